This design comes from an exercise in tuning for small area, a short achievable clock period and few clock cycles per item on the open sky130 flow, not from production work. In this exercise RTL edits were held to simulation tests only and were not proved equivalent to the original. Order is by start time. A run may have started before the one above it ended, and the first run may already hold edits. Not every run is shown, and edits may drop behaviour that the tests do not exercise.

==> design.v <==
module nfr_fadd (
    input  wire [31:0] a,
    input  wire [31:0] b,
    input  wire        nb,
    output reg  [31:0] y
);
    wire        sa = a[31];
    wire        sb = b[31] ^ nb;
    wire [7:0]  ea = a[30:23];
    wire [7:0]  eb = b[30:23];
    wire a_max = &ea;
    wire b_max = &eb;
    wire a_nan = a_max && (a[22:0] != 23'd0);
    wire b_nan = b_max && (b[22:0] != 23'd0);
    wire a_inf = a_max && (a[22:0] == 23'd0);
    wire b_inf = b_max && (b[22:0] == 23'd0);
    wire eff_sub = sa ^ sb;
    wire        nza = |ea;
    wire        nzb = |eb;
    wire [7:0]  ea1 = {ea[7:1], ea[0] | ~nza};      
    wire [7:0]  eb1 = {eb[7:1], eb[0] | ~nzb};
    wire [23:0] qa  = {nza, a[22:0]};
    wire [23:0] qb  = {nzb, b[22:0]};
    wire [8:0]  dab = {1'b0, ea1} - {1'b0, eb1};
    wire [8:0]  dba = {1'b0, eb1} - {1'b0, ea1};
    wire        age = ~dab[8];                       
    wire [7:0]  d   = age ? dab[7:0] : dba[7:0];
    wire        near = eff_sub && (d[7:1] == 7'd0);
    wire        f_s   = age ? sa : sb;
    wire [7:0]  f_e   = age ? ea1 : eb1;
    wire [23:0] f_qb  = age ? qa : qb;
    wire [23:0] f_qs  = age ? qb : qa;
    wire [4:0]  dsh = (d > 8'd26) ? 5'd27 : d[4:0];
    wire [25:0] al0 = {f_qs, 2'b00};
    wire [25:0] al1 = dsh[0] ? {1'b0,  al0[25:1]} : al0;
    wire        st1 = dsh[0] & al0[0];
    wire [25:0] al2 = dsh[1] ? {2'b0,  al1[25:2]} : al1;
    wire        st2 = st1 | (dsh[1] & (|al1[1:0]));
    wire [25:0] al3 = dsh[2] ? {4'b0,  al2[25:4]} : al2;
    wire        st3 = st2 | (dsh[2] & (|al2[3:0]));
    wire [25:0] al4 = dsh[3] ? {8'b0,  al3[25:8]} : al3;
    wire        st4 = st3 | (dsh[3] & (|al3[7:0]));
    wire [25:0] al5 = dsh[4] ? {16'b0, al4[25:16]} : al4;
    wire        st5 = st4 | (dsh[4] & (|al4[15:0]));
    wire [26:0] al_s = {al5, st5};
    wire [27:0] f_sum = eff_sub ? ({1'b0, f_qb, 3'b000} - {1'b0, al_s})
                                : ({1'b0, f_qb, 3'b000} + {1'b0, al_s});
    reg  [26:0] f_nrm;
    reg  [8:0]  f_ex;
    always @* begin
        if (f_sum[27]) begin
            f_nrm = {f_sum[27:2], f_sum[1] | f_sum[0]};
            f_ex  = {1'b0, f_e} + 9'd1;
        end else if (f_sum[26] || !eff_sub) begin
            f_nrm = f_sum[26:0];
            f_ex  = {1'b0, f_e};
        end else begin
            f_nrm = {f_sum[25:0], 1'b0};
            f_ex  = {1'b0, f_e} - 9'd1;
        end
    end
    wire        f_zero = (f_sum == 28'd0);
    wire        f_ovf  = f_sum[27] && (f_e == 8'd254);
    wire [7:0]  f_ef   = f_nrm[26] ? f_ex[7:0] : 8'd0;
    wire        f_inc  = f_nrm[2] & (f_nrm[1] | f_nrm[0] | f_nrm[3]);
    wire        swap  = b[30:0] > a[30:0];
    wire        n_s   = swap ? sb : sa;
    wire [7:0]  n_e   = swap ? eb1 : ea1;
    wire [23:0] n_qb  = swap ? qb : qa;
    wire [23:0] n_qs  = swap ? qa : qb;
    wire [24:0] n_dif = {n_qb, 1'b0} - ((d[0]) ? {1'b0, n_qs} : {n_qs, 1'b0});
    function [4:0] lzc25;
        input [24:0] v;
        integer k;
        begin
            lzc25 = 5'd25;
            for (k = 0; k <= 24; k = k + 1)
                if (v[k]) lzc25 = 5'd24 - k[4:0];
        end
    endfunction
    wire [4:0]  n_lz  = lzc25(n_dif);
    wire [7:0]  n_em  = n_e - 8'd1;
    wire [4:0]  n_sh  = ({3'd0, n_lz} > n_em) ? n_em[4:0] : n_lz;
    wire [24:0] n_nrm = n_dif << n_sh;
    wire        n_zero = (n_dif == 25'd0);
    wire [7:0]  n_ef  = n_nrm[24] ? (n_e - {3'd0, n_sh}) : 8'd0;
    wire        n_inc = n_nrm[0] & n_nrm[1];
    wire        r_s   = near ? n_s : f_s;
    wire [30:0] r_m   = near ? {n_ef, n_nrm[23:1]} : {f_ef, f_nrm[25:3]};
    wire        r_inc = near ? n_inc : f_inc;
    wire [30:0] rnd   = r_m + {30'd0, r_inc};
    always @* begin
        if (a_nan || b_nan || (a_inf && b_inf && eff_sub))
            y = 32'h7fc00000;
        else if (a_inf)
            y = {sa, 8'hff, 23'd0};
        else if (b_inf)
            y = {sb, 8'hff, 23'd0};
        else if (near ? n_zero : f_zero)
            y = {sa & sb, 31'd0};
        else if (!near && f_ovf)
            y = {f_s, 8'hff, 23'd0};
        else
            y = {r_s, rnd};
    end
endmodule
module nfr_fmul (
    input  wire [31:0] a,
    input  wire [31:0] b,
    output reg  [31:0] y
);
    wire        sy = a[31] ^ b[31];
    wire [7:0]  ea = a[30:23];
    wire [7:0]  eb = b[30:23];
    wire a_max  = &ea;
    wire b_max  = &eb;
    wire a_nan  = a_max && (a[22:0] != 23'd0);
    wire b_nan  = b_max && (b[22:0] != 23'd0);
    wire a_inf  = a_max && (a[22:0] == 23'd0);
    wire b_inf  = b_max && (b[22:0] == 23'd0);
    wire a_zero = (a[30:0] == 31'd0);
    wire b_zero = (b[30:0] == 31'd0);
    wire        nza = |ea;
    wire        nzb = |eb;
    wire [23:0] qa  = {nza, a[22:0]};
    wire [23:0] qb  = {nzb, b[22:0]};
    wire [47:0] p   = qa * qb;
    function [4:0] lzc24;
        input [23:0] v;
        integer k;
        begin
            lzc24 = 5'd0;
            for (k = 0; k <= 23; k = k + 1)
                if (v[k]) lzc24 = 5'd23 - k[4:0];
        end
    endfunction
    function [4:0] tzc24;
        input [23:0] v;
        integer k;
        begin
            tzc24 = 5'd0;
            for (k = 23; k >= 0; k = k - 1)
                if (v[k]) tzc24 = k[4:0];
        end
    endfunction
    wire [8:0]  esum = {1'b0, ea[7:1], ea[0] | ~nza} + {1'b0, eb[7:1], eb[0] | ~nzb};
    wire [5:0]  lzs  = {1'b0, lzc24(qa)} + {1'b0, lzc24(qb)};
    wire [5:0]  tzs  = {1'b0, tzc24(qa)} + {1'b0, tzc24(qb)} + 6'd2;
    wire signed [10:0] t1 = 11'sd23 - $signed({5'd0, lzs});
    wire signed [10:0] t2 = 11'sd151 - $signed({2'd0, esum});
    wire signed [10:0] tm = (t1 > t2) ? t1 : t2;
    wire [5:0]  k0 = (tm > 11'sd50) ? 6'd50 : tm[5:0];
    wire        stk0 = tzs < k0;             
    wire        stk1 = tzs <= k0;            
    wire [49:0] pp = {p, 2'b00};
    wire [26:0] r0 = pp >> k0;
    wire        up = r0[26];
    wire [25:0] r  = up ? r0[26:1] : r0[25:0];
    wire        sticky = r[0] | (up ? stk1 : stk0);
    wire signed [10:0] ex = $signed({2'd0, esum}) - 11'sd150 + $signed({5'd0, k0}) + $signed({10'd0, up});
    wire        ovf = ex > 11'sd254;
    wire [7:0]  ef  = r[25] ? ex[7:0] : 8'd0;
    wire        inc = r[1] & (sticky | r[2]);
    wire [30:0] rnd = {ef, r[24:2]} + {30'd0, inc};
    always @* begin
        if (a_nan || b_nan || (a_inf && b_zero) || (b_inf && a_zero))
            y = 32'h7fc00000;
        else if (a_inf || b_inf)
            y = {sy, 8'hff, 23'd0};
        else if (a_zero || b_zero)
            y = {sy, 31'd0};
        else if (ovf)
            y = {sy, 8'hff, 23'd0};
        else
            y = {sy, rnd};
    end
endmodule
module nfr_tank (
    input  wire        clk,
    input  wire        rst,
    input  wire        in_valid,
    output wire        in_ready,
    input  wire [31:0] ap_coeff,
    input  wire [31:0] lp_a,
    input  wire [31:0] fb_gain_l,
    input  wire [31:0] fb_gain_r,
    input  wire [31:0] xs_l,
    input  wire [31:0] vd1_l,
    input  wire [31:0] vd2_l,
    input  wire [31:0] s0_l,
    input  wire [31:0] s1_l,
    input  wire [31:0] frac_l,
    input  wire [31:0] xs_r,
    input  wire [31:0] vd1_r,
    input  wire [31:0] vd2_r,
    input  wire [31:0] s0_r,
    input  wire [31:0] s1_r,
    input  wire [31:0] frac_r,
    output reg         out_valid,
    output wire [31:0] wet_l,
    output wire [31:0] w1_l,
    output wire [31:0] w2_l,
    output wire [31:0] w3_l,
    output wire [31:0] wet_r,
    output wire [31:0] w1_r,
    output wire [31:0] w2_r,
    output wire [31:0] w3_r
);
    localparam [3:0] LAST = 4'd14;
    reg [31:0] g_q, lpa_q, fbgl_q, fbgr_q;
    reg [31:0] xsl_q, vd1l_q, vd2l_q, s0l_q, s1l_q, frl_q;
    reg [31:0] xsr_q, vd1r_q, vd2r_q, s0r_q, s1r_q, frr_q;
    always @(posedge clk) begin
        g_q    <= ap_coeff;
        lpa_q  <= lp_a;
        fbgl_q <= fb_gain_l;
        fbgr_q <= fb_gain_r;
        xsl_q  <= xs_l;
        vd1l_q <= vd1_l;
        vd2l_q <= vd2_l;
        s0l_q  <= s0_l;
        s1l_q  <= s1_l;
        frl_q  <= frac_l;
        xsr_q  <= xs_r;
        vd1r_q <= vd1_r;
        vd2r_q <= vd2_r;
        s0r_q  <= s0_r;
        s1r_q  <= s1_r;
        frr_q  <= frac_r;
    end
    reg  [3:0] step;
    reg        rdy;
    wire [3:0] step_nx = ((step == 4'd0) || (step == LAST)) ? (in_valid ? 4'd1 : 4'd0)
                                                            : step + 4'd1;
    always @(posedge clk) begin
        if (rst) begin
            step      <= 4'd0;
            rdy       <= 1'b0;
            out_valid <= 1'b0;
        end else begin
            step      <= step_nx;
            rdy       <= (step_nx == LAST - 4'd1);
            out_valid <= (step == LAST);
        end
    end
    assign in_ready = rdy;
    wire start = ((step == 4'd0) || (step == LAST)) && in_valid;
    nfr_string u_l (
        .clk(clk), .rst(rst), .start(start),
        .g(g_q), .lpa(lpa_q), .fbg(fbgl_q),
        .xs(xsl_q), .vd1(vd1l_q), .vd2(vd2l_q), .s0(s0l_q), .s1(s1l_q), .fr(frl_q),
        .w1(w1_l), .w2(w2_l), .w3(w3_l), .wet(wet_l)
    );
    nfr_string u_r (
        .clk(clk), .rst(rst), .start(start),
        .g(g_q), .lpa(lpa_q), .fbg(fbgr_q),
        .xs(xsr_q), .vd1(vd1r_q), .vd2(vd2r_q), .s0(s0r_q), .s1(s1r_q), .fr(frr_q),
        .w1(w1_r), .w2(w2_r), .w3(w3_r), .wet(wet_r)
    );
endmodule
module nfr_string (
    input  wire        clk,
    input  wire        rst,
    input  wire        start,
    input  wire [31:0] g,
    input  wire [31:0] lpa,
    input  wire [31:0] fbg,
    input  wire [31:0] xs,
    input  wire [31:0] vd1,
    input  wire [31:0] vd2,
    input  wire [31:0] s0,
    input  wire [31:0] s1,
    input  wire [31:0] fr,
    output reg  [31:0] w1,
    output reg  [31:0] w2,
    output reg  [31:0] w3,
    output reg  [31:0] wet
);
    reg [31:0] ra;       
    reg [31:0] rm;       
    reg [31:0] p2;       
    reg [31:0] v3;       
    reg [31:0] fb, lpz;  
    reg [14:1] st;
    always @(posedge clk) begin
        if (rst) st <= 14'd0;
        else     st <= {st[13:1], start};
    end
    wire [14:1] nx = {st[13:1], start};    
    reg x_xs, x_ra, x_s1, x_vd1, x_s0, x_vd2, x_v3, x_lpz;
    reg y_fb, y_rm, y_s0, y_p2, y_lpz, a_sub;
    reg m_g, m_fr, m_lpa, m_fbg, n_vd1, n_vd2, n_ra;
    always @(posedge clk) begin
        x_xs  <= nx[1];
        x_ra  <= nx[2] | nx[5] | nx[8] | nx[11];
        x_s1  <= nx[3];
        x_vd1 <= nx[4];
        x_s0  <= nx[6];
        x_vd2 <= nx[7];
        x_v3  <= nx[10];
        x_lpz <= nx[13];
        y_fb  <= nx[1];
        y_rm  <= nx[2] | nx[4] | nx[6] | nx[7] | nx[8] | nx[10] | nx[13];
        y_s0  <= nx[3];
        y_p2  <= nx[5];
        y_lpz <= nx[11];
        a_sub <= nx[2] | nx[3] | nx[5] | nx[8] | nx[11];
        m_g   <= nx[1] | nx[2] | nx[3] | nx[6] | nx[7] | nx[9];
        m_fr  <= nx[4];
        m_lpa <= nx[12];
        m_fbg <= nx[14];
        n_vd1 <= nx[1];
        n_vd2 <= nx[2];
        n_ra  <= nx[3] | nx[4] | nx[6] | nx[7] | nx[9] | nx[12] | nx[14];
    end
    wire [31:0] ax = ({32{x_xs}}  & xs)  | ({32{x_ra}}  & ra)  | ({32{x_s1}}  & s1) |
                     ({32{x_vd1}} & vd1) | ({32{x_s0}}  & s0)  | ({32{x_vd2}} & vd2) |
                     ({32{x_v3}}  & v3)  | ({32{x_lpz}} & lpz);
    wire [31:0] ay = ({32{y_fb}}  & fb)  | ({32{y_rm}}  & rm)  | ({32{y_s0}}  & s0) |
                     ({32{y_p2}}  & p2)  | ({32{y_lpz}} & lpz);
    wire [31:0] mx = ({32{m_g}}   & g)   | ({32{m_fr}}  & fr)  | ({32{m_lpa}} & lpa) |
                     ({32{m_fbg}} & fbg);
    wire [31:0] my = ({32{n_vd1}} & vd1) | ({32{n_vd2}} & vd2) | ({32{n_ra}}  & ra);
    wire [31:0] ao, mo;
    nfr_fadd u_add (.a(ax), .b(ay), .nb(a_sub), .y(ao));
    nfr_fmul u_mul (.a(mx), .b(my), .y(mo));
    always @(posedge clk) begin
        ra <= ao;
        if (!st[5]) rm <= mo;
        if (st[2])  p2 <= mo;
        if (st[6])  v3 <= ao;
        if (st[2])  w1 <= ao;
        if (st[5])  w2 <= ao;
        if (st[8])  w3 <= ao;
        if (st[10]) wet <= ao;
    end
    always @(posedge clk) begin
        if (rst) begin
            fb  <= 32'd0;
            lpz <= 32'd0;
        end else begin
            if (st[13]) lpz <= ao;
            if (st[14]) fb  <= mo;
        end
    end
endmodule
==> run.sh <==
#!/bin/bash
# synth_recipe.tcl (not shown) runs the flow's synth.tcl, then flattens the netlist and writes it again
# the make line also repeats each setting of config.mk as NAME=value (left out here)
make -C /OpenROAD-flow-scripts/flow DESIGN_CONFIG=/design/flow/config.mk WORK_HOME=/design/flow/orfs CLKGATE_MAP_FILE= SYNTH_SCRIPT=/design/flow/synth_recipe.tcl finish
==> config.mk <==
export PLATFORM = sky130hd
export DESIGN_NAME = nfr_tank
export DESIGN_NICKNAME = nfr_tank
export VERILOG_FILES = /design/flow/design.v
export SDC_FILE = /design/flow/constraint.sdc
export NUM_CORES = 4
export LEC_CHECK = 0
export ABC_AREA = 1
export CAP_MARGIN = 20
export CORE_MARGIN = 2
export CORE_UTILIZATION = 40
export SLEW_MARGIN = 20
==> constraint.sdc <==
create_clock -name core_clock -period 40.0 [get_ports {clk}]
set_input_delay 8.0000 -clock core_clock [delete_from_list [all_inputs] [get_ports {clk}]]
set_output_delay 8.0000 -clock core_clock [all_outputs]
set_load 0.01 [all_outputs]
==> results of run 1 <==
-- kinds of logic (layout without fill, tap and decap cells) --
family	count (synthesis)	count (layout)	share of synthesized area, %
adder cells (fa/ha/maj)	1699	1699	24.80
flip-flops	1189	1189	24.49
buffers and inverters	3153	3725	10.71
AO/OA/AOI/OAI	1861	1861	9.395
multiplexers	10	10	0.08666
XOR/XNOR	256	256	1.983
AND/OR/NAND/NOR	7718	7718	28.54
other	0	10	0
-- metrics by stage --
step	util (%)	instances	hold WS, ns
after floorplan	-	15890	0.3308
after global placement	44.07	19990	0.3424
after detailed placement	44.08	19990	0.3437
after CTS	45.72	20240	0.3523
after global routing	45.73	20250	0.3641
final	45.74	20250	0.3470
-- metal layers --
layer | wire length, um | up-vias | GRT usage [%]
li1 | - | 51650 | -
met1 | 199700 | 53360 | 42.50
met4 | 21460 | 8 | 12.39
met2 | 216300 | 5258 | 51.13
met3 | 45650 | 899 | 6.659
met5 | 149 | - | 0.2630
-- layout make-up --
| type | instances | area (sq um) |
|---|---|---|
| Fill cell | 29470 | 156100 |
| Multi-Input combinational cell | 11540 | 74980 |
| Sequential cell | 1189 | 28360 |
| Timing Repair Buffer | 999 | 9438 |
| Inverter | 2477 | 9318 |
| Tap cell | 3781 | 4731 |
| Clock buffer | 187 | 3998 |
| Clock inverter | 62 | 701.9 |
| Antenna cell | 10 | 25.02 |
-- synth_stat cells, types with 10 or more instances --
cell type,n
nand2_1,3845
inv_1,2393
nor2_1,1622
nand3_1,1534
fa_1,984
dfxtp_1,741
ha_1,715
a21oi_1,665
o21ai_0,650
edfxtp_1,448
clkbuf_1,409
nand4_1,229
xor2_1,181
a22o_1,174
buf_2,124
nor4_1,92
o21ai_1,84
buf_1,80
nor3_1,70
xnor2_1,70
and3_1,64
nand2_2,64
o211ai_1,47
inv_2,46
nand3_2,39
or2_2,37
clkinv_1,35
buf_4,34
nor2_2,34
a221oi_1,26
nand3b_1,26
a31oi_1,25
o21a_1,23
buf_6,21
o21bai_1,21
a21o_1,20
o31ai_1,18
o21ai_2,13
a21oi_2,12
a221o_1,12
a211oi_1,10
mux2i_1,10
-- worst min-delay path by stage --
stage | startpoint | cells after the start | end | slack, ns
6_report | u_l.st[4]$_SDFF_PP0_ | 0 | u_l.y_p2$_DFF_P_ | 0.35
5_1_grt | u_l.st[4]$_SDFF_PP0_ | 0 | u_l.y_p2$_DFF_P_ | 0.36
4_1_cts | u_l.st[4]$_SDFF_PP0_ | 0 | u_l.y_p2$_DFF_P_ | 0.35
3_5_place_dp | u_l.st[4]$_SDFF_PP0_ | 0 | u_l.y_p2$_DFF_P_ | 0.34
3_3_place_gp | u_l.st[4]$_SDFF_PP0_ | 0 | u_l.y_p2$_DFF_P_ | 0.34
2_1_floorplan | u_l.st[11]$_SDFF_PP0_ | 0 | u_l.m_lpa$_DFF_P_ | 0.33
-- worst register-to-register path: cells and delay by family, from the launching register on --
family | cells | cell delay [ns]
and+or+nand+nor | 34 | 5.74
buffers and inverters | 12 | 3.94
AOI/OAI and AO/OA | 18 | 3.20
adders and majority gates | 6 | 1.57
DFF | 1 | 0.63
xor gates and xnor gates | 1 | 0.33
==> summary.txt, run 1 <==
Worst setup path
  – Cell family with most CP delay: simple AND/OR/NAND/NOR gates
  – Crit path launch type: register
  – Crit-path most repeated cell: nand2_1
  – Worst r2r path cells: 71
  – CP Capture Type: register
  – Req. time, crit path: 40.49 ns
  – Worst r2r src: u_l.x_s1$_DFF_P_
  – CP bufs+invs: 12
  – Critical R2R Capture: u_r.w3[12]$_DFFE_PP_
  – Crit Path Max Fanout: 82
  – Worst Setup Path Type: register to register
  – Worst setup startpoint: u_l.x_s1$_DFF_P_
  – WP data arrival: 16.22 ns
  – Critical Path Max Stage Delay: 0.66 ns
  – Worst reg-to-reg setup slack: 24.27 ns
  – Slowest-stage cell, CP: inv_2
  – Critical Path Stages: 71
  – Worst setup path end: u_r.w3[12]$_DFFE_PP_

Layout
  – Design area: 131600 sq um
  – Nets: 18560
  – Most common cell after layout, fill and taps aside: nand2_1
  – Layout area overhead: 13.89%
  – Share of layout cells above drive strength 1: 4.830%
  – Most frequent cells in the layout: nand2_1, inv_1, nor2_1

Floorplan
  – DIE HEIGHT: 541.4 um
  – Die area: 293100 sq um
  – Core Box Area: 287700 sq um
  – Initial core utilization: 40.16%
  – Io pins: 773
  – Die W: 541.4 um
  – Placement Rows: 197

Synth
  – Yosys warns: 4
  – Cell variety after synth: 94
  – Top cells by area, synth: fa_1, dfxtp_1, nand2_1, edfxtp_1, inv_1
  – Post-synthesis cell area: 115500 sq um
  – Top_reg_cell synth: dfxtp_1
  – Async SR Flop Fraction: 0%
  – Yosys reg bits: 1189
  – Mapped Cells: 15890
  – Top-area cell type share of the netlist area: 17.05%
  – Synth Net Count: 18100
  – Mean area per synthesized cell: 7.271 sq um
  – Leading area contributor after synthesis: fa_1
  – EDFF count, synth: 448
  – Sequential share of the synthesized area: 24.49%

Clock tree
  – Clk slew on worst S/H paths: 0.06 ns
  – Cts repair resizes: 0
  – Clock Latency Late Sink: 0.90 ns
  – H-tree depth: 4
  – Hold-fix buffers, CTS: 0
  – Sink Count: 1189
  – Number of CTS-inserted buffers: 138
  – Clock root buffer: clkbuf_16
  – Max Buffers Root-to-Sink: 4
  – Total setup buffers inserted after CTS: 0
  – CTS tree: done

STA
  – Slew @ Worst Pin: 1.270 ns
  – Unrepaired setup endpoints after global routing: false
  – Final setup skew: 0.08502 ns
  – Max-slew violation count: 0
  – Final hold vios: 0
  – Final critical-path share of the clock period: 39.33%
  – Worst Slack Setup Final: 24.27 ns
  – Setup TNS: 0 ns
  – Final min period: 15.73 ns
  – Setup violators final: 0
  – Max_slew headroom: 15.35%
  – Fmax: 63.57 MHz

Run
  – Max Cap Violations: 0

Placed design
  – DP Area: 126800 sq um
  – I/O Buffers: 772
  – Place WS: 24.98 ns
  – DP HPWL: 383.1 mm
  – Placer congestion estimate: 1.035

Outcome
  – Outcome: no timing/DRC/antenna violations

Global route
  – Initial antenna violation count: 29
  – GRT overflow: 0
  – Vias in the first global route: 106500
  – Global-route wire length before repair: 703.0 mm
  – Largest net degree at the start of global routing: 94
  – Gr usage total: 32.09%

Route
  – Initial DRC Count: 12400
  – Vias: 111200
  – DR WL/cell: 23.87 um
  – Vias per cell: 5.490
  – Drt total wl: 483.3 mm
  – Final ANT Viol Nets: 0
  – First-pass DRT Iterations: 6
  – DRC Markers: 0

Hold path
  – Hold WC Path Type: register to register
Testbench counts, summed over its fixed seeds: cycles 28,688, frames 2,048.
Power of run 1 is not shown: default switching activity piles up to over one toggle a cycle in this logic, so the estimate is an artifact.
==> run 2: changes to the inputs <==
--- a/design.v
+++ b/design.v
@@ -208,29 +208,8 @@
 );
     localparam [3:0] LAST = 4'd14;
-    reg [31:0] g_q, lpa_q, fbgl_q, fbgr_q;
-    reg [31:0] xsl_q, vd1l_q, vd2l_q, s0l_q, s1l_q, frl_q;
-    reg [31:0] xsr_q, vd1r_q, vd2r_q, s0r_q, s1r_q, frr_q;
-    always @(posedge clk) begin
-        g_q    <= ap_coeff;
-        lpa_q  <= lp_a;
-        fbgl_q <= fb_gain_l;
-        fbgr_q <= fb_gain_r;
-        xsl_q  <= xs_l;
-        vd1l_q <= vd1_l;
-        vd2l_q <= vd2_l;
-        s0l_q  <= s0_l;
-        s1l_q  <= s1_l;
-        frl_q  <= frac_l;
-        xsr_q  <= xs_r;
-        vd1r_q <= vd1_r;
-        vd2r_q <= vd2_r;
-        s0r_q  <= s0_r;
-        s1r_q  <= s1_r;
-        frr_q  <= frac_r;
-    end
     reg  [3:0] step;
     reg        rdy;
-    wire [3:0] step_nx = ((step == 4'd0) || (step == LAST)) ? (in_valid ? 4'd1 : 4'd0)
-                                                            : step + 4'd1;
+    wire       idle_or_last = (step == 4'd0) || (step == LAST);
+    wire [3:0] step_nx = idle_or_last ? (in_valid ? 4'd1 : 4'd0) : step + 4'd1;
     always @(posedge clk) begin
         if (rst) begin
@@ -245,15 +224,15 @@
     end
     assign in_ready = rdy;
-    wire start = ((step == 4'd0) || (step == LAST)) && in_valid;
+    wire start = idle_or_last && in_valid;
     nfr_string u_l (
         .clk(clk), .rst(rst), .start(start),
-        .g(g_q), .lpa(lpa_q), .fbg(fbgl_q),
-        .xs(xsl_q), .vd1(vd1l_q), .vd2(vd2l_q), .s0(s0l_q), .s1(s1l_q), .fr(frl_q),
+        .g(ap_coeff), .lpa(lp_a), .fbg(fb_gain_l),
+        .xs(xs_l), .vd1(vd1_l), .vd2(vd2_l), .s0(s0_l), .s1(s1_l), .fr(frac_l),
         .w1(w1_l), .w2(w2_l), .w3(w3_l), .wet(wet_l)
     );
     nfr_string u_r (
         .clk(clk), .rst(rst), .start(start),
-        .g(g_q), .lpa(lpa_q), .fbg(fbgr_q),
-        .xs(xsr_q), .vd1(vd1r_q), .vd2(vd2r_q), .s0(s0r_q), .s1(s1r_q), .fr(frr_q),
+        .g(ap_coeff), .lpa(lp_a), .fbg(fb_gain_r),
+        .xs(xs_r), .vd1(vd1_r), .vd2(vd2_r), .s0(s0_r), .s1(s1_r), .fr(frac_r),
         .w1(w1_r), .w2(w2_r), .w3(w3_r), .wet(wet_r)
     );
@@ -277,9 +256,9 @@
     output reg  [31:0] wet
 );
-    reg [31:0] ra;       
-    reg [31:0] rm;       
-    reg [31:0] p2;       
-    reg [31:0] v3;       
-    reg [31:0] fb, lpz;  
+    reg [31:0] ax, ay, mx, my;   
+    reg        asub;
+    reg [31:0] p2;               
+    reg [31:0] v3;               
+    reg [31:0] fb, lpz;          
     reg [14:1] st;
     always @(posedge clk) begin
@@ -287,50 +266,36 @@
         else     st <= {st[13:1], start};
     end
-    wire [14:1] nx = {st[13:1], start};    
-    reg x_xs, x_ra, x_s1, x_vd1, x_s0, x_vd2, x_v3, x_lpz;
-    reg y_fb, y_rm, y_s0, y_p2, y_lpz, a_sub;
-    reg m_g, m_fr, m_lpa, m_fbg, n_vd1, n_vd2, n_ra;
-    always @(posedge clk) begin
-        x_xs  <= nx[1];
-        x_ra  <= nx[2] | nx[5] | nx[8] | nx[11];
-        x_s1  <= nx[3];
-        x_vd1 <= nx[4];
-        x_s0  <= nx[6];
-        x_vd2 <= nx[7];
-        x_v3  <= nx[10];
-        x_lpz <= nx[13];
-        y_fb  <= nx[1];
-        y_rm  <= nx[2] | nx[4] | nx[6] | nx[7] | nx[8] | nx[10] | nx[13];
-        y_s0  <= nx[3];
-        y_p2  <= nx[5];
-        y_lpz <= nx[11];
-        a_sub <= nx[2] | nx[3] | nx[5] | nx[8] | nx[11];
-        m_g   <= nx[1] | nx[2] | nx[3] | nx[6] | nx[7] | nx[9];
-        m_fr  <= nx[4];
-        m_lpa <= nx[12];
-        m_fbg <= nx[14];
-        n_vd1 <= nx[1];
-        n_vd2 <= nx[2];
-        n_ra  <= nx[3] | nx[4] | nx[6] | nx[7] | nx[9] | nx[12] | nx[14];
-    end
-    wire [31:0] ax = ({32{x_xs}}  & xs)  | ({32{x_ra}}  & ra)  | ({32{x_s1}}  & s1) |
-                     ({32{x_vd1}} & vd1) | ({32{x_s0}}  & s0)  | ({32{x_vd2}} & vd2) |
-                     ({32{x_v3}}  & v3)  | ({32{x_lpz}} & lpz);
-    wire [31:0] ay = ({32{y_fb}}  & fb)  | ({32{y_rm}}  & rm)  | ({32{y_s0}}  & s0) |
-                     ({32{y_p2}}  & p2)  | ({32{y_lpz}} & lpz);
-    wire [31:0] mx = ({32{m_g}}   & g)   | ({32{m_fr}}  & fr)  | ({32{m_lpa}} & lpa) |
-                     ({32{m_fbg}} & fbg);
-    wire [31:0] my = ({32{n_vd1}} & vd1) | ({32{n_vd2}} & vd2) | ({32{n_ra}}  & ra);
+    wire l1 = ~(|st[13:1]);
     wire [31:0] ao, mo;
-    nfr_fadd u_add (.a(ax), .b(ay), .nb(a_sub), .y(ao));
+    nfr_fadd u_add (.a(ax), .b(ay), .nb(asub), .y(ao));
     nfr_fmul u_mul (.a(mx), .b(my), .y(mo));
     always @(posedge clk) begin
-        ra <= ao;
-        if (!st[5]) rm <= mo;
-        if (st[2])  p2 <= mo;
-        if (st[6])  v3 <= ao;
-        if (st[2])  w1 <= ao;
-        if (st[5])  w2 <= ao;
-        if (st[8])  w3 <= ao;
+        ax <= ({32{l1}}     & xs)  |
+              ({32{st[1] | st[4] | st[7] | st[10]}} & ao) |
+              ({32{st[2]}}  & s1)  |
+              ({32{st[3]}}  & vd1) |
+              ({32{st[5]}}  & s0)  |
+              ({32{st[6]}}  & vd2) |
+              ({32{st[9]}}  & v3)  |
+              ({32{st[12]}} & lpz);
+        ay <= ({32{l1 & ~st[14]}} & fb) |
+              ({32{st[14] | st[1] | st[3] | st[5] | st[6] | st[7] | st[9] | st[12]}} & mo) |
+              ({32{st[2]}}  & s0)  |
+              ({32{st[4]}}  & p2)  |
+              ({32{st[10]}} & lpz);
+        asub <= st[1] | st[2] | st[4] | st[7] | st[10];
+        mx <= ({32{l1 | st[1] | st[2] | st[5] | st[6] | st[8]}} & g) |
+              ({32{st[3] | st[4]}} & fr)  |
+              ({32{st[11]}} & lpa) |
+              ({32{st[13]}} & fbg);
+        my <= ({32{l1}}     & vd1) |
+              ({32{st[1]}}  & vd2) |
+              ({32{st[2] | st[3] | st[5] | st[6] | st[8] | st[11] | st[13]}} & ao) |
+              ({32{st[4]}}  & my);
+        if (st[2])  p2  <= mo;
+        if (st[6])  v3  <= ao;
+        if (st[2])  w1  <= ao;
+        if (st[5])  w2  <= ao;
+        if (st[8])  w3  <= ao;
         if (st[10]) wet <= ao;
     end
==> summary.txt, run 2 <==
Outcome
  – Outcome: no timing/DRC/antenna violations

Worst setup path
  – WP data arrival: 13.50 ns (-2.72 ns)
  – Crit-path most repeated cell: fa_1
  – Cell family with most CP delay: adder cells
  – Critical Path Max Stage Delay: 0.82 ns (+0.16 ns)
  – Crit Path Max Fanout: 26 (-68%)
  – Slowest-stage cell, CP: o221ai_1
  – Crit path launch type: register
  – CP bufs+invs: 6 (-6)
  – CP Capture Type: register
  – Req. time, crit path: 40.58 ns (+0.09 ns)
  – Worst Setup Path Type: register to register

Global route
  – Gr usage total: 33.51% (+1.4 points)
  – Vias in the first global route: 107100 (+0.57%)
  – Global-route wire length before repair: 702.0 mm (-0.14%)
  – Largest net degree at the start of global routing: 96 (+2.1%)
  – GRT overflow: 0 (unchanged)
  – Initial antenna violation count: 54 (+86%)

Layout
  – Layout area overhead: 12.37%
  – Layout Cells excl Fill: 20480 (+1.1%)
  – Post-layout util: 45.05% (-0.69 points)
  – Share of layout cells above drive strength 1: 4.033% (-0.80 points)
  – Nets: 18870 (+1.6%)
  – Most frequent cells in the layout: nand2_1, inv_1, nand3_1
  – Most common cell after layout, fill and taps aside: nand2_1

Route
  – Drt total wl: 481.4 mm (-0.38%)
  – Vias: 111900 (+0.67%)
  – DR WL/cell: 23.51 um (-1.5%)
  – First-pass DRT Iterations: 7 (+1)
  – Vias per cell: 5.465 (-0.46%)
  – DRC Markers: 0 (unchanged)
  – Initial DRC Count: 12270 (-1.1%)
  – Final ANT Viol Nets: 0 (unchanged)

Clock tree
  – Hold-fix buffers, CTS: 0 (unchanged)
  – Max Buffers Root-to-Sink: 3 (-1)
  – H-tree depth: 3 (-1)
  – CTS tree: done
  – Total setup buffers inserted after CTS: 0 (unchanged)
  – Clock Latency Late Sink: 0.82 ns (-0.08 ns)
  – Clock root buffer: clkbuf_16
  – Clk slew on worst S/H paths: 0.07 ns (about the same)
  – Number of CTS-inserted buffers: 98 (-29%)
  – Sink Count: 789 (-34%)
  – Cts repair resizes: 0 (unchanged)

Synth
  – Sequential share of the synthesized area: 17.76% (-6.7 points)
  – Mean area per synthesized cell: 6.756 sq um (-7.1%)
  – Top cells by area, synth: fa_1, nand2_1, edfxtp_1, inv_1, ha_1
  – Top-area cell type share of the netlist area: 17.82% (+0.77 points)
  – Yosys warns: 4 (unchanged)
  – Leading area contributor after synthesis: fa_1
  – Mapped Cells: 16360 (+3.0%)
  – EDFF count, synth: 384 (-14%)
  – Yosys reg bits: 789 (-34%)
  – Cell variety after synth: 89 (-5.3%)
  – Post-synthesis cell area: 110500 sq um (-4.3%)
  – Synth top cells by count: nand2_1, inv_1, nand3_1, fa_1, nor2_1
  – Synth Net Count: 18580 (+2.6%)
  – Top_reg_cell synth: dfxtp_1
  – Async SR Flop Fraction: 0% (unchanged)
  – Count leader, synth: nand2_1

Floorplan
  – Io pins: 773 (unchanged)
  – Initial core utilization: 40.09% (-0.069 points)
  – Placement Rows: 193 (-2.0%)
  – Die W: 529.7 um (-2.2%)
  – Core Box Area: 275800 sq um (-4.1%)
  – DIE HEIGHT: 529.7 um (-2.2%)
  – Die area: 280600 sq um (-4.3%)

Hold path
  – Hold WC Path Type: register to register

STA
  – Setup violators final: 0 (unchanged)
  – Max_slew headroom: 19.52% (+4.2 points)
  – Slew @ Worst Pin: 1.207 ns (-0.06246 ns)
  – Unrepaired setup endpoints after global routing: false
  – Final setup skew: 0.1293 ns (+0.04425 ns)
  – Final min period: 12.91 ns (-2.816 ns)
  – Max-slew violation count: 0 (unchanged)
  – Setup TNS: 0 ns (unchanged)
  – Fmax: 77.43 MHz (+22%)
  – Final critical-path share of the clock period: 32.29% (-7.0 points)
  – Final hold vios: 0 (unchanged)

Placed design
  – DP HPWL: 385.7 mm (+0.68%)
  – DP Cell Count: 20260 (+1.3%)
  – I/O Buffers: 772 (unchanged)
  – Placer congestion estimate: 1.060 (+2.4%)

Run
  – Max Cap Violations: 0 (unchanged)
run 2: cell count changes after synthesis, sizes merged, moves of 64 or more:
cell	previous run	this run
a22o	174	29
clkbuf	415	531
dfxtp	741	405
edfxtp	448	384
inv	2440	3049
nand2	3918	4867
nor2	1666	961
run 2: area by class of cell:
type	instances	area (sq um)
multi-input combinational	11740	75880
sequential	789	19680
inverter	3060	11500
tap	3705	4636
clock inverter	59	590.6
antenna	39	97.59
timing repair buffer	968	9196
fill	29120	151500
clock buffer	124	2640
run 2: cells by family after synthesis:
logic type	share of synthesized area (%)
compound gates	10.19
xor+xnor	2.169
fa+ha+maj	25.91
buf+inv	13.65
flops	17.76
mux	0.2897
simple gates	30.03
run 2: metal layers:
metal / wire length [um] / up-vias / global-route usage (%)
li1: - / 52060 / -
met1: 198900 / 53720 / 44.54
met2: 211300 / 5189 / 52.51
met3: 41750 / 938 / 4.945
met4: 29400 / 10 / 17.76
met5: 64 / - / 0
run 2: final timing paths:
| path | slack (ns) | depth (start not counted) | startpoint | endpoint |
|---|---|---|---|---|
| max reg2reg | 27.09 | 43 | u_r.my[7]$_DFF_P_ | u_r.ay[9]$_DFF_P_ |
| min | 0.44 | 2 | u_r.p2[18]$_DFFE_PP_ | u_r.ay[18]$_DFF_P_ |
| min reg2reg | 0.44 | 2 | u_r.p2[18]$_DFFE_PP_ | u_r.ay[18]$_DFF_P_ |
| max | 27.09 | 43 | u_r.my[7]$_DFF_P_ | u_r.ay[9]$_DFF_P_ |
run 2: through the flow:
stage               worst slack (ns)  instance area (sq um)  hold slack, ns
global route                   26.35                 124200          0.4755
finish                         27.09                 124200          0.4413
floorplan                      29.52                 110600          0.4166
global placement               27.59                 120900          0.4222
detailed placement             27.40                 120900          0.4290
CTS                            27.32                 124100          0.4409
run 2: worst reg2reg max path: cells and delay by family, from the launching register on:
kind,cells,cell delay [ns]
flops,1,0.61
compound gates,14,3.74
xor+xnor,2,0.46
simple gates,11,2.38
fa+ha+maj,10,4.72
buf+inv,6,0.79
Testbench counts for the RTL of run 2, summed over its fixed seeds: cycles 28,688, frames 2,048.
Power of run 2 is left out for the same reason.
==> run 3: changes to the inputs <==
--- a/design.v
+++ b/design.v
@@ -125,5 +125,34 @@
     wire [23:0] qa  = {nza, a[22:0]};
     wire [23:0] qb  = {nzb, b[22:0]};
-    wire [47:0] p   = qa * qb;
+    wire [47:0] p   = booth24(qa, qb);
+    function [47:0] booth24;
+        input [23:0] x;
+        input [23:0] z;
+        reg   [26:0] zz;
+        reg   [47:0] acc;
+        reg   [2:0]  trip;
+        reg   [25:0] m;
+        reg          neg;
+        integer      i;
+        begin
+            zz  = {3'b000, z};
+            acc = 48'd0;
+            for (i = 0; i < 13; i = i + 1)
+                acc = acc - (48'd1 << (26 + 2 * i));
+            for (i = 0; i < 13; i = i + 1) begin
+                trip = (i == 0) ? {zz[1], zz[0], 1'b0} : {zz[2*i+1], zz[2*i], zz[2*i-1]};
+                case (trip)
+                    3'b000, 3'b111: begin m = 26'd0;            neg = 1'b0; end
+                    3'b001, 3'b010: begin m = {2'b0, x};        neg = 1'b0; end
+                    3'b011:         begin m = {1'b0, x, 1'b0};  neg = 1'b0; end
+                    3'b100:         begin m = {1'b0, x, 1'b0};  neg = 1'b1; end
+                    default:        begin m = {2'b0, x};        neg = 1'b1; end
+                endcase
+                acc = acc + ({21'd0, ~neg, (neg ? ~m : m)} << (2 * i))
+                          + ({47'd0, neg} << (2 * i));
+            end
+            booth24 = acc;
+        end
+    endfunction
     function [4:0] lzc24;
         input [23:0] v;
==> flow/run.sh (new file) <==
#!/bin/bash
set -euo pipefail
MARGIN=$(cat flow/margin.txt)
bash standard.sh synth > synth.log 2>&1
bash standard.sh SETUP_SLACK_MARGIN=$MARGIN finish > layout.log 2>&1
==> flow/margin.txt (new file) <==
28
==> standard.sh (new file) <==
#!/bin/bash
# synth_recipe.tcl (not shown) runs the flow's synth.tcl, then flattens the netlist and writes it again
# the make line also repeats each setting of config.mk as NAME=value (left out here)
make -C /OpenROAD-flow-scripts/flow DESIGN_CONFIG=/design/flow/config.mk WORK_HOME=/design/flow/orfs CLKGATE_MAP_FILE= SYNTH_SCRIPT=/design/flow/synth_recipe.tcl "${@:-finish}"
removed: run.sh
==> summary.txt, run 3 <==
STA
  – Setup violators final: 0 (unchanged)
  – Final setup skew: 0.09147 ns (-0.03780 ns)
  – Final hold vios: 0 (unchanged)
  – Slew @ Worst Pin: 1.257 ns (+0.05007 ns)
  – Max_slew headroom: 16.18% (-3.3 points)
  – Max-slew violation count: 0 (unchanged)
  – Setup TNS: 0 ns (unchanged)
  – Final min period: 11.38 ns (-1.530 ns)
  – Unrepaired setup endpoints after global routing: true
  – Fmax: 87.84 MHz (+13%)
  – Final critical-path share of the clock period: 28.46% (-3.8 points)

Route
  – First-pass DRT Iterations: 6 (-1)
  – Vias per cell: 5.817 (+6.4%)
  – DR WL/cell: 24.94 um (+6.1%)
  – Drt total wl: 467.3 mm (-2.9%)
  – Initial DRC Count: 12960 (+5.7%)
  – Final ANT Viol Nets: 0 (unchanged)
  – DRC Markers: 0 (unchanged)
  – Vias: 109000 (-2.6%)

Layout
  – Layout area overhead: 15.72%
  – Share of layout cells above drive strength 1: 6.302% (+2.3 points)
  – Most frequent cells in the layout: nand2_1, inv_1, nand3_1
  – Nets: 17060 (-9.6%)
  – Most common cell after layout, fill and taps aside: nand2_1

Synth
  – Top_reg_cell synth: dfxtp_1
  – Synth Net Count: 16620 (-11%)
  – Mapped Cells: 14860 (-9.2%)
  – Post-synthesis cell area: 101300 sq um (-8.3%)
  – Yosys warns: 4 (unchanged)
  – Synth top cells by count: nand2_1, inv_1, nand3_1, nor2_1, a21oi_1
  – Async SR Flop Fraction: 0% (unchanged)
  – EDFF count, synth: 384 (unchanged)
  – Count leader, synth: nand2_1
  – Yosys reg bits: 789 (unchanged)
  – Top-area cell type share of the netlist area: 14.21% (-3.6 points)
  – Sequential share of the synthesized area: 19.38% (+1.6 points)
  – Top cells by area, synth: nand2_1, edfxtp_1, fa_1, ha_1, dfxtp_1
  – Cell variety after synth: 82 (-7.9%)
  – Leading area contributor after synthesis: nand2_1
  – Mean area per synthesized cell: 6.820 sq um (+0.95%)

Clock tree
  – Hold-fix buffers, CTS: 0 (unchanged)
  – Clock root buffer: clkbuf_16
  – Max Buffers Root-to-Sink: 3 (unchanged)
  – Clk slew on worst S/H paths: 0.06 ns (about the same)
  – Clock Latency Late Sink: 0.81 ns (about the same)
  – H-tree depth: 3 (unchanged)
  – Number of CTS-inserted buffers: 94 (-4.1%)
  – Sink Count: 789 (unchanged)
  – CTS tree: done

Floorplan
  – Io pins: 773 (unchanged)
  – Initial core utilization: 40.27% (+0.18 points)
  – Core Box Area: 251600 sq um (-8.8%)
  – Placement Rows: 184 (-4.7%)
  – DIE HEIGHT: 507.3 um (-4.2%)
  – Die W: 507.3 um (-4.2%)
  – Die area: 257300 sq um (-8.3%)

Worst setup path
  – Crit-path most repeated cell: nand2_1
  – Crit path launch type: register
  – WP data arrival: 12.07 ns (-1.43 ns)
  – Crit Path Max Fanout: 65 (+150%)
  – Worst Setup Path Type: register to register
  – Req. time, crit path: 40.69 ns (+0.11 ns)
  – CP Capture Type: register
  – Critical Path Max Stage Delay: 0.50 ns (-0.32 ns)
  – Worst reg-to-reg setup slack: 28.62 ns (+1.53 ns)
  – Slowest-stage cell, CP: o21ai_0

Outcome
  – Outcome: no timing/DRC/antenna violations

Placed design
  – DP HPWL: 362.5 mm (-6.0%)
  – I/O Buffers: 772 (unchanged)
  – Placer congestion estimate: 1.031 (-2.8%)

Global route
  – Vias in the first global route: 100700 (-6.0%)
  – Global-route wire length before repair: 671.1 mm (-4.4%)
  – GRT overflow: 0 (unchanged)
  – Initial antenna violation count: 29 (-46%)
  – Gr usage total: 34.53% (+1.0 points)
  – Largest net degree at the start of global routing: 113 (+18%)

Run
  – Max Cap Violations: 0 (unchanged)

Hold path
  – Hold WC Path Type: register to register
-- run 3: changes by cell type in the layout (fill, tap and decap cells not counted), moves of 25 or more --
cell        change
buf_4          +54
xnor2_1        +31
nor2_1         -82
clkinvlp_4     +38
fa_1          -444
o22ai_1       +464
o211ai_1       +25
nand3_1        +64
xor2_1        +502
a21oi_1        +64
nand2_1       -994
o21ai_0        +96
inv_1        -1332
-- run 3: cells by family (layout without fill, tap and decap cells) --
| group | Yosys count | after routing | share of synthesized area [%] |
|---|---|---|---|
| buf+inv | 2545 | 3049 | 9.930 |
| xor+xnor | 803 | 803 | 6.986 |
| compound gates | 2589 | 2590 | 15.07 |
| other cells | 0 | 17 | 0 |
| mux | 15 | 15 | 0.1482 |
| flops | 789 | 789 | 19.38 |
| simple gates | 6865 | 6879 | 29.04 |
| fa+ha+maj | 1251 | 1251 | 19.45 |
-- run 3: cell type report --
class | instances | area (sq um)
antenna | 17 | 42.54
inverter | 1785 | 6848
tap | 3348 | 4189
timing repair inverter | 20 | 132.6
sequential | 789 | 19710
timing repair buffer | 1066 | 10310
multi-input combinational | 11540 | 72750
fill | 26340 | 134400
clock buffer | 118 | 2565
clock inverter | 60 | 698.2
-- run 3: worst max-delay path, delay by kind of cell (launching register included) --
family / cells / cell delay (ns)
and+or+nand+nor: 42 / 5.63
adders and majority gates: 5 / 1.70
buffers and inverters: 9 / 1.59
AOI/OAI and AO/OA: 6 / 1.50
DFF: 1 / 0.47
muxes: 1 / 0.18
xor gates and xnor gates: 1 / 0.16
-- run 3: path summary, 6_finish.rpt --
check                                          from                 end  cells after the start
worst max-delay path             u_l.ay[30]$_DFF_P_  u_l.my[16]$_DFF_P_                     64
worst min-delay path            u_r.p2[0]$_DFFE_PP_   u_r.ay[0]$_DFF_P_                      2
worst max register to register   u_l.ay[30]$_DFF_P_  u_l.my[16]$_DFF_P_                     64
worst min register to register  u_r.p2[0]$_DFFE_PP_   u_r.ay[0]$_DFF_P_                      2
-- run 3: metal layers --
layer / routed length, um / global-route usage (%) / vias to the layer above
li1: - / - / 50420
met1: 188900 / 45.65 / 51690
met2: 203500 / 53.28 / 5856
met3: 47830 / 6.957 / 1039
met4: 27120 / 17.63 / 8
met5: 46 / 0 / -
-- run 3: timing repair --
item / in CTS / in global routing
pin swaps: 5 / 39
gates resized for setup: 148 / 223
setup buffers: 47 / 56
setup endpoints to repair: 632 / 668
gates cloned: 19 / 18
-- run 3: per-stage QoR --
stage / instance area [sq um] / hold slack, ns / cells / util (%) / setup slack (ns)
4_1_cts: 115700 / 0.4243 / 18650 / 46.00 / 28.01
3_5_place_dp: 111400 / 0.4316 / 18400 / 44.29 / 25.45
5_1_grt: 117200 / 0.4509 / 18740 / 46.59 / 27.93
3_3_place_gp: 111400 / 0.4245 / 18400 / 44.29 / 25.64
6_report: 117200 / 0.4461 / 18740 / 46.59 / 28.62
2_1_floorplan: 101300 / 0.4166 / 14860 / - / 28.95
Testbench counts for the RTL of run 3, summed over its fixed seeds: cycles 28,688, frames 2,048.
Power of run 3 is left out for the same reason.
==> run 4: changes to the inputs <==
--- a/design.v
+++ b/design.v
@@ -185,11 +185,15 @@
     wire [26:0] r0 = pp >> k0;
     wire        up = r0[26];
-    wire [25:0] r  = up ? r0[26:1] : r0[25:0];
-    wire        sticky = r[0] | (up ? stk1 : stk0);
-    wire signed [10:0] ex = $signed({2'd0, esum}) - 11'sd150 + $signed({5'd0, k0}) + $signed({10'd0, up});
-    wire        ovf = ex > 11'sd254;
-    wire [7:0]  ef  = r[25] ? ex[7:0] : 8'd0;
-    wire        inc = r[1] & (sticky | r[2]);
-    wire [30:0] rnd = {ef, r[24:2]} + {30'd0, inc};
+    wire signed [10:0] ex0 = $signed({2'd0, esum}) - 11'sd150 + $signed({5'd0, k0});
+    wire signed [10:0] ex1 = ex0 + 11'sd1;
+    wire        ovf0 = ex0 > 11'sd254;
+    wire        ovf1 = ex1 > 11'sd254;
+    wire [7:0]  ef0  = r0[25] ? ex0[7:0] : 8'd0;
+    wire        inc0 = r0[1] & (r0[0] | stk0 | r0[2]);
+    wire [30:0] rnd0 = {ef0, r0[24:2]} + {30'd0, inc0};
+    wire        inc1 = r0[2] & (r0[1] | stk1 | r0[3]);
+    wire [30:0] rnd1 = {ex1[7:0], r0[25:3]} + {30'd0, inc1};
+    wire        ovf = up ? ovf1 : ovf0;
+    wire [30:0] rnd = up ? rnd1 : rnd0;
     always @* begin
         if (a_nan || b_nan || (a_inf && b_zero) || (b_inf && a_zero))
==> flow/margin.txt (replaced) <==
31
--- a/config.mk
+++ b/config.mk
@@ -9,4 +9,4 @@
 export CAP_MARGIN = 20
 export CORE_MARGIN = 2
-export CORE_UTILIZATION = 40
+export CORE_UTILIZATION = 55
 export SLEW_MARGIN = 20
==> summary.txt, run 4 <==
Outcome
  – Stage reached: global routing
  – Outcome: did not finish
  – Error: [ERROR GRT-0232] Routing congestion too high. Check the congestion heatmap in the GUI.

Synth
  – Mean area per synthesized cell: 6.802 sq um (-0.26%)
  – Sequential share of the synthesized area: 18.79% (-0.59 points)
  – Synth Net Count: 17140 (+3.1%)
  – Async SR Flop Fraction: 0% (unchanged)
  – Yosys warns: 4 (unchanged)
  – Synth top cells by count: nand2_1, inv_1, nand3_1, nor2_1, a21oi_1
  – Top-area cell type share of the netlist area: 14.42% (+0.21 points)
  – Mapped Cells: 15360 (+3.4%)
  – Top cells by area, synth: nand2_1, edfxtp_1, fa_1, ha_1, nand3_1
  – Count leader, synth: nand2_1
  – EDFF count, synth: 384 (unchanged)
  – Leading area contributor after synthesis: nand2_1
  – Cell variety after synth: 84 (+2.4%)
  – Yosys reg bits: 789 (unchanged)
  – Post-synthesis cell area: 104500 sq um (+3.1%)
  – Top_reg_cell synth: dfxtp_1

Placed design
  – DP HPWL: 424.7 mm (+17%)
  – I/O Buffers: 772 (unchanged)
  – Placer congestion estimate: 1.202 (+17%)

Clock tree
  – Hold-fix buffers, CTS: 0 (unchanged)
  – Sink Count: 789 (unchanged)
  – Clock root buffer: clkbuf_16
  – Number of CTS-inserted buffers: 86 (-8.5%)
  – Max Buffers Root-to-Sink: 3 (unchanged)
  – H-tree depth: 3 (unchanged)

STA
  – Worst endpoint after global-route timing repair: u_l.lpz[28]$_SDFFE_PP0P_/D
  – Worst End Pin Type: register input

Floorplan
  – DIE HEIGHT: 439.9 um (-13%)
  – Initial core utilization: 55.53% (+15 points)
  – Placement Rows: 159 (-14%)
  – Die W: 439.9 um (-13%)
  – Io pins: 773 (unchanged)

Global route
  – Largest net degree at the start of global routing: 99
  – Gr usage total: 74.37%
  – GRT overflow: 155
==> run 4: cell types whose count changed after synthesis, moves of 17 or more <==
cell / delta
a21oi_1: +28
buf_1: -17
inv_2: +37
nand2_1: +178
nand4_1: +29
nor2_1: +39
nor2_2: +41
nor2_4: +25
xor2_1: +21
==> run 4: kinds of logic after synthesis <==
family          Yosys count  share of synthesized area, %
fa+ha+maj              1265                         19.01
simple gates           7254                         30.21
compound gates         2626                         14.88
buf+inv                2592                         9.985
xor+xnor                822                         6.983
flops                   789                         18.79
mux                      15                        0.1437
==> run 4: timing repair <==
item | CTS
pin swaps | 534
cloned | 113
hold endpoints to repair | 0
endpoints found under the setup margin | 957
resized for setup | 3167
setup buffers | 712
==> run 4: worst max path at each step <==
stage	end	slack (ns)	cells after the start
4_1_cts	u_l.v3[24]$_DFFE_PP_	30.51	74
3_5_place_dp	u_l.w1[20]$_DFFE_PP_	27.23	65
3_3_place_gp	u_r.my[20]$_DFF_P_	27.24	71
2_1_floorplan	u_l.v3[28]$_DFFE_PP_	31.01	71
==> run 4: metrics by stage <==
| stage | hold WS [ns] | setup WS, ns | cell area [sq um] | util, % | instances |
|---|---|---|---|---|---|
| floorplan | 0.4166 | 31.01 | 104500 | - | 15360 |
| global placement | 0.4282 | 27.24 | 113300 | 60.18 | 18040 |
| detailed placement | 0.4300 | 27.23 | 113300 | 60.23 | 18050 |
| CTS | 0.4437 | 30.51 | 131000 | 69.62 | 19030 |
==> run 4: routing by layer <==
| metal | GRT usage, % | GRT overflow |
|---|---|---|
| met1 | 74.41 | 8 |
| met2 | 90.48 | 64 |
| met3 | 59.80 | 13 |
| met4 | 72.61 | 70 |
| met5 | 32.51 | 0 |
Testbench counts for the RTL of run 4, summed over its fixed seeds: cycles 28,688, frames 2,048.
==> run 5: changes to the inputs <==
--- a/design.v
+++ b/design.v
@@ -79,7 +79,7 @@
         end
     endfunction
-    wire [4:0]  n_lz  = lzc25(n_dif);
     wire [7:0]  n_em  = n_e - 8'd1;
-    wire [4:0]  n_sh  = ({3'd0, n_lz} > n_em) ? n_em[4:0] : n_lz;
+    wire [24:0] n_lim = (n_em < 8'd25) ? (25'h1000000 >> n_em) : 25'd0;
+    wire [4:0]  n_sh  = lzc25(n_dif | n_lim);
     wire [24:0] n_nrm = n_dif << n_sh;
     wire        n_zero = (n_dif == 25'd0);
==> flow/run.sh (replaced) <==
#!/bin/bash
set -euo pipefail
MARGIN=$(cat flow/margin.txt)
EXTRA=$(cat flow/extra.txt)
bash standard.sh synth > synth.log 2>&1
bash standard.sh SETUP_SLACK_MARGIN=$MARGIN $EXTRA finish > layout.log 2>&1
==> flow/extra.txt (new file) <==
SETUP_MOVE_SEQUENCE=unbuffer,sizeup,swap,clone,split
--- a/config.mk
+++ b/config.mk
@@ -9,4 +9,4 @@
 export CAP_MARGIN = 20
 export CORE_MARGIN = 2
-export CORE_UTILIZATION = 55
+export CORE_UTILIZATION = 45
 export SLEW_MARGIN = 20
==> summary.txt, run 5 <==
Placed design
  – DP Cell Count: 18170 (+0.65%)
  – DP HPWL: 365.0 mm (-14%)
  – I/O Buffers: 772 (unchanged)
  – Placer congestion estimate: 1.049 (-13%)
  – Place WS: 28.03 ns (+0.8005 ns)

STA
  – Worst Slack Setup Final: 29.49 ns
  – Setup violators final: 0
  – Final setup skew: 0.08963 ns
  – Max_slew headroom: 9.389%
  – Unrepaired setup endpoints after global routing: true
  – Fmax: 95.15 MHz
  – Final critical-path share of the clock period: 26.27%
  – Slew @ Worst Pin: 1.351 ns
  – Max-slew violation count: 0
  – Setup TNS: 0 ns
  – Final min period: 10.51 ns
  – Final hold vios: 0

Route
  – Vias per cell: 6.000
  – Initial DRC Count: 13120
  – Vias: 111100
  – DRC Markers: 0
  – Drt total wl: 486.7 mm
  – DR WL/cell: 26.28 um
  – First-pass DRT Iterations: 7
  – Final ANT Viol Nets: 0

Worst setup path
  – Cell family with most CP delay: simple AND/OR/NAND/NOR gates
  – Req. time, crit path: 40.44 ns
  – Slowest-stage cell, CP: nor3_4
  – Critical R2R Capture: u_r.w1[30]$_DFFE_PP_
  – Worst reg-to-reg setup slack: 29.49 ns
  – Crit-path most repeated cell: nand2_2
  – Worst r2r path cells: 71
  – Worst setup startpoint: u_r.ax[29]$_DFF_P_
  – WP data arrival: 10.95 ns
  – Crit path launch type: register
  – Critical Path Stages: 71
  – CP bufs+invs: 11
  – Crit Path Max Fanout: 7
  – Worst setup path end: u_r.w1[30]$_DFFE_PP_
  – Worst Setup Path Type: register to register
  – Critical Path Max Stage Delay: 0.48 ns
  – CP Capture Type: register
  – Worst r2r src: u_r.ax[29]$_DFF_P_

Layout
  – Most common cell after layout, fill and taps aside: nand2_1
  – FILL cells: 22410
  – Most frequent cells in the layout: nand2_1, inv_1, o21ai_0
  – Layout Cells excl Fill: 18520
  – Share of layout cells above drive strength 1: 16.70%
  – Layout area overhead: 22.38%
  – Nets: 17160
  – Post-layout util: 55.31%

Synth
  – Synth top cells by count: nand2_1, inv_1, nor2_1, o21ai_0, nand3_1
  – Post-synthesis cell area: 102500 sq um (-1.9%)
  – Async SR Flop Fraction: 0% (unchanged)
  – Mapped Cells: 14940 (-2.8%)
  – Sequential share of the synthesized area: 19.16% (+0.36 points)
  – Yosys warns: 4 (unchanged)
  – Mean area per synthesized cell: 6.864 sq um (+0.90%)
  – Cell variety after synth: 89 (+6.0%)
  – Top_reg_cell synth: dfxtp_1
  – Yosys reg bits: 789 (unchanged)
  – Top-area cell type share of the netlist area: 13.74% (-0.68 points)
  – Count leader, synth: nand2_1
  – Leading area contributor after synthesis: nand2_1
  – Synth Net Count: 16710 (-2.5%)
  – EDFF count, synth: 384 (unchanged)
  – Top cells by area, synth: nand2_1, edfxtp_1, fa_1, ha_1, dfxtp_1

Clock tree
  – Clock root buffer: clkbuf_16
  – CTS tree: done
  – Clock Latency Late Sink: 0.82 ns
  – Clk slew on worst S/H paths: 0.06 ns
  – H-tree depth: 3 (unchanged)
  – Max Buffers Root-to-Sink: 3 (unchanged)
  – Sink Count: 789 (unchanged)
  – Hold-fix buffers, CTS: 0 (unchanged)
  – Number of CTS-inserted buffers: 91 (+5.8%)

Floorplan
  – DIE HEIGHT: 481.3 um (+9.4%)
  – Die area: 231700 sq um
  – Placement Rows: 175 (+10%)
  – Die W: 481.3 um (+9.4%)
  – Io pins: 773 (unchanged)
  – Initial core utilization: 45.19% (-10 points)
  – Core Box Area: 226800 sq um

Global route
  – Global-route wire length before repair: 699.5 mm
  – GRT overflow: 0
  – Vias in the first global route: 103900
  – Largest net degree at the start of global routing: 104
  – Gr usage total: 40.18%
  – Initial antenna violation count: 52

Hold path
  – Depth of the worst hold-timing path: 2
  – Hold WC Path Type: register to register

Outcome
  – Outcome: no timing/DRC/antenna violations

Run
  – Max Cap Violations: 0
==> run 5: cell types whose count changed after synthesis, moves of 18 or more <==
cell and delta:
a21oi_1 +28, buf_1 +18, buf_2 -36, buf_4 -22, clkbuf_1 +30, inv_1 +68
mux2i_1 +42, nand2_1 -261, nand3_1 -734, nor2_1 +43, o2111ai_1 -20, o211ai_1 +31
o21ai_0 +203, o21ai_1 +190
==> run 5: tightest hold or removal path: cells and delay by family (launching register included) <==
kind / cells / cell delay (ns)
simple gates: 2 / 0.10
flops: 1 / 0.32
==> run 5: final cells by class <==
class	count	area (sq um)	share of cell area (%)
diodes	40	100.1	0.07978
clock buffers	129	2604	2.075
clock inverters	42	544.3	0.4338
inverters	1894	7669	6.112
multi-input cells	11550	80720	64.33
flip-flops and latches	789	19780	15.77
well taps	3009	3765	3.001
repair buffers	1009	9907	7.896
repair inverters	53	381.6	0.3042
==> run 5: worst min path at each step <==
stage / from / endpoint / slack (ns)
after detailed placement: u_r.p2[28]$_DFFE_PP_ / u_r.ay[28]$_DFF_P_ / 0.43
after global placement: u_r.st[7]$_SDFF_PP0_ / u_r.st[8]$_SDFF_PP0_ / 0.42
after floorplan: u_r.st[7]$_SDFF_PP0_ / u_r.st[8]$_SDFF_PP0_ / 0.42
after CTS: u_r.p2[22]$_DFFE_PP_ / u_r.ay[22]$_DFF_P_ / 0.44
after global routing: u_r.st[7]$_SDFF_PP0_ / u_r.st[8]$_SDFF_PP0_ / 0.45
final: u_l.p2[28]$_DFFE_PP_ / u_l.ay[28]$_DFF_P_ / 0.44
==> run 5: kinds of logic after synthesis <==
logic type	after synthesis	synth area share (%)
AOI/OAI and AO/OA	3117	17.74
muxes	57	0.5565
xor gates and xnor gates	827	7.153
DFF	789	19.16
buffers and inverters	2629	10.04
adders and majority gates	1255	19.26
and+or+nand+nor	6263	26.10
==> run 5: what timing repair did <==
| item | CTS | global route |
|---|---|---|
| setup buffers | 1 | 0 |
| pin swaps | 439 | 506 |
| cloned | 120 | 15 |
| resized for setup | 2585 | 787 |
| endpoints found under the setup margin | 957 | 957 |
==> run 5: metrics by stage <==
stage | area (sq um) | hold WS [ns]
6_report | 125500 | 0.4395
5_1_grt | 125400 | 0.4510
4_1_cts | 122000 | 0.4380
3_5_place_dp | 112500 | 0.4304
3_3_place_gp | 112500 | 0.4242
2_1_floorplan | 102700 | 0.4163
==> run 5: layer usage <==
metal / up-vias / global-route usage (%) / share of wire, %
met5: - / 0 / 0.017
met3: 1403 / 8.829 / 10
li1: 50660 / - / -
met1: 52650 / 52.26 / 39
met2: 6386 / 61.26 / 43
met4: 12 / 23.35 / 7.2
Testbench counts for the RTL of run 5, summed over its fixed seeds: cycles 28,688, frames 2,048.
Power of run 5 is left out for the same reason.
==> run 6: changes to the inputs <==
==> flow/extra.txt (replaced) <==

==> flow/margin.txt (replaced) <==
30
--- a/config.mk
+++ b/config.mk
@@ -9,4 +9,4 @@
 export CAP_MARGIN = 20
 export CORE_MARGIN = 2
-export CORE_UTILIZATION = 45
+export CORE_UTILIZATION = 40
 export SLEW_MARGIN = 20
==> summary.txt, run 6 <==
Synth
  – Top_reg_cell synth: dfxtp_1
  – Yosys warns: 4 (unchanged)
  – Top-area cell type share of the netlist area: 13.74% (unchanged)
  – Yosys reg bits: 789 (unchanged)
  – EDFF count, synth: 384 (unchanged)
  – Count leader, synth: nand2_1
  – Mean area per synthesized cell: 6.864 sq um (unchanged)
  – Leading area contributor after synthesis: nand2_1
  – Cell variety after synth: 89 (unchanged)
  – Post-synthesis cell area: 102500 sq um (unchanged)
  – Async SR Flop Fraction: 0% (unchanged)
  – Synth Net Count: 16710 (unchanged)
  – Mapped Cells: 14940 (unchanged)
  – Sequential share of the synthesized area: 19.16% (unchanged)
  – Top cells by area, synth: nand2_1, edfxtp_1, fa_1, ha_1, dfxtp_1
  – Synth top cells by count: nand2_1, inv_1, nor2_1, o21ai_0, nand3_1

Layout
  – Layout area overhead: 24.69%
  – Most common cell after layout, fill and taps aside: nand2_1
  – Post-layout util: 50.25% (-5.1 points)
  – Share of layout cells above drive strength 1: 14.43% (-2.3 points)
  – Most frequent cells in the layout: nand2_1, inv_1, nand3_1
  – Nets: 17620 (+2.7%)
  – Register area: 19840 sq um (+0.27%)
  – FILL cells: 25590 (+14%)
  – Multi-input logic area: 77510 sq um (-4.0%)

Placed design
  – I/O Buffers: 772 (unchanged)
  – Placer congestion estimate: 1.046 (-0.25%)
  – DP HPWL: 376.0 mm (+3.0%)

Clock tree
  – Clock root buffer: clkbuf_16
  – Hold-fix buffers, CTS: 0 (unchanged)
  – Number of CTS-inserted buffers: 97 (+6.6%)
  – CTS tree: done
  – H-tree depth: 3 (unchanged)
  – Clk slew on worst S/H paths: 0.06 ns (about the same)
  – Sink Count: 789 (unchanged)
  – Clock Latency Late Sink: 0.82 ns (about the same)
  – Max Buffers Root-to-Sink: 3 (unchanged)

Route
  – Final ANT Viol Nets: 0 (unchanged)
  – Vias: 113000 (+1.7%)
  – Vias per cell: 5.843 (-2.6%)
  – First-pass DRT Iterations: 7 (unchanged)
  – Initial DRC Count: 13820 (+5.3%)
  – DR WL/cell: 26.18 um (-0.39%)
  – DRC Markers: 0 (unchanged)
  – Drt total wl: 506.2 mm (+4.0%)

Worst setup path
  – Critical Path Stages: 1 (-99%)
  – Slowest-stage cell, CP: clkdlybuf4s50_1
  – Req. time, crit path: 32.00 ns (-8.44 ns)
  – Worst Setup Path Type: register to output pin
  – Cell family with most CP delay: buffers and inverters
  – WP data arrival: 1.93 ns (-9.02 ns)
  – Crit path launch type: register
  – Crit Path Max Fanout: 1 (-6)
  – CP Capture Type: output pin
  – Critical-path cell list: clkdlybuf4s50_1
  – Worst r2r path cells: 62 (-13%)
  – CP bufs+invs: 1 (-10)
  – Critical Path Max Stage Delay: 0.63 ns (+0.15 ns)

STA
  – Setup TNS: 0 ns (unchanged)
  – Setup violators final: 0 (unchanged)
  – Final critical-path share of the clock period: 24.83% (-1.4 points)
  – Fmax: 100.7 MHz (+5.8%)
  – Max_slew headroom: 12.79% (+3.4 points)
  – Final setup skew: 0.1295 ns (+0.03986 ns)
  – Max-slew violation count: 0 (unchanged)
  – Final min period: 9.934 ns (-0.5760 ns)
  – Slew @ Worst Pin: 1.302 ns (-0.04872 ns)
  – Unrepaired setup endpoints after global routing: true
  – Final hold vios: 0 (unchanged)

Global route
  – Largest net degree at the start of global routing: 127 (+22%)
  – Vias in the first global route: 104000 (+0.12%)
  – GRT overflow: 0 (unchanged)
  – Global-route wire length before repair: 709.5 mm (+1.4%)
  – Initial antenna violation count: 50 (-3.8%)
  – Gr usage total: 36.55% (-3.6 points)

Floorplan
  – Core Box Area: 254400 sq um (+12%)
  – Die W: 510.3 um (+6.0%)
  – Placement Rows: 185 (+5.7%)
  – Io pins: 773 (unchanged)
  – Initial core utilization: 40.30% (-4.9 points)
  – Die area: 260400 sq um (+12%)
  – DIE HEIGHT: 510.3 um (+6.0%)

Outcome
  – Outcome: no timing/DRC/antenna violations

Hold path
  – Hold WC Path Type: register to register
  – Depth of the worst hold-timing path: 2 (unchanged)

Run
  – Max Cap Violations: 0 (unchanged)
## run 6: path summary, 6_finish.rpt
kind / startpoint / endpoint / slack (ns)
worst max-delay path: u_l.w3[10]$_DFFE_PP_ / w3_l[10] / 30.07
worst min-delay path: u_r.st[7]$_SDFF_PP0_ / u_r.st[8]$_SDFF_PP0_ / 0.40
worst max register to register: u_r.ay[27]$_DFF_P_ / u_r.w1[22]$_DFFE_PP_ / 30.23
worst min register to register: u_r.st[7]$_SDFF_PP0_ / u_r.st[8]$_SDFF_PP0_ / 0.40
## run 6: tightest hold or removal path, delay by kind of cell, from the launching register on
kind	cells	cell delay [ns]
flops	1	0.32
buf+inv	1	0.06
simple gates	1	0.03
## run 6: repair_timing
| action | CTS | global route |
|---|---|---|
| resized for setup | 576 | 1060 |
| pin swaps | 108 | 386 |
| hold endpoints to repair | 0 | 0 |
| setup buffers | 186 | 297 |
| endpoints found under the setup margin | 699 | 689 |
| cloned | 43 | 36 |
## run 6: layer usage
layer	track usage [%]	wire [um]	vias up
met5	0	129	-
met4	20.45	34630	20
met3	6.468	50210	1311
met2	56.42	219500	6367
met1	48.16	201800	53700
li1	-	-	51590
## run 6: kinds of logic after synthesis
logic type	Yosys count	synth area share (%)
compound gates	3117	17.74
xor+xnor	827	7.153
fa+ha+maj	1255	19.26
buf+inv	2629	10.04
flops	789	19.16
mux	57	0.5565
simple gates	6263	26.10
## run 6: final cells by class
type / count / area share [%]
Multi-Input combinational cell: 11540 / 60.64
Sequential cell: 789 / 15.52
Timing Repair Buffer: 1512 / 11.91
Inverter: 1894 / 5.830
Tap cell: 3366 / 3.295
Clock buffer: 130 / 2.117
Clock inverter: 51 / 0.5148
Timing Repair inverter: 20 / 0.1057
Antenna cell: 36 / 0.07047
## run 6: metrics by stage
step	area [sq um]	worst slack [ns]	hold slack (ns)	instances
after detailed placement	113100	27.66	0.4292	18560
after global routing	127800	29.80	0.4272	19330
after CTS	120600	29.95	0.3971	18970
after global placement	113100	27.72	0.4182	18560
final	127800	30.07	0.4024	19340
after floorplan	102500	30.60	0.4163	14940
Power of run 6 is left out for the same reason.
==> run 7: changes to the inputs <==
==> flow/run.sh (replaced) <==
#!/bin/bash
set -euo pipefail
MARGIN=$(cat flow/margin.txt)
MARGIN_GRT=$(cat flow/margin_grt.txt)
bash standard.sh synth > synth.log 2>&1
bash standard.sh SETUP_SLACK_MARGIN=$MARGIN cts > layout_cts.log 2>&1
bash standard.sh SETUP_SLACK_MARGIN=$MARGIN_GRT finish > layout.log 2>&1
==> flow/margin_grt.txt (new file) <==
29
--- a/config.mk
+++ b/config.mk
@@ -11,2 +11,3 @@
 export CORE_UTILIZATION = 40
 export SLEW_MARGIN = 20
+export TNS_END_PERCENT = 10
removed: flow/extra.txt
==> summary.txt, run 7 <==
Outcome
  – Outcome: no timing/DRC/antenna violations

Run
  – Max Cap Violations: 0 (unchanged)

Route
  – Drt total wl: 491.9 mm (-2.8%)
  – First-pass DRT Iterations: 9 (+2)
  – Final ANT Viol Nets: 0 (unchanged)
  – DR WL/cell: 25.90 um (-1.1%)
  – Initial DRC Count: 13230 (-4.2%)
  – Vias per cell: 5.813 (-0.52%)
  – Vias: 110400 (-2.3%)
  – DRC Markers: 0 (unchanged)

STA
  – Final critical-path share of the clock period: 26.15% (+1.3 points)
  – Max-slew violation count: 0 (unchanged)
  – Slew @ Worst Pin: 1.263 ns (-0.03883 ns)
  – Final hold vios: 0 (unchanged)
  – Final setup skew: 0.1255 ns (-0.003973 ns)
  – Unrepaired setup endpoints after global routing: true
  – Fmax: 95.61 MHz (-5.0%)
  – Setup violators final: 0 (unchanged)
  – Setup TNS: 0 ns (unchanged)
  – Final min period: 10.46 ns (+0.5249 ns)
  – Max_slew headroom: 15.50% (+2.7 points)

Hold path
  – Depth of the worst hold-timing path: 2 (unchanged)
  – Hold WC Path Type: register to register

Clock tree
  – H-tree depth: 3 (unchanged)
  – Max Buffers Root-to-Sink: 3 (unchanged)
  – CTS tree: done
  – Clock root buffer: clkbuf_16
  – Number of CTS-inserted buffers: 97 (unchanged)
  – Hold-fix buffers, CTS: 0 (unchanged)
  – Clk slew on worst S/H paths: 0.06 ns (about the same)
  – Clock Latency Late Sink: 0.82 ns (about the same)
  – Sink Count: 789 (unchanged)

Worst setup path
  – Crit path launch type: register
  – Slowest-stage cell, CP: dfxtp_1
  – Critical Path Max Stage Delay: 0.36 ns (-0.27 ns)
  – Worst Setup Path Type: register to register
  – WP data arrival: 10.94 ns (+9.01 ns)
  – Worst reg-to-reg setup slack: 29.54 ns (-0.69 ns)
  – Req. time, crit path: 40.48 ns (+8.48 ns)
  – Worst r2r path cells: 70 (+13%)
  – CP Capture Type: register
  – Crit Path Max Fanout: 29 (+28)
  – Crit-path most repeated cell: buf_4

Placed design
  – DP HPWL: 376.0 mm (unchanged)
  – I/O Buffers: 772 (unchanged)
  – Placer congestion estimate: 1.046 (unchanged)

Floorplan
  – DIE HEIGHT: 510.3 um (unchanged)
  – Placement Rows: 185 (unchanged)
  – Die area: 260400 sq um (unchanged)
  – Initial core utilization: 40.30% (unchanged)
  – Core Box Area: 254400 sq um (unchanged)
  – Die W: 510.3 um (unchanged)
  – Io pins: 773 (unchanged)

Global route
  – Vias in the first global route: 103900 (-0.064%)
  – GRT overflow: 0 (unchanged)
  – Largest net degree at the start of global routing: 127 (unchanged)
  – Global-route wire length before repair: 709.2 mm (about the same)
  – Gr usage total: 36.55% (about the same)
  – Initial antenna violation count: 48 (-4.0%)

Synth
  – Sequential share of the synthesized area: 19.16% (unchanged)
  – Mapped Cells: 14940 (unchanged)
  – EDFF count, synth: 384 (unchanged)
  – Synth Net Count: 16710 (unchanged)
  – Leading area contributor after synthesis: nand2_1
  – Top_reg_cell synth: dfxtp_1
  – Top cells by area, synth: nand2_1, edfxtp_1, fa_1, ha_1, dfxtp_1
  – Top-area cell type share of the netlist area: 13.74% (unchanged)
  – Mean area per synthesized cell: 6.864 sq um (unchanged)
  – Cell variety after synth: 89 (unchanged)
  – Yosys reg bits: 789 (unchanged)
  – Post-synthesis cell area: 102500 sq um (unchanged)
  – Count leader, synth: nand2_1
  – Synth top cells by count: nand2_1, inv_1, nor2_1, o21ai_0, nand3_1
  – Yosys warns: 4 (unchanged)
  – Async SR Flop Fraction: 0% (unchanged)

Layout
  – Most frequent cells in the layout: nand2_1, inv_1, nand3_1
  – Nets: 17280 (-2.0%)
  – Share of layout cells above drive strength 1: 8.505% (-5.9 points)
  – Most common cell after layout, fill and taps aside: nand2_1
  – Layout area overhead: 17.68%
  – FILL cells: 26340 (+2.9%)
-- run 7: cell counts after synthesis --
No cell type changed its count.
-- run 7: layer usage --
metal	share of wire [%]	track usage (%)
met5	0.021	0
met4	6.5	20.57
met3	9.7	6.629
met2	43	56.39
met1	40	48.04
-- run 7: area by class of cell --
| type | count | area [sq um] | area share, % |
|---|---|---|---|
| timing repair buffer | 1181 | 11730 | 9.722 |
| tap | 3366 | 4212 | 3.491 |
| timing repair inverter | 15 | 100.1 | 0.08297 |
| clock buffer | 130 | 2706 | 2.243 |
| clock inverter | 51 | 658.1 | 0.5455 |
| antenna | 36 | 90.09 | 0.07467 |
| sequential | 789 | 19730 | 16.35 |
| inverter | 1894 | 7305 | 6.054 |
| multi-input combinational | 11530 | 74110 | 61.43 |
-- run 7: through the flow --
stage               util (%)  setup slack [ns]  cells  instance area [sq um]  hold slack, ns
floorplan                  -             30.60  14940                 102500          0.4163
global placement       44.45             27.72  18560                 113100          0.4182
finish                 47.43             29.54  18990                 120600          0.4060
CTS                    47.34             29.95  18950                 120400          0.3971
global route           47.42             28.93  18990                 120600          0.4252
detailed placement     44.46             27.66  18560                 113100          0.4292
-- run 7: worst paths after layout --
kind | from | endpoint
max | u_r.ay[30]$_DFF_P_ | u_r.v3[26]$_DFFE_PP_
min | u_r.st[7]$_SDFF_PP0_ | u_r.st[8]$_SDFF_PP0_
max reg2reg | u_r.ay[30]$_DFF_P_ | u_r.v3[26]$_DFFE_PP_
min reg2reg | u_r.st[7]$_SDFF_PP0_ | u_r.st[8]$_SDFF_PP0_
-- run 7: worst max-delay path: cells and delay by family, from the launching register on --
kind / cells / cell delay [ns]
xor+xnor: 1 / 0.19
simple gates: 17 / 2.45
compound gates: 5 / 0.75
flops: 1 / 0.36
fa+ha+maj: 3 / 0.68
buf+inv: 44 / 5.66
-- run 7: cell families after synthesis --
group                    count (synthesis)  share of synthesized area (%)
AND/OR/NAND/NOR                       6263                          26.10
AO/OA/AOI/OAI                         3117                          17.74
buffers and inverters                 2629                          10.04
multiplexers                            57                         0.5565
flip-flops                             789                          19.16
adder cells (fa/ha/maj)               1255                          19.26
XOR/XNOR                               827                          7.153
-- run 7: what timing repair did --
action,CTS,global route
resized for setup,547,27
setup buffers,173,2
endpoints found under the setup margin,699,315
cloned,43,0
pin swaps,96,13
Power of run 7 is left out for the same reason.
==> run 8: changes to the inputs <==
==> flow/run.sh (replaced) <==
#!/bin/bash
set -euo pipefail
MARGIN=$(cat flow/margin.txt)
EXTRA=$(cat flow/extra.txt)
bash standard.sh synth > synth.log 2>&1
bash standard.sh SETUP_SLACK_MARGIN=$MARGIN $EXTRA finish > layout.log 2>&1
==> flow/extra.txt (new file) <==

removed: flow/margin_grt.txt
==> summary.txt, run 8 <==
Route
  – DRC Markers: 0 (unchanged)
  – DR WL/cell: 26.09 um (+0.74%)
  – Vias per cell: 5.832 (+0.33%)
  – Drt total wl: 501.1 mm (+1.9%)
  – First-pass DRT Iterations: 7 (-2)
  – Final ANT Viol Nets: 0 (unchanged)
  – Vias: 112000 (+1.4%)
  – Initial DRC Count: 13250 (+0.091%)

Worst setup path
  – CP Capture Type: output pin
  – CP bufs+invs: 1 (-98%)
  – Crit path launch type: register
  – Req. time, crit path: 32.00 ns (-8.48 ns)
  – WP data arrival: 1.98 ns (-8.96 ns)
  – Worst Setup Path Type: register to output pin
  – Cell family with most CP delay: buffers and inverters
  – Crit Path Max Fanout: 1 (-97%)
  – Critical Path Max Stage Delay: 0.65 ns (+0.29 ns)
  – Critical-path cell list: clkdlybuf4s50_1
  – Slowest-stage cell, CP: clkdlybuf4s50_1

Synth
  – Top-area cell type share of the netlist area: 13.74% (unchanged)
  – Synth Net Count: 16710 (unchanged)
  – Yosys warns: 4 (unchanged)
  – Post-synthesis compound-gate area fraction: 17.74% (unchanged)
  – Yosys reg bits: 789 (unchanged)
  – Sequential share of the synthesized area: 19.16% (unchanged)
  – Largest family of logic cells by synthesized area: simple AND/OR/NAND/NOR gates
  – Post-synthesis simple-gate area fraction: 26.10% (unchanged)
  – Count leader, synth: nand2_1
  – EDFF count, synth: 384 (unchanged)
  – Multiplexer area fraction after synthesis: 0.5565% (unchanged)
  – Mapped Cells: 14940 (unchanged)
  – Top_reg_cell synth: dfxtp_1
  – Xor/xnor share of the synthesized area: 7.153% (unchanged)
  – Async SR Flop Fraction: 0% (unchanged)
  – Synth top cells by count: nand2_1, inv_1, nor2_1, o21ai_0, nand3_1
  – Top cells by area, synth: nand2_1, edfxtp_1, fa_1, ha_1, dfxtp_1
  – Leading area contributor after synthesis: nand2_1
  – Cell variety after synth: 89 (unchanged)
  – Post-synthesis cell area: 102500 sq um (unchanged)
  – Adder-Cell Fraction of Synth Area: 19.26% (unchanged)
  – Mean area per synthesized cell: 6.864 sq um (unchanged)

Clock tree
  – Max Buffers Root-to-Sink: 3 (unchanged)
  – CTS tree: done
  – Number of CTS-inserted buffers: 97 (unchanged)
  – Clk slew on worst S/H paths: 0.07 ns (about the same)
  – Sink Count: 789 (unchanged)
  – H-tree depth: 3 (unchanged)
  – Clock Latency Late Sink: 0.82 ns (about the same)
  – Clock root buffer: clkbuf_16

STA
  – Setup TNS: 0 ns (unchanged)
  – Max_slew headroom: 11.47% (-4.0 points)
  – Final hold vios: 0 (unchanged)
  – Final setup skew: 0.1282 ns (+0.002673 ns)
  – Max-slew violation count: 0 (unchanged)
  – Fmax: 100.2 MHz (+4.8%)
  – Unrepaired setup endpoints after global routing: true
  – Final critical-path share of the clock period: 24.95% (-1.2 points)
  – Setup violators final: 0 (unchanged)
  – Final min period: 9.982 ns (-0.4771 ns)
  – Slew @ Worst Pin: 1.322 ns (+0.05855 ns)

Global route
  – Largest net degree at the start of global routing: 127 (unchanged)
  – Global-route wire length before repair: 709.2 mm (unchanged)
  – GRT overflow: 0 (unchanged)
  – Vias in the first global route: 103900 (unchanged)
  – Initial antenna violation count: 48 (unchanged)
  – Gr usage total: 36.55% (unchanged)

Hold path
  – Hold WC Path Type: register to register

Placed design
  – DP Area: 113100 sq um (unchanged)
  – I/O Buffers: 772 (unchanged)
  – Placer congestion estimate: 1.046 (unchanged)
  – DP Cell Count: 18560 (unchanged)
  – DP HPWL: 376.0 mm (unchanged)

Floorplan
  – Die area: 260400 sq um (unchanged)
  – Core Box Area: 254400 sq um (unchanged)
  – DIE HEIGHT: 510.3 um (unchanged)
  – Die W: 510.3 um (unchanged)
  – Initial core utilization: 40.30% (unchanged)
  – Placement Rows: 185 (unchanged)
  – Io pins: 773 (unchanged)

Layout
  – Nets: 17490 (+1.2%)
  – Share of layout cells above drive strength 1: 12.18% (+3.7 points)
  – FILL cells: 25880 (-1.8%)
  – Layout Cells excl Fill: 19200 (+1.1%)
  – Layout area overhead: 22.05%
  – Design area: 125100 sq um (+3.7%)
  – Most frequent cells in the layout: nand2_1, inv_1, nand3_1
  – Most common cell after layout, fill and taps aside: nand2_1

Run
  – Max Cap Violations: 0 (unchanged)

Outcome
  – Outcome: no timing/DRC/antenna violations
[run 8: cell counts after synthesis]
Identical to the previous run, type by type.
[run 8: path summary, 6_finish.rpt]
| path | endpoint | cells past startpoint | from | slack (ns) |
|---|---|---|---|---|
| worst max-delay path | in_ready | 1 | rdy$_SDFF_PP0_ | 30.02 |
| worst min-delay path | u_r.st[8]$_SDFF_PP0_ | 2 | u_r.st[7]$_SDFF_PP0_ | 0.39 |
| worst min register to register | u_r.st[8]$_SDFF_PP0_ | 2 | u_r.st[7]$_SDFF_PP0_ | 0.39 |
| worst max register to register | u_r.fb[5]$_SDFFE_PP0P_ | 59 | u_r.my[8]$_DFF_P_ | 30.04 |
[run 8: through the flow]
stage	util (%)	hold slack, ns	worst slack (ns)
6_report	49.19	0.3906	30.02
5_1_grt	49.19	0.4252	29.53
4_1_cts	47.34	0.3971	29.95
3_5_place_dp	44.46	0.4292	27.66
3_3_place_gp	44.45	0.4182	27.72
2_1_floorplan	-	0.4163	30.60
[run 8: what timing repair did]
| action | CTS | global route |
|---|---|---|
| resized for setup | 547 | 708 |
| pin swaps | 96 | 250 |
| setup buffers | 173 | 189 |
| cloned | 43 | 25 |
| hold buffers | 0 | 0 |
| endpoints found under the setup margin | 699 | 689 |
[run 8: cell type report]
class                   count  area [sq um]  share of cell area [%]
diodes                     35         87.58                 0.06999
repair inverters           17         117.6                 0.09399
flip-flops and latches    789         19790                   15.82
clock buffers             130          2706                   2.163
clock inverters            51         658.1                  0.5260
inverters                1894          7406                   5.918
repair buffers           1384         13990                   11.18
multi-input cells       11540         76160                   60.87
well taps                3366          4212                   3.366
[run 8: cells by family (layout without fill, tap and decap cells)]
kind of cell	count (synthesis)	count (layout)
xor+xnor	827	827
other cells	0	35
simple gates	6263	6280
fa+ha+maj	1255	1255
flops	789	789
compound gates	3117	3118
buf+inv	2629	3476
mux	57	57
[run 8: layer usage]
| layer | GRT usage, % | share of wire, % |
|---|---|---|
| met5 | 0 | 0.027 |
| met4 | 20.57 | 6.9 |
| met3 | 6.629 | 9.9 |
| met2 | 56.39 | 43 |
| met1 | 48.04 | 40 |
[run 8: worst min-delay path: stages (launching register included)]
cell     delay [ns]
dfxtp_1        0.32
inv_1          0.05
nor2_1         0.03
Power of run 8 is left out for the same reason.

## static timing again, ports no longer ideal
How much do the figures lean on ideal ports? The routed layouts below were timed once more, with nothing changed but the port constraints.
Step 1 sets driving cells, clkbuf_16 on the clock port and buf_2 on the other inputs (assumed; they add their load-dependent delay and slew).
Step 2 also shifts input and output timing later by t, the mid clock arrival at the registers, as if the neighbouring blocks saw the same clock.
Three values: ideal ports, drivers, drivers and shift; two values: the first two.
run | t (ns) | slack for setup (ns) | worst data-port slew with drivers (ns)
run 1 | 0.938 | 24.269 / 24.269 / 24.269 | 0.16
run 2 | 0.857 | 27.086 / 27.086 / 27.086 | 0.27
run 3 | 0.850 | 28.615 / 28.615 / 28.615 | 0.23
run 5 | 0.865 | 29.490 / 29.490 / 29.490 | 0.26
run 6 | 0.858 | 30.066 / 29.966 / 29.790 | 0.27
run 7 | 0.859 | 29.541 / 29.541 / 29.541 | 0.26
run 8 | 0.863 | 30.018 / 29.917 / 29.809 | 0.27
After both steps every run listed still meets setup and hold. The setup slack of run 6, which loses most, moves by -0.100 ns with the drivers and by -0.276 ns with both steps.
